Context: an optimization exercise on an open-source flow, tuned for small area, a short achievable clock period and few clock cycles. The choices shown serve that exercise and are no tape-out recipe. The RTL was checked by simulation tests, not by an equivalence proof against the original design. Order is by start time. A run may have started before the one above it ended, and the first run may already hold edits. Not every run is shown, and edits may drop behaviour that the tests do not exercise.

### run.sh
#!/bin/bash
# synth_recipe.tcl (not shown) runs the flow's synth.tcl, then flattens the netlist and writes it again
# the make line also repeats each setting of config.mk as NAME=value (left out here)
make -C /OpenROAD-flow-scripts/flow DESIGN_CONFIG=/design/flow/config.mk WORK_HOME=/design/flow/orfs CLKGATE_MAP_FILE= SYNTH_SCRIPT=/design/flow/synth_recipe.tcl finish
### config.mk
export PLATFORM = sky130hd
export DESIGN_NAME = flowtex_core
export DESIGN_NICKNAME = flowtex_core
export VERILOG_FILES = /design/flow/design.v
export SDC_FILE = /design/flow/constraint.sdc
export NUM_CORES = 4
export LEC_CHECK = 0
export CAP_MARGIN = 20
export CORE_MARGIN = 2
export CORE_UTILIZATION = 30
export SLEW_MARGIN = 20
### constraint.sdc
create_clock -name core_clock -period 25.0 [get_ports {clk}]
set_input_delay 5.0000 -clock core_clock [delete_from_list [all_inputs] [get_ports {clk}]]
set_output_delay 5.0000 -clock core_clock [all_outputs]
set_load 0.01 [all_outputs]
### design.v
module flowtex_core (
    input  wire         clk,
    input  wire         rst,
    input  wire         cmd_valid,
    input  wire [7:0]   cmd,
    output wire         cmd_ready,
    input  wire [255:0] frame_in,
    input  wire [23:0]  raw_flow_in,
    input  wire [23:0]  raw_range_in,
    input  wire [31:0]  alpha_in,
    input  wire [7:0]   order_in,
    input  wire [31:0]  value_in,
    output reg          rsp_valid,
    output reg  [1:0]   rsp_status,
    output reg  [31:0]  rsp_value,
    output reg          df_valid,
    output reg  [23:0]  df_flow,
    output reg  [15:0]  df_temp,
    output reg  [23:0]  df_range,
    output reg  [79:0]  df_serial,
    output reg  [31:0]  df_fwver,
    output reg  [31:0]  df_fwcs,
    output reg  [31:0]  cfg_alpha,
    output reg  [7:0]   cfg_order
);
    localparam integer  MAX_ORDER     = 8;
    localparam [31:0]   DEFAULT_ALPHA = 32'h3F000000;    
    localparam [7:0]    DEFAULT_ORDER = 8'd1;
    localparam [31:0]   ONE           = 32'h3F800000;
    localparam [1:0] ST_OK = 2'd0, ST_CHECKSUM = 2'd1, ST_CFG_IGNORED = 2'd2,
                     ST_ILLEGAL = 2'd3;
    localparam [7:0] OP_DECODE = 8'h01, OP_CONVERT = 8'h02, OP_CONFIGURE = 8'h03,
                     OP_RESET = 8'h04, OP_PROCESS = 8'h05, OP_GETVALUE = 8'h06;
    localparam [2:0] S_IDLE = 3'd0, S_CV_MUL = 3'd1, S_CV_DIV = 3'd2,
                     S_PR_ONEM = 3'd3, S_PR_M1 = 3'd4, S_PR_M2 = 3'd5,
                     S_PR_ADD = 3'd6;
    reg [2:0]  state;
    reg        init;                        
    reg [31:0] cached;
    reg [31:0] stage [0:MAX_ORDER-1];
    reg [31:0] op_a, op_b;                  
    reg        cv_neg;
    reg [31:0] cur;                         
    reg [31:0] one_minus;
    reg [31:0] m1, m2;
    reg [7:0]  idx;
    assign cmd_ready = (state == S_IDLE);
    wire accept = cmd_valid && cmd_ready;
    reg [7:0] gsum;
    integer   k;
    always @(*) begin
        gsum = 8'd0;
        for (k = 0; k < 32; k = k + 1)
            gsum = gsum + frame_in[8*k +: 8];
    end
    wire        raw_neg = raw_flow_in[23];
    wire [23:0] raw_neg24 = 24'd0 - raw_flow_in;
    wire [23:0] mag = raw_neg ? {1'b0, raw_neg24[22:0]} : raw_flow_in;
    function [31:0] i2f;
        input [23:0] n;
        integer j;
        reg [4:0] msb;
        reg [23:0] sh;
        begin
            msb = 5'd0;
            for (j = 0; j < 24; j = j + 1)
                if (n[j]) msb = j[4:0];
            sh = n << (5'd23 - msb);
            if (n == 24'd0)
                i2f = 32'd0;
            else
                i2f = {1'b0, 8'd127 + {3'b0, msb}, sh[22:0]};
        end
    endfunction
    wire alpha_ok = !alpha_in[31] && (alpha_in[30:0] != 31'd0) &&
                    (alpha_in[30:0] < ONE[30:0]);
    wire order_ok = (order_in >= 8'd1) && (order_in <= MAX_ORDER);
    reg  [31:0] mul_a, mul_b, add_a, add_b;
    wire [31:0] mul_y, add_y;
    wire [31:0] stage_i = stage[idx[2:0]];
    always @(*) begin
        case (state)
            S_PR_M1: begin mul_a = cfg_alpha; mul_b = stage_i; end
            S_PR_M2: begin mul_a = one_minus; mul_b = cur;     end
            default: begin mul_a = op_a;      mul_b = op_b;    end
        endcase
        if (state == S_PR_ONEM) begin
            add_a = ONE;  add_b = {~cfg_alpha[31], cfg_alpha[30:0]};
        end else begin
            add_a = m1;   add_b = m2;
        end
    end
    ftx_fmul u_fmul (.a(mul_a), .b(mul_b), .y(mul_y));
    ftx_fadd u_fadd (.a(add_a), .b(add_b), .y(add_y));
    wire        div_start = (state == S_CV_MUL);
    wire        div_done;
    wire [31:0] div_q;
    ftx_cdiv u_cdiv (.clk(clk), .rst(rst), .start(div_start), .p(mul_y),
                     .done(div_done), .q(div_q));
    integer s;
    always @(posedge clk) begin
        if (rst) begin
            state      <= S_IDLE;
            rsp_valid  <= 1'b0;
            rsp_status <= ST_OK;
            rsp_value  <= 32'd0;
            df_valid   <= 1'b0;
            df_flow    <= 24'd0;
            df_temp    <= 16'd0;
            df_range   <= 24'd0;
            df_serial  <= 80'd0;
            df_fwver   <= 32'd0;
            df_fwcs    <= 32'd0;
            cfg_alpha  <= DEFAULT_ALPHA;
            cfg_order  <= DEFAULT_ORDER;
            init       <= 1'b0;
            cached     <= 32'd0;
            for (s = 0; s < MAX_ORDER; s = s + 1)
                stage[s] <= 32'd0;
            op_a       <= 32'd0;
            op_b       <= 32'd0;
            cv_neg     <= 1'b0;
            cur        <= 32'd0;
            one_minus  <= 32'd0;
            m1         <= 32'd0;
            m2         <= 32'd0;
            idx        <= 8'd0;
        end else begin
            rsp_valid <= 1'b0;
            case (state)
                S_IDLE: if (accept) begin
                    rsp_status <= ST_OK;
                    rsp_value  <= 32'd0;
                    case (cmd)
                        OP_DECODE: begin
                            rsp_valid <= 1'b1;
                            if (gsum != 8'd0) begin
                                rsp_status <= ST_CHECKSUM;
                            end else begin
                                df_flow   <= frame_in[23:0];
                                df_temp   <= frame_in[47:32];
                                df_range  <= frame_in[79:56];
                                df_serial <= frame_in[167:88];
                                df_fwver  <= frame_in[207:176];
                                df_fwcs   <= frame_in[247:216];
                                df_valid  <= 1'b1;
                            end
                        end
                        OP_CONVERT: begin
                            if (mag == 24'd0 || raw_range_in == 24'd0) begin
                                rsp_valid <= 1'b1;           
                            end else begin
                                op_a   <= i2f(mag);
                                op_b   <= i2f(raw_range_in);
                                cv_neg <= raw_neg;
                                state  <= S_CV_MUL;
                            end
                        end
                        OP_CONFIGURE: begin
                            rsp_valid <= 1'b1;
                            if (alpha_ok && order_ok) begin
                                cfg_alpha <= alpha_in;
                                cfg_order <= order_in;
                            end else begin
                                rsp_status <= ST_CFG_IGNORED;
                            end
                        end
                        OP_RESET: begin
                            rsp_valid <= 1'b1;
                            for (s = 0; s < MAX_ORDER; s = s + 1)
                                if (s < cfg_order) stage[s] <= value_in;
                        end
                        OP_PROCESS: begin
                            if (!init)
                                for (s = 0; s < MAX_ORDER; s = s + 1)
                                    if (s < cfg_order) stage[s] <= value_in;
                            init  <= 1'b1;
                            cur   <= value_in;
                            idx   <= 8'd0;
                            state <= S_PR_ONEM;
                        end
                        OP_GETVALUE: begin
                            rsp_valid <= 1'b1;
                            rsp_value <= cached;
                        end
                        default: begin
                            rsp_valid  <= 1'b1;
                            rsp_status <= ST_ILLEGAL;
                        end
                    endcase
                end
                S_CV_MUL: state <= S_CV_DIV;
                S_CV_DIV: if (div_done) begin
                    rsp_valid <= 1'b1;
                    rsp_value <= {cv_neg, div_q[30:0]};
                    state     <= S_IDLE;
                end
                S_PR_ONEM: begin
                    one_minus <= add_y;
                    state     <= S_PR_M1;
                end
                S_PR_M1: begin
                    m1    <= mul_y;
                    state <= S_PR_M2;
                end
                S_PR_M2: begin
                    m2    <= mul_y;
                    state <= S_PR_ADD;
                end
                S_PR_ADD: begin
                    stage[idx[2:0]] <= add_y;
                    cur             <= add_y;
                    if (idx + 8'd1 == cfg_order) begin
                        cached    <= add_y;
                        rsp_valid <= 1'b1;
                        rsp_value <= add_y;
                        state     <= S_IDLE;
                    end else begin
                        idx   <= idx + 8'd1;
                        state <= S_PR_M1;
                    end
                end
                default: state <= S_IDLE;
            endcase
        end
    end
endmodule
module ftx_fmul (
    input  wire [31:0] a,
    input  wire [31:0] b,
    output reg  [31:0] y
);
    localparam [31:0] QNAN = 32'h7FC00000;
    wire       sa = a[31], sb = b[31];
    wire [7:0] ea = a[30:23], eb = b[30:23];
    wire [22:0] fa = a[22:0], fb = b[22:0];
    wire a_nan  = (ea == 8'hFF) && (fa != 0);
    wire b_nan  = (eb == 8'hFF) && (fb != 0);
    wire a_inf  = (ea == 8'hFF) && (fa == 0);
    wire b_inf  = (eb == 8'hFF) && (fb == 0);
    wire a_zero = (ea == 8'h00) && (fa == 0);
    wire b_zero = (eb == 8'h00) && (fb == 0);
    wire sy     = sa ^ sb;
    wire [23:0] ma = {(ea != 0), fa};
    wire [23:0] mb = {(eb != 0), fb};
    wire [9:0]  ea_eff = (ea == 0) ? 10'd1 : {2'b0, ea};
    wire [9:0]  eb_eff = (eb == 0) ? 10'd1 : {2'b0, eb};
    wire [47:0] prod = ma * mb;
    reg  [5:0]  lz;
    integer     i;
    always @(*) begin
        lz = 6'd47;
        for (i = 0; i <= 47; i = i + 1)
            if (prod[i]) lz = 6'd47 - i[5:0];
    end
    wire [47:0] prod_n = prod << lz;
    wire signed [11:0] exp_top = $signed({2'b0, ea_eff}) + $signed({2'b0, eb_eff})
                                 - 12'sd126 - $signed({6'b0, lz});
    wire [31:0] rounded;
    ftx_fp_round #(.W(48)) u_round (
        .sign(sy), .exp_top(exp_top), .sig(prod_n), .result(rounded)
    );
    always @(*) begin
        if (a_nan || b_nan || (a_inf && b_zero) || (a_zero && b_inf))
            y = QNAN;
        else if (a_inf || b_inf)
            y = {sy, 8'hFF, 23'd0};
        else if (a_zero || b_zero)
            y = {sy, 31'd0};
        else
            y = rounded;
    end
endmodule
module ftx_fadd (
    input  wire [31:0] a,
    input  wire [31:0] b,
    output reg  [31:0] y
);
    localparam [31:0] QNAN = 32'h7FC00000;
    wire a_nan = (a[30:23] == 8'hFF) && (a[22:0] != 0);
    wire b_nan = (b[30:23] == 8'hFF) && (b[22:0] != 0);
    wire a_inf = (a[30:23] == 8'hFF) && (a[22:0] == 0);
    wire b_inf = (b[30:23] == 8'hFF) && (b[22:0] == 0);
    wire        swap = (b[30:0] > a[30:0]);
    wire [31:0] x = swap ? b : a;
    wire [31:0] z = swap ? a : b;
    wire [7:0]  ex = x[30:23], ez = z[30:23];
    wire [23:0] mx = {(ex != 0), x[22:0]};
    wire [23:0] mz = {(ez != 0), z[22:0]};
    wire [7:0]  ex_eff = (ex == 0) ? 8'd1 : ex;
    wire [7:0]  ez_eff = (ez == 0) ? 8'd1 : ez;
    wire [7:0]  d = ex_eff - ez_eff;
    wire [26:0] mx_ext = {mx, 3'b000};
    reg  [26:0] mz_ext;
    reg  [53:0] mz_wide;
    always @(*) begin
        mz_wide = {mz, 30'd0} >> ((d > 8'd27) ? 8'd27 : d);
        mz_ext  = {mz_wide[53:28], |mz_wide[27:0]};
    end
    wire        subtract = x[31] ^ z[31];
    wire [27:0] sum = subtract ? ({1'b0, mx_ext} - {1'b0, mz_ext})
                               : ({1'b0, mx_ext} + {1'b0, mz_ext});
    reg  [4:0]  lz;
    integer     i;
    always @(*) begin
        lz = 5'd27;
        for (i = 0; i <= 27; i = i + 1)
            if (sum[i]) lz = 5'd27 - i[4:0];
    end
    wire [27:0] sum_n = sum << lz;
    wire signed [11:0] exp_top = $signed({4'b0, ex_eff}) + 12'sd1 - $signed({7'b0, lz});
    wire [31:0] rounded;
    ftx_fp_round #(.W(28)) u_round (
        .sign(x[31]), .exp_top(exp_top), .sig(sum_n), .result(rounded)
    );
    always @(*) begin
        if (a_nan || b_nan || (a_inf && b_inf && (a[31] != b[31])))
            y = QNAN;
        else if (a_inf)
            y = a;
        else if (b_inf)
            y = b;
        else if (sum == 0)
            y = {a[31] & b[31], 31'd0};
        else
            y = rounded;
    end
endmodule
module ftx_fp_round #(
    parameter W = 48
) (
    input  wire               sign,
    input  wire signed [11:0] exp_top,
    input  wire [W-1:0]       sig,
    output reg  [31:0]        result
);
    reg  [W-1:0]   s;
    reg  [2*W-1:0] wide;
    reg  [11:0]    sh;
    reg  [8:0]     e;
    reg            guard, sticky, up;
    reg  [31:0]    packed_val;
    reg  [9:0]     e_out;
    always @(*) begin
        s = sig;
        e = 9'd0;
        if (exp_top < 12'sd1) begin
            sh = 12'sd1 - exp_top;
            if (sh > W + 1) sh = W + 1;
            wide = {sig, {W{1'b0}}} >> sh;
            s = wide[2*W-1:W] | {{(W-1){1'b0}}, |wide[W-1:0]};
            e = 9'd0;
        end else begin
            sh = 12'd0;
            wide = {2*W{1'b0}};
            e = exp_top[8:0];
        end
        guard  = s[W-25];
        sticky = |s[W-26:0];
        up     = guard & (sticky | s[W-24]);
        {e_out, packed_val[22:0]} = {1'b0, e, s[W-2:W-24]} + {32'd0, up};
        if (exp_top > 12'sd254 || e_out >= 10'd255)
            result = {sign, 8'hFF, 23'd0};
        else
            result = {sign, e_out[7:0], packed_val[22:0]};
    end
endmodule
module ftx_cdiv (
    input  wire        clk,
    input  wire        rst,
    input  wire        start,
    input  wire [31:0] p,
    output reg         done,
    output reg  [31:0] q
);
    localparam [23:0] MD = 24'hFFFFFE;
    reg        busy;
    reg [4:0]  count;
    reg [24:0] rem;
    reg [26:0] quo;
    reg [7:0]  ep;
    wire       ge      = (rem >= {1'b0, MD});
    wire [24:0] rem_sub = ge ? (rem - {1'b0, MD}) : rem;
    wire        top    = quo[26];
    wire [23:0] mant   = top ? quo[26:3] : quo[25:2];
    wire        guard  = top ? quo[2] : quo[1];
    wire        sticky = (top ? (|quo[1:0]) : quo[0]) | (rem != 0);
    wire        up     = guard & (sticky | mant[0]);
    wire [7:0]  e_res  = top ? (ep - 8'd22) : (ep - 8'd23);
    wire [30:0] res    = {e_res, mant[22:0]} + {30'd0, up};
    always @(posedge clk) begin
        if (rst) begin
            busy  <= 1'b0;
            done  <= 1'b0;
            count <= 5'd0;
            rem   <= 25'd0;
            quo   <= 27'd0;
            ep    <= 8'd0;
            q     <= 32'd0;
        end else begin
            done <= 1'b0;
            if (start) begin
                busy  <= 1'b1;
                count <= 5'd0;
                rem   <= {1'b0, 1'b1, p[22:0]};
                quo   <= 27'd0;
                ep    <= p[30:23];
            end else if (busy) begin
                if (count == 5'd27) begin
                    busy <= 1'b0;
                    done <= 1'b1;
                    q    <= {1'b0, res};
                end else begin
                    quo   <= {quo[25:0], ge};
                    rem   <= {rem_sub[23:0], 1'b0};
                    count <= count + 5'd1;
                end
            end
        end
    end
endmodule
==> impl_metrics.py, run 1 <==
metrics = {
    "cts": {
        "cts_max_level": 3,
        "clock-sinks": 876,
        "cts_buffer_depth": 4,
        "cts_tree": "done",
        "clock_latency_ps": 900,
        "cts_hold_buf": 0,
        "cts_buffers": 107,
        "clkTransAtPathRegs_ps": 60,
        "cts_root_buffer": "clkbuf_16",
    },
    "detailed_routing": {
        "wl_per_cell_um": 27.7,
        "vias_per_cell": 5.88,
        "dr_total_vias": 90767,
        "drt_iter0_drc": 12138,
        "dr.pass1.iters": 8,
        "drtAntennaViolNets": 0,
        "drc": 0,
        "routed_wl_mm": 427,
    },
    "synth": {
        "yosys-top-cells-area": "fa_1, dfxtp_1, edfxtp_1, nand2_1, mux2i_1",
        "syn_avg_cell_area_um2": 8.14,
        "postSynthCellCount": 11036,
        "ys_types": 130,
        "synthArstFlopShare": 0,
        "synth.top_cell.area_share": 0.149,
        "synth_edf_count": 256,
        "ys_seq_area_frac": 0.224,
        "syn_area_um2": 89800,
        "synth_common_cells": "nand2_1, nor2_1, inv_1",
        "synth_area_leader_cell": "fa_1",
        "synthFlopType": "dfxtp_1",
        "yosysWarnings": 6,
        "ys_ff_latch": 876,
        "yosysMostFrequentCell": "nand2_1",
    },
    "sta": {
        "slew_headroom": 0.137,
        "skew_ps": 84.1,
        "hold_ws_ps": 457,
        "fin_crit_ps": 23740,
        "setup_viol": 0,
        "max_freq_mhz": 42.1,
        "setup_tns_ps": 0,
        "worst_pin_slew_ps": 1300,
        "drv_slew": 0,
        "hold_viol": 0,
        "period_share": 0.949,
        "rsz0062_at_grt": "no",
    },
    "setup_path": {
        "max_stage_delay_ps": 990,
        "cp-end-kind": "flip-flop",
        "cp-start-kind": "flip-flop",
        "crit_type": "reg2reg",
        "cp-startpoint": "state[1]$_SDFFE_PP0P_",
        "required_ps": 25680,
        "path_common_cell": "a21oi_1",
        "r2r-end": "stage[1][0]$_DFFE_PP_",
        "slowest_stage": "o41ai_1",
        "reg2reg_depth": 80,
        "crit_fanout": 64,
        "r2r_slack_ps": 1260,
        "r2r-start": "state[1]$_SDFFE_PP0P_",
        "cp.arrival_ps": 24420,
    },
    "cells_and_area": {
        "nets": 12748,
        "n_fill_cell": 31051,
        "area_growth_pct": 16.8,
        "drive_gt1_frac": 0.0715,
    },
    "die": {
        "start_util": 0.302,
        "die_area_um2": 304000,
        "fp.dieW_um": 551,
        "coreArea_um2": 297000,
        "ios": 672,
        "fp-row-count": 200,
        "die_h_um": 551,
    },
    "worst_hold_path": {
        "holdPathStages": 2,
        "holdPathEnd": "cached[10]$_SDFFE_PP0P_",
        "hold_start": "cached[10]$_SDFFE_PP0P_",
        "hp-class": "reg2reg",
    },
    "placement": {
        "routabilityCongestion": 1.02,
        "dpl.hpwl_mm": 333,
        "portBuffers": 671,
    },
    "status": {
        "status": "finished clean",
    },
    "global_route": {
        "grt-ovfl-total": 0,
        "grt_pass1_wl_mm": 612,
        "grt_usage": 0.271,
        "grt_antenna_before_repair": 53,
        "grt_max_degree": 126,
        "grt_pass1_vias": 85587,
    },
    "run": {
        "maxCapViolations": 0,
    },
}
## sequential cells by signal, summed over array words and instances, names as in the netlist, 16 cells and up, named ones only
| register | cells |
|---|---|
| m2 | 32 |
| u_cdiv.rem | 25 |
| m1 | 32 |
| u_cdiv.q | 31 |
| cached | 32 |
| stage | 256 |
| rsp_value | 32 |
| cfg_alpha | 32 |
| df_fwver | 32 |
| df_flow | 24 |
| cur | 32 |
| df_fwcs | 32 |
| df_serial | 80 |
| df_temp | 16 |
| u_cdiv.quo | 27 |
| df_range | 24 |
| op_a | 31 |
| op_b | 31 |
| one_minus | 32 |
## through the flow
| stage | instances | worst slack (ps) | cell area, um^2 | util |
|---|---|---|---|---|
| 3_5_place_dp | 15191 | 1120 | 101000 | 0.340 |
| 6_report | 15437 | 1260 | 105000 | 0.353 |
| 2_1_floorplan | 11036 | 4930 | 89800 | - |
| 3_3_place_gp | 15190 | 1460 | 101000 | 0.340 |
| 4_1_cts | 15386 | 1060 | 105000 | 0.352 |
| 5_1_grt | 15421 | 149 | 105000 | 0.353 |
## cell usage in the layout (no fill, tap or decap), drive strengths merged, types with 260 or more instances in the layout
master / n
nand2: 1546
nor2: 1019
inv: 865
fa: 670
clkdlybuf4s50: 670
dfxtp: 620
a21oi: 594
o21ai: 570
mux2i: 515
ha: 324
nand3: 302
o22ai: 260
## metal layers
metal	vias up	global-route usage	wire, um
met5	-	0	265
met1	44366	0.335	161000
li1	39819	-	-
met4	14	0.166	31000
met3	1080	0.0748	46800
met2	5488	0.420	188000
## layout make-up
type                       instances  area [um^2]  share of cell area
multi-input combinational       8596        64200               0.613
sequential                       876        20100               0.192
timing repair buffer             928         8680              0.0828
tap                             3939         4930              0.0470
inverter                         858         3230              0.0308
clock buffer                     137         2930              0.0280
clock inverter                    58          603             0.00575
antenna                           45          113             0.00107
## how the worst max path moves through the flow
stage,end,slack [ps],depth (start not counted)
3_5_place_dp,stage[2][1]$_DFFE_PP_,1120,80
3_3_place_gp,stage[0][1]$_DFFE_PP_,1460,79
2_1_floorplan,stage[5][14]$_DFFE_PP_,4930,93
6_report,stage[1][0]$_DFFE_PP_,1260,80
5_1_grt,stage[7][11]$_DFFE_PP_,150,86
4_1_cts,stage[2][1]$_DFFE_PP_,1060,79
## repair_timing
action | in CTS | in global routing
setup endpoints to repair | 0 | 355
setup buffers | 0 | 3
gates resized for setup | 0 | 7
## critical path, delay by kind of cell (launching register included)
kind                     cells  cell delay (ps)
AO/OA/AOI/OAI               31             8430
AND/OR/NAND/NOR             31             9500
adder cells (fa/ha/maj)      5             1730
buffers and inverters        9             1890
flip-flops                   1              440
XOR/XNOR                     1              410
multiplexers                 3             1050
## logic make-up (layout without fill, tap and decap cells)
| group | Yosys count | after routing | share of synthesized area |
|---|---|---|---|
| fa+ha+maj | 994 | 994 | 0.195 |
| compound gates | 2701 | 2701 | 0.202 |
| xor+xnor | 319 | 319 | 0.0311 |
| buf+inv | 1566 | 1981 | 0.0666 |
| other cells | 0 | 45 | 0 |
| mux | 631 | 631 | 0.0813 |
| simple gates | 3949 | 3951 | 0.200 |
| flops | 876 | 876 | 0.224 |
Testbench counts, summed over its fixed seeds: cycles 98,952.
Power of run 1 is not shown: the default activity estimate is doubtful for this run.
==> run 2, diff against run 1 <==
==> design.v (replaced) <==
module flowtex_core (
    input  wire         clk,
    input  wire         rst,
    input  wire         cmd_valid,
    input  wire [7:0]   cmd,
    output wire         cmd_ready,
    input  wire [255:0] frame_in,
    input  wire [23:0]  raw_flow_in,
    input  wire [23:0]  raw_range_in,
    input  wire [31:0]  alpha_in,
    input  wire [7:0]   order_in,
    input  wire [31:0]  value_in,
    output reg          rsp_valid,
    output reg  [1:0]   rsp_status,
    output wire [31:0]  rsp_value,
    output reg          df_valid,
    output reg  [23:0]  df_flow,
    output reg  [15:0]  df_temp,
    output reg  [23:0]  df_range,
    output reg  [79:0]  df_serial,
    output reg  [31:0]  df_fwver,
    output reg  [31:0]  df_fwcs,
    output reg  [31:0]  cfg_alpha,
    output wire [7:0]   cfg_order
);
    localparam integer  MAX_ORDER     = 8;
    localparam [31:0]   DEFAULT_ALPHA = 32'h3F000000;    
    localparam [3:0]    DEFAULT_ORDER = 4'd1;
    localparam [31:0]   ONE           = 32'h3F800000;
    localparam [1:0] ST_OK = 2'd0, ST_CHECKSUM = 2'd1, ST_CFG_IGNORED = 2'd2,
                     ST_ILLEGAL = 2'd3;
    localparam [7:0] OP_DECODE = 8'h01, OP_CONVERT = 8'h02, OP_CONFIGURE = 8'h03,
                     OP_RESET = 8'h04, OP_PROCESS = 8'h05, OP_GETVALUE = 8'h06;
    localparam [2:0] S_IDLE = 3'd0, S_CV = 3'd1, S_PA = 3'd2, S_PB = 3'd3,
                     S_PC = 3'd4;
    localparam [1:0] R_ZERO = 2'd0, R_CACHED = 2'd1, R_CONV = 2'd2;
    reg [2:0]  state;
    reg        init;                        
    reg [31:0] cached;
    reg [31:0] stage [0:MAX_ORDER-1];
    reg [3:0]  order;
    reg [31:0] om;                          
    reg [31:0] m1, m2;                      
    reg [31:0] cur;                         
    reg [2:0]  idx;
    reg        cv_neg;
    reg [1:0]  rsel;
    assign cmd_ready = (state == S_IDLE);
    assign cfg_order = {4'd0, order};
    wire accept = cmd_valid && cmd_ready;
    reg [7:0] gsum;
    integer   k;
    always @(*) begin
        gsum = 8'd0;
        for (k = 0; k < 32; k = k + 1)
            gsum = gsum + frame_in[8*k +: 8];
    end
    wire        raw_neg = raw_flow_in[23];
    wire [22:0] raw_neg23 = 23'd0 - raw_flow_in[22:0];
    wire [22:0] mag = raw_neg ? raw_neg23 : raw_flow_in[22:0];
    wire        cv_zero = (raw_flow_in[22:0] == 23'd0) || (raw_range_in == 24'd0);
    wire [31:0] div_q;
    ftx_cdiv u_cdiv (.p(m2), .q(div_q));
    wire alpha_ok = !alpha_in[31] && (alpha_in[30:0] != 31'd0) &&
                    (alpha_in[30:0] < ONE[30:0]);
    wire order_ok = (order_in >= 8'd1) && (order_in <= MAX_ORDER);
    wire [2:0]  ridx    = (state == S_PC) ? idx + 3'd1 : idx;
    wire [31:0] stage_r = stage[ridx];
    reg  [31:0] mul_a, mul_b, add_a, add_b;
    wire [31:0] mul_y, add_y;
    wire        imode = (state == S_CV);
    always @(*) begin
        case (state)
            S_PB:    begin mul_a = om;        mul_b = cur;     end
            S_CV:    begin mul_a = m1;        mul_b = m2;      end
            default: begin mul_a = cfg_alpha; mul_b = stage_r; end
        endcase
        if (state == S_PC) begin
            add_a = m1;   add_b = m2;
        end else begin
            add_a = ONE;  add_b = {~cfg_alpha[31], cfg_alpha[30:0]};
        end
    end
    ftx_fmul u_fmul (.a(mul_a), .b(mul_b), .imode(imode), .y(mul_y));
    ftx_fadd u_fadd (.a(add_a), .b(add_b), .y(add_y));
    assign rsp_value = (rsel == R_CACHED) ? cached :
                       (rsel == R_CONV)   ? {cv_neg, div_q[30:0]} : 32'd0;
    wire last = ({1'b0, idx} + 4'd1 == order);
    always @(posedge clk) begin
        if (state == S_IDLE)
            om <= add_y;
        if (accept && cmd == OP_CONVERT) begin
            m1 <= {9'd0, mag};
            m2 <= {8'd0, raw_range_in};
            cv_neg <= raw_neg;
        end
        if ((accept && cmd == OP_PROCESS) || state == S_PA || state == S_PC)
            m1 <= mul_y;
        if (state == S_PB || state == S_CV)
            m2 <= mul_y;
        if (accept && cmd == OP_PROCESS)
            cur <= value_in;
        else if (state == S_PC)
            cur <= add_y;
        if (accept || (state == S_PC && last))
            idx <= 3'd0;
        else if (state == S_PC)
            idx <= idx + 3'd1;
    end
    integer s;
    always @(posedge clk) begin
        if (rst) begin
            state      <= S_IDLE;
            rsp_valid  <= 1'b0;
            df_valid   <= 1'b0;
            df_flow    <= 24'd0;
            df_temp    <= 16'd0;
            df_range   <= 24'd0;
            df_serial  <= 80'd0;
            df_fwver   <= 32'd0;
            df_fwcs    <= 32'd0;
            cfg_alpha  <= DEFAULT_ALPHA;
            order      <= DEFAULT_ORDER;
            init       <= 1'b0;
            cached     <= 32'd0;
            for (s = 0; s < MAX_ORDER; s = s + 1)
                stage[s] <= 32'd0;
        end else begin
            rsp_valid <= 1'b0;
            case (state)
                S_IDLE: if (accept) begin
                    rsp_status <= ST_OK;
                    rsel       <= R_ZERO;
                    case (cmd)
                        OP_DECODE: begin
                            rsp_valid <= 1'b1;
                            if (gsum != 8'd0) begin
                                rsp_status <= ST_CHECKSUM;
                            end else begin
                                df_flow   <= frame_in[23:0];
                                df_temp   <= frame_in[47:32];
                                df_range  <= frame_in[79:56];
                                df_serial <= frame_in[167:88];
                                df_fwver  <= frame_in[207:176];
                                df_fwcs   <= frame_in[247:216];
                                df_valid  <= 1'b1;
                            end
                        end
                        OP_CONVERT: begin
                            if (cv_zero)
                                rsp_valid <= 1'b1;           
                            else
                                state <= S_CV;
                        end
                        OP_CONFIGURE: begin
                            rsp_valid <= 1'b1;
                            if (alpha_ok && order_ok) begin
                                cfg_alpha <= alpha_in;
                                order     <= order_in[3:0];
                            end else begin
                                rsp_status <= ST_CFG_IGNORED;
                            end
                        end
                        OP_RESET: begin
                            rsp_valid <= 1'b1;
                            for (s = 0; s < MAX_ORDER; s = s + 1)
                                if (s < order) stage[s] <= value_in;
                        end
                        OP_PROCESS: begin
                            if (!init)
                                for (s = 0; s < MAX_ORDER; s = s + 1)
                                    if (s < order) stage[s] <= value_in;
                            init  <= 1'b1;
                            state <= init ? S_PB : S_PA;
                        end
                        OP_GETVALUE: begin
                            rsp_valid <= 1'b1;
                            rsel      <= R_CACHED;
                        end
                        default: begin
                            rsp_valid  <= 1'b1;
                            rsp_status <= ST_ILLEGAL;
                        end
                    endcase
                end
                S_CV: begin
                    rsp_valid <= 1'b1;
                    rsel      <= R_CONV;
                    state     <= S_IDLE;
                end
                S_PA: state <= S_PB;
                S_PB: state <= S_PC;
                S_PC: begin
                    stage[idx] <= add_y;
                    if (last) begin
                        cached    <= add_y;
                        rsp_valid <= 1'b1;
                        rsel      <= R_CACHED;
                        state     <= S_IDLE;
                    end else begin
                        state <= S_PB;
                    end
                end
                default: state <= S_IDLE;
            endcase
        end
    end
endmodule
module ftx_fmul (
    input  wire [31:0] a,
    input  wire [31:0] b,
    input  wire        imode,     
    output wire [31:0] y
);
    localparam [31:0] QNAN = 32'h7FC00000;
    wire [7:0] ea = a[30:23], eb = b[30:23];
    wire a_max  = (ea == 8'hFF), b_max = (eb == 8'hFF);
    wire a_fz   = (a[22:0] == 0), b_fz = (b[22:0] == 0);
    wire a_nan  = a_max && !a_fz;
    wire b_nan  = b_max && !b_fz;
    wire a_inf  = a_max && a_fz;
    wire b_inf  = b_max && b_fz;
    wire a_zero = (ea == 8'h00) && a_fz;
    wire b_zero = (eb == 8'h00) && b_fz;
    wire sign   = a[31] ^ b[31];
    wire an = (ea != 0), bn = (eb != 0);
    wire [23:0] ma = imode ? a[23:0] : {an, a[22:0]};
    wire [23:0] mb = imode ? b[23:0] : {bn, b[22:0]};
    wire signed [9:0] e0 = imode ? 10'sd174 :
        $signed({2'b0, an ? ea : 8'd1}) + $signed({2'b0, bn ? eb : 8'd1}) - 10'sd126;
    wire [31:0] yr;
    assign y = imode ? yr :
               (a_nan || b_nan || (a_inf && b_zero) || (a_zero && b_inf)) ? QNAN :
               (a_inf || b_inf) ? {sign, 8'hFF, 23'd0} :
               (a_zero || b_zero) ? {sign, 31'd0} : yr;
    function [4:0] lzc24;
        input [23:0] v;
        integer j;
        begin
            lzc24 = 5'd24;
            for (j = 0; j < 24; j = j + 1)
                if (v[j]) lzc24 = 5'd23 - j[4:0];
        end
    endfunction
    wire [47:0] prod = ma * mb;
    wire [5:0]  lin  = {1'b0, lzc24(ma)} + {1'b0, lzc24(mb)};
    wire signed [10:0] em1  = {e0[9], e0} - 11'sd1;           
    wire               big  = (em1 >= $signed({5'd0, lin}));
    wire [5:0]         l1   = big ? lin : em1[5:0];
    wire [47:0]        s1   = prod << l1;
    wire               one  = big && !s1[47] && (em1 > $signed({5'd0, lin}));
    wire [47:0]        sl   = one ? {s1[46:0], 1'b0} : s1;
    wire [9:0]         ebl  = e0 - 10'd1 - {4'd0, l1} - {9'd0, one};
    wire [9:0]   rsh  = 10'd1 - e0;
    wire [5:0]   rs   = (rsh > 10'd26) ? 6'd26 : rsh[5:0];
    wire [73:0]  wr   = {prod, 26'd0} >> rs;
    wire [47:0]  sr   = {wr[73:27], |wr[26:0]};
    wire         neg  = e0[9] || (e0 == 10'd0);
    wire [47:0]  s    = neg ? sr : sl;
    wire [9:0]   ebx  = neg ? 10'd0 : ebl;
    ftx_fp_round u_round (
        .sign(sign & !imode), .eb(ebx), .m(s[47:24]), .guard(s[23]),
        .sticky(|s[22:0]), .result(yr)
    );
endmodule
module ftx_fadd (
    input  wire [31:0] a,
    input  wire [31:0] b,
    output reg  [31:0] y
);
    localparam [31:0] QNAN = 32'h7FC00000;
    wire a_max = (a[30:23] == 8'hFF), b_max = (b[30:23] == 8'hFF);
    wire a_nan = a_max && (a[22:0] != 0);
    wire b_nan = b_max && (b[22:0] != 0);
    wire a_inf = a_max && (a[22:0] == 0);
    wire b_inf = b_max && (b[22:0] == 0);
    wire        swap = (b[30:0] > a[30:0]);
    wire [31:0] x = swap ? b : a;
    wire [31:0] z = swap ? a : b;
    wire [7:0]  ex = x[30:23], ez = z[30:23];
    wire        xn = (ex != 0), zn = (ez != 0);
    wire [23:0] mx = {xn, x[22:0]};
    wire [23:0] mz = {zn, z[22:0]};
    wire [7:0]  ex_eff = xn ? ex : 8'd1;
    wire [7:0]  d = ex - ez - {7'd0, zn ^ xn};
    wire [4:0]  ds = (d > 8'd27) ? 5'd27 : d[4:0];
    wire [50:0] mz_wide = {mz, 27'd0} >> ds;
    wire [26:0] mz_ext  = {mz_wide[50:25], |mz_wide[24:0]};
    wire [26:0] mx_ext  = {mx, 3'b000};
    wire        subtract = x[31] ^ z[31];
    wire [27:0] sum = subtract ? ({1'b0, mx_ext} - {1'b0, mz_ext})
                               : ({1'b0, mx_ext} + {1'b0, mz_ext});
    reg  [4:0]  lz;
    integer     i;
    always @(*) begin
        lz = 5'd27;
        for (i = 0; i <= 27; i = i + 1)
            if (sum[i]) lz = 5'd27 - i[4:0];
    end
    wire [8:0]  exq  = {1'b0, ex_eff};
    wire        lim  = ({4'd0, lz} > exq);
    wire [4:0]  l    = lim ? ex_eff[4:0] : lz;
    wire [27:0] s    = sum << l;
    wire [8:0]  eb   = exq - {4'd0, l};
    wire [31:0] rounded;
    ftx_fp_round u_round (
        .sign(x[31]), .eb({1'b0, eb}), .m(s[27:4]), .guard(s[3]),
        .sticky(|s[2:0]), .result(rounded)
    );
    always @(*) begin
        if (a_nan || b_nan || (a_inf && b_inf && (a[31] != b[31])))
            y = QNAN;
        else if (a_inf)
            y = a;
        else if (b_inf)
            y = b;
        else if (sum == 0)
            y = {a[31] & b[31], 31'd0};
        else
            y = rounded;
    end
endmodule
module ftx_fp_round (
    input  wire        sign,
    input  wire [9:0]  eb,
    input  wire [23:0] m,
    input  wire        guard,
    input  wire        sticky,
    output wire [31:0] result
);
    wire        up = guard & (sticky | m[0]);
    wire [32:0] r  = {eb, m[22:0]} + {9'd0, m[23], 23'd0} + {32'd0, up};
    assign result = (r[32:23] >= 10'd255) ? {sign, 8'hFF, 23'd0} : {sign, r[30:0]};
endmodule
module ftx_cdiv (
    input  wire [31:0] p,
    output wire [31:0] q
);
    wire [22:0] l    = p[22:0];
    wire [7:0]  ep   = p[30:23];
    wire        c22  = &l[21:0];                 
    wire        g    = l[22] ^ c22;              
    wire        hi1  = (l == 23'h7FFFFE);
    wire        hi2  = (l == 23'h7FFFFF);
    wire [22:0] frac = l + {21'd0, g, !g};       
    assign q = (hi1 || hi2) ? {1'b0, ep - 8'd22, 22'd0, hi2}
                            : {1'b0, ep - 8'd23, frac};
endmodule
==> impl_metrics.py, run 2 <==
metrics = {
    "status": {
        "status": "finished clean",
    },
    "detailed_routing": {
        "wl_per_cell_um": 29.0,
        "routed_wl_mm": 378,
        "dr.pass1.iters": 9,
        "drc": 0,
        "dr_total_vias": 75125,
        "vias_per_cell": 5.76,
        "drtAntennaViolNets": 0,
        "drt_iter0_drc": 9292,
    },
    "placement": {
        "routabilityCongestion": 1.02,
        "dpl.hpwl_mm": 299,
        "portBuffers": 667,
    },
    "cts": {
        "cts_hold_buf": 0,
        "cts_root_buffer": "clkbuf_16",
        "cts_setup_buffers": 0,
        "cts_buffers": 86,
        "clock_latency_ps": 780,
        "clkTransAtPathRegs_ps": 60,
        "cts_buffer_depth": 3,
        "clock-sinks": 674,
        "cts_tree": "done",
        "cts_resized": 0,
        "cts_max_level": 3,
    },
    "synth": {
        "yosysWarnings": 3,
        "synth_area_leader_cell": "fa_1",
        "postSynthCellCount": 9164,
        "ys_types": 128,
        "synth_xor_xnor_area_share": 0.0318,
        "synthFlopType": "edfxtp_1",
        "ys_seq_area_frac": 0.228,
        "syn_area_um2": 76400,
        "yosys-top-cells-area": "fa_1, edfxtp_1, nand2_1, dfxtp_1, ha_1",
        "yosysMostFrequentCell": "nand2_1",
        "synthArstFlopShare": 0,
        "synthMuxAreaShare": 0.0560,
        "synth_comb_area_leader": "adder cells",
        "syn_avg_cell_area_um2": 8.34,
        "synth-simple-area-share": 0.196,
        "yosys.area_share.adder": 0.231,
        "ys_ff_latch": 674,
        "synth_compound_area_frac": 0.185,
        "synth_edf_count": 389,
        "synth.top_cell.area_share": 0.176,
        "synth_common_cells": "nand2_1, inv_1, fa_1",
    },
    "worst_hold_path": {
        "hp-class": "reg2reg",
    },
    "die": {
        "ios": 672,
        "die_h_um": 509,
        "fp-row-count": 185,
        "fp.dieW_um": 509,
        "die_area_um2": 259000,
        "coreArea_um2": 254000,
        "start_util": 0.301,
    },
    "setup_path": {
        "max_stage_delay_ps": 800,
        "cp-end-kind": "flip-flop",
        "required_ps": 25480,
        "cp.arrival_ps": 22600,
        "slowest_stage": "o2bb2ai_1",
        "crit_fanout": 87,
        "path_common_cell": "a21oi_1",
        "r2r_slack_ps": 2870,
        "cp-start-kind": "flip-flop",
        "crit_type": "reg2reg",
    },
    "cells_and_area": {
        "nets": 10947,
        "largest_register": "stage",
        "layout_common_cells": "nand2_1, inv_1, fa_1, clkdlybuf4s50_1, nor2_1",
        "area_growth_pct": 18.1,
        "reg.largest.list": "stage: 256 flops, df_serial: 80 flops",
        "drive_gt1_frac": 0.0713,
        "layout_commonest_cell": "nand2_1",
        "largest_register_ff_count": 256,
    },
    "sta": {
        "setup_tns_ps": 0,
        "hold_viol": 0,
        "skew_ps": 114,
        "fin_crit_ps": 22130,
        "rsz0062_at_grt": "no",
        "max_freq_mhz": 45.2,
        "drv_slew": 0,
        "setup_viol": 0,
        "hold_ws_ps": 452,
        "slew_headroom": 0.187,
        "period_share": 0.885,
        "worst_pin_slew_ps": 1210,
    },
    "global_route": {
        "grt-ovfl-total": 0,
        "grt_antenna_before_repair": 67,
        "grt_max_degree": 184,
        "grt_usage": 0.282,
        "grt_pass1_vias": 73696,
        "grt_pass1_wl_mm": 534,
    },
    "run": {
        "maxCapViolations": 0,
    },
}
[run 2: changes by cell type in the layout (fill, tap and decap cells not counted), sizes merged, moves of 60 or more]
| cell | change |
|---|---|
| dfxtp | -335 |
| nand3 | -132 |
| a22oi | -76 |
| o21ai | -95 |
| nand2 | +154 |
| nor3 | -66 |
| edfxtp | +133 |
| o22ai | -176 |
| a32o | +60 |
| nor2 | -371 |
| mux2i | -302 |
| and2 | -60 |
[run 2: area by class of cell]
cell class	count	area (um^2)
diodes	47	118
repair buffers	895	8500
inverters	832	3120
clock inverters	45	567
fillers	26251	163000
well taps	3366	4210
clock buffers	110	2410
flip-flops and latches	674	17400
multi-input cells	7065	53900
[run 2: through the flow]
step	utilization	instances	cell area [um^2]	worst slack, ps
5_1_grt	0.356	13023	90200	1370
2_1_floorplan	-	9167	76400	5210
3_5_place_dp	0.343	12829	87100	3420
6_report	0.356	13034	90300	2870
4_1_cts	0.355	12984	90100	3390
3_3_place_gp	0.343	12828	87100	3790
[run 2: kinds of logic after synthesis]
| group | Yosys count |
|---|---|
| buffers and inverters | 1428 |
| other | 1 |
| flip-flops | 674 |
| AO/OA/AOI/OAI | 2102 |
| AND/OR/NAND/NOR | 3346 |
| multiplexers | 329 |
| adder cells (fa/ha/maj) | 1007 |
| XOR/XNOR | 277 |
[run 2: per-layer routing]
metal	part of all wire	up-vias	global-route usage
met5	0.00024	-	0
met4	0.079	14	0.193
met3	0.10	889	0.0762
met2	0.45	4280	0.447
met1	0.37	37277	0.333
li1	-	32665	-
[run 2: worst paths after layout]
path                            depth (start not counted)                   start                     end
worst max-delay path                                   81   state[2]$_SDFFE_PP0P_   stage[0][5]$_DFFE_PP_
worst min-delay path                                    2  cached[5]$_SDFFE_PP0P_  cached[5]$_SDFFE_PP0P_
worst max register to register                         81   state[2]$_SDFFE_PP0P_   stage[0][5]$_DFFE_PP_
worst min register to register                          2  cached[5]$_SDFFE_PP0P_  cached[5]$_SDFFE_PP0P_
[run 2: critical path, delay by kind of cell (launching register included)]
kind                       cells  cell delay, ps
AOI/OAI and AO/OA             34            8160
and+or+nand+nor               26            6670
adders and majority gates      7            2320
buffers and inverters          9            2280
muxes                          3             840
xor gates and xnor gates       2             830
DFF                            1             590
Testbench counts for the RTL of run 2, summed over its fixed seeds: cycles 26,048.
Power of run 2 is not shown: the default activity estimate is doubtful for this run.
==> run 3, diff against run 2 <==
==> design.v (replaced) <==
module flowtex_core (
    input  wire         clk,
    input  wire         rst,
    input  wire         cmd_valid,
    input  wire [7:0]   cmd,
    output wire         cmd_ready,
    input  wire [255:0] frame_in,
    input  wire [23:0]  raw_flow_in,
    input  wire [23:0]  raw_range_in,
    input  wire [31:0]  alpha_in,
    input  wire [7:0]   order_in,
    input  wire [31:0]  value_in,
    output reg          rsp_valid,
    output reg  [1:0]   rsp_status,
    output wire [31:0]  rsp_value,
    output reg          df_valid,
    output reg  [23:0]  df_flow,
    output reg  [15:0]  df_temp,
    output reg  [23:0]  df_range,
    output reg  [79:0]  df_serial,
    output reg  [31:0]  df_fwver,
    output reg  [31:0]  df_fwcs,
    output reg  [31:0]  cfg_alpha,
    output wire [7:0]   cfg_order
);
    localparam integer  MAX_ORDER     = 8;
    localparam [31:0]   DEFAULT_ALPHA = 32'h3F000000;    
    localparam [31:0]   DEFAULT_OM    = 32'h3F000000;    
    localparam [3:0]    DEFAULT_ORDER = 4'd1;
    localparam [31:0]   ONE           = 32'h3F800000;
    localparam [1:0] ST_OK = 2'd0, ST_CHECKSUM = 2'd1, ST_CFG_IGNORED = 2'd2,
                     ST_ILLEGAL = 2'd3;
    localparam [7:0] OP_DECODE = 8'h01, OP_CONVERT = 8'h02, OP_CONFIGURE = 8'h03,
                     OP_RESET = 8'h04, OP_PROCESS = 8'h05, OP_GETVALUE = 8'h06;
    localparam [1:0] R_ZERO = 2'd0, R_CACHED = 2'd1, R_CONV = 2'd2;
    reg        st_cv;                       
    reg        st_pa;                       
    reg        st_pb;                       
    reg        st_pc;                       
    wire       idle = !(st_cv || st_pa || st_pb || st_pc);
    reg        init;                        
    reg [31:0] cached;
    reg [31:0] stage [0:MAX_ORDER-1];
    reg [MAX_ORDER-1:0] zs;                 
    reg [3:0]  order;
    reg [31:0] om;                          
    reg        omc;                         
    reg [31:0] m1, m2;
    reg [2:0]  idx;                         
    reg [2:0]  rp;                          
    reg        c0;                          
    reg        lastf;                       
    reg        cv_neg;
    reg [1:0]  rsel;
    assign cmd_ready = idle;
    assign cfg_order = {4'd0, order};
    wire accept = cmd_valid && idle;
    reg [7:0] gsum;
    integer   k;
    always @(*) begin
        gsum = 8'd0;
        for (k = 0; k < 32; k = k + 1)
            gsum = gsum + frame_in[8*k +: 8];
    end
    wire        raw_neg = raw_flow_in[23];
    wire [22:0] raw_neg23 = 23'd0 - raw_flow_in[22:0];
    wire [22:0] mag = raw_neg ? raw_neg23 : raw_flow_in[22:0];
    wire        cv_zero = (raw_flow_in[22:0] == 23'd0) || (raw_range_in == 24'd0);
    wire [31:0] div_q;
    ftx_cdiv u_cdiv (.p(m2), .q(div_q));
    wire alpha_ok = !alpha_in[31] && (alpha_in[30:0] != 31'd0) &&
                    (alpha_in[30:0] < ONE[30:0]);
    wire order_ok = (order_in >= 8'd1) && (order_in <= MAX_ORDER);
    wire cfg_ok   = alpha_ok && order_ok;
    wire [31:0] stage_r = zs[rp] ? 32'd0 : stage[rp];
    wire        selm2   = st_cv || (st_pb && c0);
    wire [31:0] mul_a   = st_pb ? om : st_cv ? m1 : cfg_alpha;
    wire [31:0] mul_b   = selm2 ? m2 : stage_r;
    wire [31:0] mul_y, add_y;
    ftx_fmul u_fmul (.a(mul_a), .b(mul_b), .imode(st_cv), .y(mul_y));
    ftx_fadd u_fadd (.a(m1), .b(m2), .y(add_y));
    assign rsp_value = (rsel == R_CACHED) ? cached :
                       (rsel == R_CONV)   ? {cv_neg, div_q[30:0]} : 32'd0;
    wire acc_cv  = accept && cmd == OP_CONVERT;
    wire acc_cf  = accept && cmd == OP_CONFIGURE;
    wire acc_pr  = accept && cmd == OP_PROCESS;
    always @(posedge clk) begin
        if (acc_cv) begin
            m1     <= {9'd0, mag};
            m2     <= {8'd0, raw_range_in};
            cv_neg <= raw_neg;
        end else if (acc_cf) begin
            m1 <= ONE;
            m2 <= {~alpha_in[31], alpha_in[30:0]};
        end else begin
            if (acc_pr || st_pa || st_pc)
                m1 <= mul_y;
            if (acc_pr)
                m2 <= value_in;
            else if (st_pb || st_cv)
                m2 <= mul_y;
        end
        if (acc_pr) begin
            idx   <= 3'd0;
            rp    <= 3'd0;
            c0    <= 1'b1;
            lastf <= (order == 4'd1);
        end else if (st_pb) begin
            rp    <= idx + 3'd1;
        end else if (st_pc) begin
            idx   <= idx + 3'd1;
            rp    <= lastf ? 3'd0 : idx;
            c0    <= 1'b0;
            lastf <= ({1'b0, idx} + 4'd2 == order);
        end
    end
    reg [MAX_ORDER-1:0] wmask;
    integer w;
    always @(*)
        for (w = 0; w < MAX_ORDER; w = w + 1)
            wmask[w] = (w < order);
    wire        wr_in = accept && (cmd == OP_RESET || (cmd == OP_PROCESS && !init));
    wire [31:0] wdata = st_pc ? add_y : value_in;
    always @(posedge clk)
        for (w = 0; w < MAX_ORDER; w = w + 1)
            if ((wr_in && wmask[w]) || (st_pc && idx == w))
                stage[w] <= wdata;
    always @(posedge clk) begin
        if (rst) begin
            st_cv      <= 1'b0;
            st_pa      <= 1'b0;
            st_pb      <= 1'b0;
            st_pc      <= 1'b0;
            rsp_valid  <= 1'b0;
            df_valid   <= 1'b0;
            df_flow    <= 24'd0;
            df_temp    <= 16'd0;
            df_range   <= 24'd0;
            df_serial  <= 80'd0;
            df_fwver   <= 32'd0;
            df_fwcs    <= 32'd0;
            cfg_alpha  <= DEFAULT_ALPHA;
            order      <= DEFAULT_ORDER;
            om         <= DEFAULT_OM;
            omc        <= 1'b0;
            init       <= 1'b0;
            cached     <= 32'd0;
            zs         <= {MAX_ORDER{1'b1}};
        end else begin
            rsp_valid <= 1'b0;
            omc       <= 1'b0;
            if (omc)
                om <= add_y;
            if (accept) begin
                rsp_status <= ST_OK;
                rsel       <= R_ZERO;
                case (cmd)
                    OP_DECODE: begin
                        rsp_valid <= 1'b1;
                        if (gsum != 8'd0) begin
                            rsp_status <= ST_CHECKSUM;
                        end else begin
                            df_flow   <= frame_in[23:0];
                            df_temp   <= frame_in[47:32];
                            df_range  <= frame_in[79:56];
                            df_serial <= frame_in[167:88];
                            df_fwver  <= frame_in[207:176];
                            df_fwcs   <= frame_in[247:216];
                            df_valid  <= 1'b1;
                        end
                    end
                    OP_CONVERT: begin
                        if (cv_zero)
                            rsp_valid <= 1'b1;           
                        else
                            st_cv <= 1'b1;
                    end
                    OP_CONFIGURE: begin
                        rsp_valid <= 1'b1;
                        if (cfg_ok) begin
                            cfg_alpha <= alpha_in;
                            order     <= order_in[3:0];
                            omc       <= 1'b1;
                        end else begin
                            rsp_status <= ST_CFG_IGNORED;
                        end
                    end
                    OP_RESET: begin
                        rsp_valid <= 1'b1;
                        zs        <= zs & ~wmask;
                    end
                    OP_PROCESS: begin
                        if (!init)
                            zs <= zs & ~wmask;
                        init  <= 1'b1;
                        st_pa <= !init;
                        st_pb <= init;
                    end
                    OP_GETVALUE: begin
                        rsp_valid <= 1'b1;
                        rsel      <= R_CACHED;
                    end
                    default: begin
                        rsp_valid  <= 1'b1;
                        rsp_status <= ST_ILLEGAL;
                    end
                endcase
            end
            if (st_cv) begin
                st_cv     <= 1'b0;
                rsp_valid <= 1'b1;
                rsel      <= R_CONV;
            end
            if (st_pa) begin
                st_pa <= 1'b0;
                st_pb <= 1'b1;
            end
            if (st_pb) begin
                st_pb <= 1'b0;
                st_pc <= 1'b1;
            end
            if (st_pc) begin
                zs[idx] <= 1'b0;
                st_pc   <= 1'b0;
                if (lastf) begin
                    cached    <= add_y;
                    rsp_valid <= 1'b1;
                    rsel      <= R_CACHED;
                end else begin
                    st_pb <= 1'b1;
                end
            end
        end
    end
endmodule
module ftx_fmul (
    input  wire [31:0] a,
    input  wire [31:0] b,
    input  wire        imode,     
    output wire [31:0] y
);
    localparam [31:0] QNAN = 32'h7FC00000;
    wire [7:0] ea = a[30:23], eb = b[30:23];
    wire a_max  = (ea == 8'hFF), b_max = (eb == 8'hFF);
    wire a_fz   = (a[22:0] == 0), b_fz = (b[22:0] == 0);
    wire a_nan  = a_max && !a_fz;
    wire b_nan  = b_max && !b_fz;
    wire a_inf  = a_max && a_fz;
    wire b_inf  = b_max && b_fz;
    wire a_zero = (ea == 8'h00) && a_fz;
    wire b_zero = (eb == 8'h00) && b_fz;
    wire sign   = a[31] ^ b[31];
    wire an = (ea != 0), bn = (eb != 0);
    wire [23:0] ma = imode ? a[23:0] : {an, a[22:0]};
    wire [23:0] mb = imode ? b[23:0] : {bn, b[22:0]};
    wire signed [9:0] e0 = imode ? 10'sd174 :
        $signed({2'b0, an ? ea : 8'd1}) + $signed({2'b0, bn ? eb : 8'd1}) - 10'sd126;
    wire [31:0] yr;
    assign y = imode ? yr :
               (a_nan || b_nan || (a_inf && b_zero) || (a_zero && b_inf)) ? QNAN :
               (a_inf || b_inf) ? {sign, 8'hFF, 23'd0} :
               (a_zero || b_zero) ? {sign, 31'd0} : yr;
    function [4:0] lzc24;
        input [23:0] v;
        integer j;
        begin
            lzc24 = 5'd24;
            for (j = 0; j < 24; j = j + 1)
                if (v[j]) lzc24 = 5'd23 - j[4:0];
        end
    endfunction
    wire [47:0] prod = ma * mb;
    wire [5:0]  lin  = {1'b0, lzc24(ma)} + {1'b0, lzc24(mb)};
    wire signed [10:0] em1 = {e0[9], e0} - 11'sd1;            
    wire               big = (em1 >= $signed({5'd0, lin}));
    wire               more = (em1 > $signed({5'd0, lin}));
    wire [5:0]         l1  = big ? lin : em1[5:0];
    wire               neg = e0[9] || (e0 == 10'd0);
    wire [9:0]         rsh = 10'd1 - e0;
    wire [5:0]         rs  = (rsh > 10'd26) ? 6'd26 : rsh[5:0];
    wire [6:0]         u0  = neg ? 7'd47 + {1'b0, rs} : 7'd47 - {1'b0, l1};
    wire [152:0]       ext = {80'd0, prod, 25'd0};
    wire [88:0]        f6  = u0[6] ? ext[64 +: 89] : ext[0 +: 89];
    wire [56:0]        f5  = u0[5] ? f6[32 +: 57] : f6[0 +: 57];
    wire [40:0]        f4  = u0[4] ? f5[16 +: 41] : f5[0 +: 41];
    wire [32:0]        f3  = u0[3] ? f4[8 +: 33]  : f4[0 +: 33];
    wire [28:0]        f2  = u0[2] ? f3[4 +: 29]  : f3[0 +: 29];
    wire [26:0]        f1  = u0[1] ? f2[2 +: 27]  : f2[0 +: 27];
    wire [25:0]        win = u0[0] ? f1[1 +: 26]  : f1[0 +: 26];
    reg  [47:0]        below;
    integer            j2;
    always @(*)
        for (j2 = 0; j2 < 48; j2 = j2 + 1)
            below[j2] = ({1'b0, j2[6:0]} + 8'd25 < {1'b0, u0});
    wire               st_lo = |(prod & below);
    wire         one    = big && more && !neg && !win[25];
    wire [23:0]  m      = one ? win[24:1] : win[25:2];
    wire         guard  = one ? win[0] : win[1];
    wire         sticky = st_lo | (!one && win[0]);
    wire [9:0]   ebx    = neg ? 10'd0 : e0 - 10'd1 - {4'd0, l1} - {9'd0, one};
    ftx_fp_round u_round (
        .sign(sign & !imode), .eb(ebx), .m(m), .guard(guard),
        .sticky(sticky), .result(yr)
    );
endmodule
module ftx_fadd (
    input  wire [31:0] a,
    input  wire [31:0] b,
    output reg  [31:0] y
);
    localparam [31:0] QNAN = 32'h7FC00000;
    wire a_max = (a[30:23] == 8'hFF), b_max = (b[30:23] == 8'hFF);
    wire a_nan = a_max && (a[22:0] != 0);
    wire b_nan = b_max && (b[22:0] != 0);
    wire a_inf = a_max && (a[22:0] == 0);
    wire b_inf = b_max && (b[22:0] == 0);
    wire        swap = (b[30:0] > a[30:0]);
    wire [31:0] x = swap ? b : a;
    wire [31:0] z = swap ? a : b;
    wire [7:0]  ex = x[30:23], ez = z[30:23];
    wire        xn = (ex != 0), zn = (ez != 0);
    wire [23:0] mx = {xn, x[22:0]};
    wire [23:0] mz = {zn, z[22:0]};
    wire [7:0]  ex_eff = xn ? ex : 8'd1;
    wire [7:0]  d = ex - ez - {7'd0, zn ^ xn};
    wire        subtract = x[31] ^ z[31];
    wire [4:0]  ds = (d > 8'd27) ? 5'd27 : d[4:0];
    wire [25:0] mz_sh = {mz, 2'b00} >> ds;
    reg  [23:0] zbelow;                     
    integer     j2;
    always @(*)
        for (j2 = 0; j2 < 24; j2 = j2 + 1)
            zbelow[j2] = (j2 + 2 < ds);
    wire [26:0] mz_ext  = {mz_sh, |(mz & zbelow)};
    wire [26:0] mx_ext  = {mx, 3'b000};
    wire [27:0] fsum = subtract ? ({1'b0, mx_ext} - {1'b0, mz_ext})
                                : ({1'b0, mx_ext} + {1'b0, mz_ext});
    reg  [23:0] fm;
    reg         fg, fs;
    reg  [8:0]  feb;
    always @(*) begin
        if (fsum[27]) begin
            fm = fsum[27:4]; fg = fsum[3]; fs = |fsum[2:0];
            feb = {1'b0, ex_eff};
        end else if (fsum[26] || ex_eff == 8'd1) begin
            fm = fsum[26:3]; fg = fsum[2]; fs = |fsum[1:0];
            feb = {1'b0, ex_eff} - 9'd1;
        end else begin
            fm = fsum[25:2]; fg = fsum[1]; fs = fsum[0];
            feb = {1'b0, ex_eff} - 9'd2;
        end
    end
    wire [24:0] cz   = d[0] ? {1'b0, mz} : {mz, 1'b0};
    wire [24:0] cdif = {mx, 1'b0} - cz;
    reg  [4:0]  clz;
    integer     i;
    always @(*) begin
        clz = 5'd25;
        for (i = 0; i <= 24; i = i + 1)
            if (cdif[i]) clz = 5'd24 - i[4:0];
    end
    wire [8:0]  exm1 = {1'b0, ex_eff} - 9'd1;
    wire        clim = ({4'd0, clz} > exm1);
    wire [4:0]  cl   = clim ? exm1[4:0] : clz;
    wire [24:0] cs   = cdif << cl;
    wire [8:0]  ceb  = exm1 - {4'd0, cl};
    wire        close = subtract && (d[7:1] == 7'd0);
    wire        zero  = close ? (cdif == 25'd0) : (fsum == 28'd0);
    wire [31:0] rounded;
    ftx_fp_round u_round (
        .sign(x[31]),
        .eb({1'b0, close ? ceb : feb}),
        .m(close ? cs[24:1] : fm),
        .guard(close ? cs[0] : fg),
        .sticky(close ? 1'b0 : fs),
        .result(rounded)
    );
    always @(*) begin
        if (a_nan || b_nan || (a_inf && b_inf && (a[31] != b[31])))
            y = QNAN;
        else if (a_inf)
            y = a;
        else if (b_inf)
            y = b;
        else if (zero)
            y = {a[31] & b[31], 31'd0};
        else
            y = rounded;
    end
endmodule
module ftx_fp_round (
    input  wire        sign,
    input  wire [9:0]  eb,
    input  wire [23:0] m,
    input  wire        guard,
    input  wire        sticky,
    output wire [31:0] result
);
    wire        up = guard & (sticky | m[0]);
    wire [32:0] r  = {eb, m[22:0]} + {9'd0, m[23], 23'd0} + {32'd0, up};
    assign result = (r[32:23] >= 10'd255) ? {sign, 8'hFF, 23'd0} : {sign, r[30:0]};
endmodule
module ftx_cdiv (
    input  wire [31:0] p,
    output wire [31:0] q
);
    wire [22:0] l    = p[22:0];
    wire [7:0]  ep   = p[30:23];
    wire        c22  = &l[21:0];                 
    wire        g    = l[22] ^ c22;              
    wire        hi1  = (l == 23'h7FFFFE);
    wire        hi2  = (l == 23'h7FFFFF);
    wire [22:0] frac = l + {21'd0, g, !g};       
    assign q = (hi1 || hi2) ? {1'b0, ep - 8'd22, 22'd0, hi2}
                            : {1'b0, ep - 8'd23, frac};
endmodule
==> flow/run.sh (new file) <==
#!/bin/bash
# Standard ORFS layout (standard.sh, standard synthesis unchanged)
# with these changes to how the layout is made:
#  - higher core utilisation (fewer tap cells, shorter wires)
#  - port buffers of the smallest buffer cell
set -euo pipefail
bash standard.sh \
    CORE_UTILIZATION=55 \
    SETUP_SLACK_MARGIN=10 \
    TNS_END_PERCENT=10 \
    "BUFFER_PORTS_ARGS=-buffer_cell sky130_fd_sc_hd__buf_1" \
    finish > make.log 2>&1
==> standard.sh (new file) <==
#!/bin/bash
# synth_recipe.tcl (not shown) runs the flow's synth.tcl, then flattens the netlist and writes it again
# the make line also repeats each setting of config.mk as NAME=value (left out here)
make -C /OpenROAD-flow-scripts/flow DESIGN_CONFIG=/design/flow/config.mk WORK_HOME=/design/flow/orfs CLKGATE_MAP_FILE= SYNTH_SCRIPT=/design/flow/synth_recipe.tcl "${@:-finish}"
removed: run.sh
==> impl_metrics.py, run 3 <==
metrics = {
    "cts": {
        "cts_root_buffer": "clkbuf_16",
        "cts_buffer_depth": 3,
        "cts_max_level": 3,
        "cts_buffers": 76,
        "clkTransAtPathRegs_ps": 60,
        "cts_hold_buf": 0,
        "cts_tree": "done",
        "clock_latency_ps": 730,
        "clock-sinks": 657,
    },
    "synth": {
        "synth_common_cells": "nand2_1, inv_1, fa_1",
        "syn_area_um2": 73800,
        "ys_seq_area_frac": 0.220,
        "yosys-top-cells-area": "fa_1, edfxtp_1, dfxtp_1, nand2_1, ha_1",
        "syn_avg_cell_area_um2": 8.33,
        "yosysMostFrequentCell": "nand2_1",
        "yosysWarnings": 4,
        "synth.top_cell.area_share": 0.183,
        "synth_area_leader_cell": "fa_1",
        "ys_types": 129,
        "synthFlopType": "dfxtp_1",
        "synthArstFlopShare": 0,
        "postSynthCellCount": 8854,
        "synth_edf_count": 309,
        "ys_ff_latch": 657,
    },
    "cells_and_area": {
        "drive_gt1_frac": 0.0784,
        "largest_register": "stage",
        "layout_common_cells": "nand2_1, inv_1, fa_1, buf_1, a21oi_1",
        "final_core_util": 0.616,
        "layout_commonest_cell": "nand2_1",
        "n_fill_cell": 11292,
        "reg.largest.list": "stage: 256 flops, df_serial: 80 flops",
        "area_growth_pct": 11.3,
        "largest_register_ff_count": 256,
        "nets": 10748,
    },
    "setup_path": {
        "required_ps": 25440,
        "cp-end-kind": "flip-flop",
        "cp.arrival_ps": 15240,
        "slowest_stage": "nor2_1",
        "crit_fanout": 30,
        "crit_type": "reg2reg",
        "cp-start-kind": "flip-flop",
        "path_common_cell": "a21oi_1",
        "max_stage_delay_ps": 790,
    },
    "global_route": {
        "grt_use_met2": 0.731,
        "busiest_layer": "met2",
        "grt_pass1_wl_mm": 508,
        "grt_pass1_vias": 72858,
        "grtUsageMet1": 0.583,
        "grt_max_degree": 212,
        "grt-ovfl-total": 0,
        "grt_antenna_before_repair": 56,
        "use_met3": 0.261,
        "grt_usage": 0.510,
    },
    "die": {
        "coreArea_um2": 133000,
        "fp-row-count": 134,
        "ios": 672,
        "start_util": 0.554,
        "fp.dieW_um": 370,
        "die_h_um": 370,
        "die_area_um2": 137000,
    },
    "sta": {
        "skew_ps": 53.5,
        "setup_viol": 0,
        "fin_crit_ps": 14800,
        "drv_slew": 5,
        "hold_ws_ps": 454,
        "period_share": 0.592,
        "worst_pin_slew_ps": 2090,
        "setup_tns_ps": 0,
        "hold_viol": 0,
        "setup_ws_ps": 10200,
        "max_freq_mhz": 67.6,
        "rsz0062_at_grt": "yes",
        "slew_headroom": -0.401,
    },
    "detailed_routing": {
        "dr_total_vias": 76857,
        "drtAntennaViolNets": 0,
        "wl_per_cell_um": 32.3,
        "routed_wl_mm": 361,
        "vias_per_cell": 6.87,
        "dr.pass1.iters": 14,
        "drc": 0,
        "drt_iter0_drc": 12182,
    },
    "placement": {
        "place_ws_ps": 8260,
        "portBuffers": 667,
        "dpl.hpwl_mm": 280,
        "routabilityCongestion": 1.25,
    },
    "status": {
        "failed_checks": "max-capacitance violations, max-slew violations",
        "status": "complete, but fails checks",
    },
    "run": {
        "maxCapViolations": 1,
    },
    "worst_hold_path": {
        "hp-class": "reg2reg",
    },
}
[run 3: changes by cell type after synthesis, sizes merged, moves of 51 or more]
| cell | change |
|---|---|
| edfxtp | -80 |
| nand2 | -229 |
| dfxtp | +63 |
| a21oi | +118 |
| mux2i | +59 |
| mux4 | -51 |
| o21ai | -76 |
[run 3: metal layers]
layer  part of all wire  wire length [um]
met1               0.33            121000
met3               0.16             59100
met5             0.0022               808
met2               0.41            147000
met4              0.093             33600
[run 3: worst paths after layout]
path | startpoint | end | slack [ps] | cells after the start
worst max-delay path | m1[25]$_SDFFE_PP0P_ | stage[2][22]$_DFFE_PP_ | 10200 | 51
worst max register to register | m1[25]$_SDFFE_PP0P_ | stage[2][22]$_DFFE_PP_ | 10200 | 51
worst min-delay path | df_fwcs[30]$_SDFFE_PP0P_ | df_fwcs[30]$_SDFFE_PP0P_ | 450 | 2
worst min register to register | df_fwcs[30]$_SDFFE_PP0P_ | df_fwcs[30]$_SDFFE_PP0P_ | 450 | 2
[run 3: cell families (layout without fill, tap and decap cells)]
| group | count (synthesis) | in the layout | share of synthesized area |
|---|---|---|---|
| adders and majority gates | 1060 | 1060 | 0.248 |
| other | 1 | 46 | 0.0000508 |
| AOI/OAI and AO/OA | 2082 | 2083 | 0.186 |
| and+or+nand+nor | 2983 | 2984 | 0.182 |
| DFF | 657 | 657 | 0.220 |
| buffers and inverters | 1413 | 1924 | 0.0747 |
| muxes | 354 | 355 | 0.0529 |
| xor gates and xnor gates | 304 | 304 | 0.0366 |
[run 3: metrics by stage]
step / area (um^2) / std cells
after CTS: 81200 / 11110
after global routing: 82000 / 11153
final: 82100 / 11181
after detailed placement: 78300 / 10962
after floorplan: 73800 / 8857
after global placement: 78200 / 10960
[run 3: what timing repair did]
action	4_1_cts	5_1_grt
gates cloned	2	3
pin swaps	1	6
setup endpoints to repair	382	382
resized for setup	56	100
setup buffers	4	26
[run 3: layout make-up]
class	instances	area, um^2	area share
tap	1768	2210	0.0269
sequential	657	16300	0.198
antenna	42	105	0.00128
timing repair buffer	896	4460	0.0543
multi-input combinational	6790	53100	0.647
inverter	886	3340	0.0407
clock buffer	93	2040	0.0248
clock inverter	49	583	0.00710
[run 3: worst max-delay path, delay by kind of cell (launching register included)]
family                     cells  cell delay [ps]
AOI/OAI and AO/OA             28             7180
and+or+nand+nor               11             3460
adders and majority gates      5             1740
buffers and inverters          3              640
DFF                            1              490
xor gates and xnor gates       2              490
muxes                          2              460
Testbench counts for the RTL of run 3, summed over its fixed seeds: cycles 26,048.
Power of run 3 is not shown: default switching activity piles up to over one toggle a cycle in this logic, so the estimate is an artifact.
==> run 4, diff against run 3 <==
--- a/design.v
+++ b/design.v
@@ -55,13 +55,19 @@
     assign cmd_ready = idle;
     assign cfg_order = {4'd0, order};
     wire accept = cmd_valid && idle;
-    reg [7:0] gsum;
+    reg [7:0] csa [0:91];
     integer   k;
     always @(*) begin
-        gsum = 8'd0;
         for (k = 0; k < 32; k = k + 1)
-            gsum = gsum + frame_in[8*k +: 8];
+            csa[k] = frame_in[8*k +: 8];
+        for (k = 0; k < 30; k = k + 1) begin
+            csa[32 + 2*k] = csa[3*k] ^ csa[3*k+1] ^ csa[3*k+2];
+            csa[33 + 2*k] = ((csa[3*k] & csa[3*k+1]) | (csa[3*k] & csa[3*k+2]) |
+                             (csa[3*k+1] & csa[3*k+2])) << 1;
+        end
     end
+    wire [7:0] cs_s = csa[90], cs_c = csa[91];
+    wire       sum_zero = ((cs_s ^ cs_c) == {cs_s[6:0] | cs_c[6:0], 1'b0});
     wire        raw_neg = raw_flow_in[23];
     wire [22:0] raw_neg23 = 23'd0 - raw_flow_in[22:0];
     wire [22:0] mag = raw_neg ? raw_neg23 : raw_flow_in[22:0];
@@ -157,7 +163,7 @@
                 case (cmd)
                     OP_DECODE: begin
                         rsp_valid <= 1'b1;
-                        if (gsum != 8'd0) begin
+                        if (!sum_zero) begin
                             rsp_status <= ST_CHECKSUM;
                         end else begin
                             df_flow   <= frame_in[23:0];
@@ -297,7 +303,9 @@
     wire [23:0]  m      = one ? win[24:1] : win[25:2];
     wire         guard  = one ? win[0] : win[1];
     wire         sticky = st_lo | (!one && win[0]);
-    wire [9:0]   ebx    = neg ? 10'd0 : e0 - 10'd1 - {4'd0, l1} - {9'd0, one};
+    wire [9:0]   eb1    = e0 - 10'd1 - {4'd0, l1};
+    wire [9:0]   eb2    = e0 - 10'd2 - {4'd0, l1};
+    wire [9:0]   ebx    = neg ? 10'd0 : one ? eb2 : eb1;
     ftx_fp_round u_round (
         .sign(sign & !imode), .eb(ebx), .m(m), .guard(guard),
         .sticky(sticky), .result(yr)
@@ -314,16 +322,19 @@
     wire b_nan = b_max && (b[22:0] != 0);
     wire a_inf = a_max && (a[22:0] == 0);
     wire b_inf = b_max && (b[22:0] == 0);
-    wire        swap = (b[30:0] > a[30:0]);
+    wire        an = (a[30:23] != 0), bn = (b[30:23] != 0);
+    wire [7:0]  ea = an ? a[30:23] : 8'd1;           
+    wire [7:0]  eb = bn ? b[30:23] : 8'd1;
+    wire [8:0]  dab = {1'b0, ea} - {1'b0, eb};
+    wire [8:0]  dba = {1'b0, eb} - {1'b0, ea};
+    wire        swap = dab[8];                       
     wire [31:0] x = swap ? b : a;
     wire [31:0] z = swap ? a : b;
-    wire [7:0]  ex = x[30:23], ez = z[30:23];
-    wire        xn = (ex != 0), zn = (ez != 0);
-    wire [23:0] mx = {xn, x[22:0]};
-    wire [23:0] mz = {zn, z[22:0]};
-    wire [7:0]  ex_eff = xn ? ex : 8'd1;
-    wire [7:0]  d = ex - ez - {7'd0, zn ^ xn};
-    wire        subtract = x[31] ^ z[31];
+    wire [7:0]  ex_eff = swap ? eb : ea;
+    wire [7:0]  d = swap ? dba[7:0] : dab[7:0];
+    wire [23:0] mx = {swap ? bn : an, x[22:0]};
+    wire [23:0] mz = {swap ? an : bn, z[22:0]};
+    wire        subtract = a[31] ^ b[31];
     wire [4:0]  ds = (d > 8'd27) ? 5'd27 : d[4:0];
     wire [25:0] mz_sh = {mz, 2'b00} >> ds;
     reg  [23:0] zbelow;                     
@@ -351,7 +362,10 @@
         end
     end
     wire [24:0] cz   = d[0] ? {1'b0, mz} : {mz, 1'b0};
-    wire [24:0] cdif = {mx, 1'b0} - cz;
+    wire [25:0] cd1  = {1'b0, mx, 1'b0} - {1'b0, cz};
+    wire [24:0] cd2  = {mz, 1'b0} - {mx, 1'b0};      
+    wire        cneg = cd1[25];
+    wire [24:0] cdif = cneg ? cd2 : cd1[24:0];
     reg  [4:0]  clz;
     integer     i;
     always @(*) begin
@@ -366,9 +380,10 @@
     wire [8:0]  ceb  = exm1 - {4'd0, cl};
     wire        close = subtract && (d[7:1] == 7'd0);
     wire        zero  = close ? (cdif == 25'd0) : (fsum == 28'd0);
+    wire        sgn   = (close && cneg) ? z[31] : x[31];
     wire [31:0] rounded;
     ftx_fp_round u_round (
-        .sign(x[31]),
+        .sign(sgn),
         .eb({1'b0, close ? ceb : feb}),
         .m(close ? cs[24:1] : fm),
         .guard(close ? cs[0] : fg),
@@ -397,7 +412,8 @@
     output wire [31:0] result
 );
     wire        up = guard & (sticky | m[0]);
-    wire [32:0] r  = {eb, m[22:0]} + {9'd0, m[23], 23'd0} + {32'd0, up};
+    wire [9:0]  eh = eb + {9'd0, m[23]};
+    wire [32:0] r  = {eh, m[22:0]} + {32'd0, up};
     assign result = (r[32:23] >= 10'd255) ? {sign, 8'hFF, 23'd0} : {sign, r[30:0]};
 endmodule
 module ftx_cdiv (
==> flow/run.sh (replaced) <==
#!/bin/bash
# Standard ORFS layout (standard.sh, standard synthesis unchanged)
# with these changes to how the layout is made:
#  - core utilisation 40 (the default), above the design's 30
#  - port buffers of the smallest buffer cell
set -euo pipefail
bash standard.sh \
    CORE_UTILIZATION=40 \
    SETUP_SLACK_MARGIN=14 \
    TNS_END_PERCENT=10 \
    "BUFFER_PORTS_ARGS=-buffer_cell sky130_fd_sc_hd__buf_1" \
    finish > make.log 2>&1
==> impl_metrics.py, run 4 <==
metrics = {
    "die": {
        "fp-row-count": 161,
        "die_h_um": 445,
        "ios": 672,
        "coreArea_um2": 193000,
        "start_util": 0.403,
        "fp.dieW_um": 445,
        "die_area_um2": 198000,
    },
    "synth": {
        "syn_avg_cell_area_um2": 8.27,
        "synth.top_cell.area_share": 0.174,
        "postSynthCellCount": 9398,
        "ys_types": 135,
        "yosysWarnings": 5,
        "synth_comb_area_leader": "adder cells",
        "synth_xor_xnor_area_share": 0.0383,
        "synth_compound_area_frac": 0.191,
        "yosys-top-cells-area": "fa_1, edfxtp_1, dfxtp_1, ha_1, nand2_1",
        "synthMuxAreaShare": 0.0575,
        "synthFlopType": "dfxtp_1",
        "yosysMostFrequentCell": "nand2_1",
        "synth_common_cells": "nand2_1, inv_1, nor2_1",
        "syn_area_um2": 77700,
        "synthArstFlopShare": 0,
        "synth_edf_count": 309,
        "synth_area_leader_cell": "fa_1",
        "ys_seq_area_frac": 0.209,
        "yosys.area_share.adder": 0.235,
        "ys_ff_latch": 657,
        "synth-simple-area-share": 0.190,
    },
    "status": {
        "status": "finished clean",
    },
    "cells_and_area": {
        "drive_gt1_frac": 0.146,
        "final_core_util": 0.487,
        "largest_register": "stage",
        "largest_register_ff_count": 256,
        "reg.largest.list": "stage: 256 flops, df_serial: 80 flops",
        "nets": 11630,
        "layout_common_cells": "nand2_1, inv_1, nor2_1, buf_1, fa_1",
        "layout_commonest_cell": "nand2_1",
        "area_growth_pct": 20.9,
    },
    "sta": {
        "setup_tns_ps": 0,
        "rsz0062_at_grt": "yes",
        "max_freq_mhz": 73.5,
        "hold_viol": 0,
        "skew_ps": 33.9,
        "fin_crit_ps": 13600,
        "worst_pin_slew_ps": 1390,
        "setup_viol": 0,
        "setup_ws_ps": 11400,
        "hold_ws_ps": 458,
        "period_share": 0.544,
        "slew_headroom": 0.0726,
        "drv_slew": 0,
    },
    "setup_path": {
        "cp-start-kind": "flip-flop",
        "cp.arrival_ps": 14080,
        "slowest_stage": "a221oi_1",
        "max_stage_delay_ps": 630,
        "cp-end-kind": "flip-flop",
        "crit_type": "reg2reg",
        "required_ps": 25480,
        "path_common_cell": "fa_1",
        "r2r_slack_ps": 11400,
        "critical_path.top_delay_family": "adder cells",
        "crit_fanout": 7,
        "cp.depth": 50,
        "reg2reg_depth": 50,
        "cp_num_buf_inv": 9,
    },
    "global_route": {
        "busiest_layer": "met2",
        "grt_max_degree": 86,
        "grt_usage": 0.410,
        "grt_use_met2": 0.613,
        "grt_pass1_wl_mm": 584,
        "grt_antenna_before_repair": 55,
        "grtUsageMet1": 0.526,
        "grt-ovfl-total": 0,
        "use_met3": 0.107,
        "grt_pass1_vias": 76813,
    },
    "cts": {
        "cts_root_buffer": "clkbuf_16",
        "cts_buffer_depth": 3,
        "clock-sinks": 657,
        "cts_hold_buf": 0,
        "cts_buffers": 76,
        "cts_max_level": 3,
        "clock_latency_ps": 670,
        "cts_tree": "done",
        "clkTransAtPathRegs_ps": 60,
    },
    "run": {
        "maxCapViolations": 0,
    },
    "placement": {
        "place_ws_ps": 7460,
        "portBuffers": 667,
        "routabilityCongestion": 1.13,
        "dpl.hpwl_mm": 325,
    },
    "detailed_routing": {
        "drt_iter0_drc": 11000,
        "vias_per_cell": 6.40,
        "dr_total_vias": 82090,
        "routed_wl_mm": 425,
        "wl_per_cell_um": 33.1,
        "drtAntennaViolNets": 0,
        "drc": 0,
        "dr.pass1.iters": 14,
    },
    "worst_hold_path": {
        "hp-class": "reg2reg",
        "holdPathStages": 2,
    },
}
-- run 4: changes by cell type after synthesis, sizes merged, moves of 28 or more --
cell    previous run  this run
a21o             107        77
a21oi            670       521
buf              115       143
inv              879      1008
mux2i            272       352
nand2           1471      1093
nand3            141       178
nand4             57        97
nor2             614       937
nor2b             71       113
nor4              76       106
o211ai            58        92
o21ai            399       458
xnor2            191       219
-- run 4: logic make-up (layout without fill, tap and decap cells) --
group           after synthesis  after routing
simple gates               3180           3191
compound gates             2179           2182
buf+inv                    1564           2414
fa+ha+maj                  1059           1059
flops                       657            657
mux                         421            421
xor+xnor                    337            337
other cells                   1             42
-- run 4: area by class of cell --
| class | count | area, um^2 |
|---|---|---|
| antenna | 38 | 95.1 |
| clock buffer | 108 | 2200 |
| clock inverter | 32 | 277 |
| fill | 18646 | 98800 |
| inverter | 1014 | 3870 |
| multi-input combinational | 7194 | 59700 |
| sequential | 657 | 16300 |
| tap | 2526 | 3160 |
| timing repair buffer | 1258 | 8360 |
| timing repair inverter | 2 | 13.8 |
-- run 4: final timing paths --
path | start | endpoint
worst max-delay path | rp[0]$_SDFFE_PP0P_ | m2[13]$_DFFE_PP_
worst min-delay path | zs[0]$_SDFF_PP1_ | zs[0]$_SDFF_PP1_
worst max register to register | rp[0]$_SDFFE_PP0P_ | m2[13]$_DFFE_PP_
worst min register to register | zs[0]$_SDFF_PP1_ | zs[0]$_SDFF_PP1_
-- run 4: tightest hold or removal path: cells and delay by family, from the launching register on --
family	cells	cell delay [ps]
AND/OR/NAND/NOR	2	110
flip-flops	1	310
-- run 4: through the flow --
step | instances | instance area, um^2
after CTS | 12602 | 90400
after floorplan | 9401 | 78900
after global routing | 12810 | 93900
after detailed placement | 12266 | 84000
after global placement | 12266 | 83900
final | 12829 | 94000
-- run 4: layer usage --
layer  part of all wire  routed length [um]
met5            0.00048                 204
met1               0.38              161000
met3               0.11               48000
met4              0.083               35200
met2               0.43              181000
-- run 4: repair_timing --
| item | 4_1_cts | 5_1_grt |
|---|---|---|
| pin swaps | 102 | 157 |
| setup buffers | 166 | 168 |
| setup endpoints to repair | 592 | 594 |
| gates resized for setup | 408 | 367 |
| cloned | 30 | 20 |
Testbench counts for the RTL of run 4, summed over its fixed seeds: cycles 26,048.
Power of run 4 is not shown: the default activity estimate is doubtful for this run.
==> run 5, diff against run 4 <==
--- a/design.v
+++ b/design.v
@@ -47,7 +47,7 @@
     reg        omc;                         
     reg [31:0] m1, m2;
     reg [2:0]  idx;                         
-    reg [2:0]  rp;                          
+    reg [31:0] ob;                          
     reg        c0;                          
     reg        lastf;                       
     reg        cv_neg;
@@ -78,10 +78,9 @@
                     (alpha_in[30:0] < ONE[30:0]);
     wire order_ok = (order_in >= 8'd1) && (order_in <= MAX_ORDER);
     wire cfg_ok   = alpha_ok && order_ok;
-    wire [31:0] stage_r = zs[rp] ? 32'd0 : stage[rp];
     wire        selm2   = st_cv || (st_pb && c0);
     wire [31:0] mul_a   = st_pb ? om : st_cv ? m1 : cfg_alpha;
-    wire [31:0] mul_b   = selm2 ? m2 : stage_r;
+    wire [31:0] mul_b   = selm2 ? m2 : ob;
     wire [31:0] mul_y, add_y;
     ftx_fmul u_fmul (.a(mul_a), .b(mul_b), .imode(st_cv), .y(mul_y));
     ftx_fadd u_fadd (.a(m1), .b(m2), .y(add_y));
@@ -108,17 +107,21 @@
         end
         if (acc_pr) begin
             idx   <= 3'd0;
-            rp    <= 3'd0;
             c0    <= 1'b1;
             lastf <= (order == 4'd1);
-        end else if (st_pb) begin
-            rp    <= idx + 3'd1;
         end else if (st_pc) begin
             idx   <= idx + 3'd1;
-            rp    <= lastf ? 3'd0 : idx;
             c0    <= 1'b0;
             lastf <= ({1'b0, idx} + 4'd2 == order);
         end
+        if (st_pb)
+            ob <= stage_n;                  
+        else if (st_pc && !lastf)
+            ob <= add_y;                    
+        else if (wr0)
+            ob <= wdata;
+        else
+            ob <= stage_0;
     end
     reg [MAX_ORDER-1:0] wmask;
     integer w;
@@ -127,6 +130,10 @@
             wmask[w] = (w < order);
     wire        wr_in = accept && (cmd == OP_RESET || (cmd == OP_PROCESS && !init));
     wire [31:0] wdata = st_pc ? add_y : value_in;
+    wire        wr0   = wr_in || (st_pc && idx == 3'd0);     
+    wire [2:0]  nidx  = idx + 3'd1;
+    wire [31:0] stage_0 = zs[0] ? 32'd0 : stage[0];
+    wire [31:0] stage_n = zs[nidx] ? 32'd0 : stage[nidx];
     always @(posedge clk)
         for (w = 0; w < MAX_ORDER; w = w + 1)
             if ((wr_in && wmask[w]) || (st_pc && idx == w))
==> impl_metrics.py, run 5 <==
metrics = {
    "status": {
        "status": "finished clean",
    },
    "synth": {
        "ys_ff_latch": 686,
        "syn_area_um2": 78800,
        "synth_comb_area_leader": "adder cells",
        "synth_common_cells": "nand2_1, nor2_1, inv_1",
        "synthFlopType": "dfxtp_1",
        "synth.top_cell.area_share": 0.171,
        "yosysMostFrequentCell": "nand2_1",
        "yosys.area_share.adder": 0.233,
        "postSynthCellCount": 9620,
        "synth_area_leader_cell": "fa_1",
        "yosysWarnings": 5,
        "ys_types": 123,
        "synthMuxAreaShare": 0.0523,
        "synth_edf_count": 309,
        "syn_avg_cell_area_um2": 8.19,
        "yosys-top-cells-area": "fa_1, edfxtp_1, dfxtp_1, ha_1, nand2_1",
        "synth_compound_area_frac": 0.192,
        "synthArstFlopShare": 0,
        "synth-simple-area-share": 0.190,
        "synth_xor_xnor_area_share": 0.0405,
        "ys_seq_area_frac": 0.214,
    },
    "detailed_routing": {
        "drc": 0,
        "routed_wl_mm": 433,
        "dr.pass1.iters": 10,
        "drt_iter0_drc": 11091,
        "drtAntennaViolNets": 0,
        "vias_per_cell": 6.31,
        "dr_total_vias": 83142,
        "wl_per_cell_um": 32.8,
    },
    "setup_path": {
        "crit_fanout": 11,
        "path_common_cell": "fa_1",
        "crit_type": "reg2reg",
        "max_stage_delay_ps": 780,
        "required_ps": 25460,
        "cp.arrival_ps": 13330,
        "cp-end-kind": "flip-flop",
        "slowest_stage": "edfxtp_1",
        "cp-start-kind": "flip-flop",
    },
    "cts": {
        "cts_buffer_depth": 3,
        "clock-sinks": 686,
        "cts_tree": "done",
        "cts_hold_buf": 0,
        "cts_root_buffer": "clkbuf_16",
        "cts_buffers": 73,
        "clock_latency_ps": 730,
        "cts_max_level": 3,
        "clkTransAtPathRegs_ps": 70,
    },
    "die": {
        "start_util": 0.403,
        "fp.dieW_um": 448,
        "coreArea_um2": 195000,
        "die_area_um2": 201000,
        "fp-row-count": 162,
        "ios": 672,
        "die_h_um": 448,
    },
    "placement": {
        "portBuffers": 667,
        "dpl.hpwl_mm": 322,
        "routabilityCongestion": 1.08,
    },
    "cells_and_area": {
        "n_fill_cell": 18886,
        "drive_gt1_frac": 0.155,
        "layout_commonest_cell": "nand2_1",
        "nets": 11893,
        "area_growth_pct": 22.9,
        "layout_common_cells": "nand2_1, nor2_1, inv_1, buf_1, fa_1",
        "largest_register": "stage",
        "largest_register_ff_count": 256,
        "reg.largest.list": "stage: 256 flops, df_serial: 80 flops",
    },
    "global_route": {
        "grt_pass1_wl_mm": 601,
        "grt_antenna_before_repair": 33,
        "grt_max_degree": 132,
        "grt-ovfl-total": 0,
        "grt_pass1_vias": 81108,
        "grt_usage": 0.420,
    },
    "sta": {
        "max_freq_mhz": 77.7,
        "drv_slew": 0,
        "hold_viol": 0,
        "slew_headroom": 0.164,
        "setup_tns_ps": 0,
        "skew_ps": 42.4,
        "period_share": 0.515,
        "rsz0062_at_grt": "yes",
        "worst_pin_slew_ps": 1250,
        "setup_viol": 0,
        "fin_crit_ps": 12870,
    },
    "worst_hold_path": {
        "hp-class": "reg2reg",
    },
    "run": {
        "maxCapViolations": 0,
    },
}
==> run 5: changes by cell type after synthesis, moves of 26 or more <==
cell and delta:
nor2_1 +109, nor2b_1 -60, a21oi_1 +55, nand3_1 +45, a32o_1 -43, and2_1 -33, a22oi_1 -31, inv_1 -30
dfxtp_1 +29, o41ai_1 +29, a222oi_1 +28, a31oi_1 +26
==> run 5: metrics by stage <==
| step | cells | area, um^2 | worst slack (ps) | utilization | hold WS [ps] |
|---|---|---|---|---|---|
| 6_report | 13172 | 96800 | 12130 | 0.495 | 454 |
| 4_1_cts | 13047 | 94900 | 12350 | 0.486 | 454 |
| 3_5_place_dp | 12522 | 84900 | 8900 | 0.435 | 436 |
| 2_1_floorplan | 9623 | 80300 | 12240 | - | 420 |
| 3_3_place_gp | 12521 | 84900 | 8930 | 0.435 | 428 |
| 5_1_grt | 13163 | 96800 | 12020 | 0.495 | 467 |
==> run 5: final timing paths <==
kind / from / endpoint / slack (ps) / cells after the start
worst max-delay path: m1[14]$_DFFE_PP_ / m2[4]$_DFFE_PP_ / 12130 / 46
worst min-delay path: df_valid$_SDFFE_PP0P_ / df_valid$_SDFFE_PP0P_ / 450 / 2
worst min register to register: df_valid$_SDFFE_PP0P_ / df_valid$_SDFFE_PP0P_ / 450 / 2
worst max register to register: m1[14]$_DFFE_PP_ / m2[4]$_DFFE_PP_ / 12130 / 46
==> run 5: cell type report <==
class | count | area [um^2] | area share
Antenna cell | 23 | 57.6 | 0.000594
Clock buffer | 96 | 1990 | 0.0205
Clock inverter | 38 | 556 | 0.00574
Inverter | 984 | 3730 | 0.0386
Multi-Input combinational cell | 7370 | 60700 | 0.627
Sequential cell | 686 | 16900 | 0.174
Tap cell | 2624 | 3280 | 0.0339
Timing Repair Buffer | 1349 | 9610 | 0.0993
Timing Repair inverter | 2 | 13.8 | 0.000142
==> run 5: cells by family (layout without fill, tap and decap cells) <==
kind of cell               count (synthesis)  after routing
muxes                                    403            403
DFF                                      686            686
buffers and inverters                   1580           2469
xor gates and xnor gates                 358            358
adders and majority gates               1065           1065
AOI/OAI and AO/OA                       2245           2250
other                                      1             27
and+or+nand+nor                         3282           3290
==> run 5: worst max-delay path: cells and delay by family, from the launching register on <==
family                     cells  cell delay [ps]
AOI/OAI and AO/OA             16             3680
xor gates and xnor gates       1              110
adders and majority gates      9             4130
buffers and inverters          7              880
DFF                            1              780
muxes                          1              280
and+or+nand+nor               12             2680
==> run 5: metal layers <==
layer,share of wire,track usage,wire (um),vias up
li1,-,-,-,35235
met1,0.34,0.463,146000,40590
met2,0.44,0.649,190000,5710
met3,0.11,0.117,45800,1593
met4,0.12,0.401,51000,14
met5,0.00030,0.000733,128,-
==> run 5: what timing repair did <==
| action | 4_1_cts | 5_1_grt |
|---|---|---|
| hold endpoints to repair | 0 | 0 |
| setup buffers | 333 | 90 |
| resized for setup | 713 | 194 |
| setup endpoints to repair | 623 | 629 |
| cloned | 58 | 4 |
| pin swaps | 182 | 107 |
Testbench counts for the RTL of run 5, summed over its fixed seeds: cycles 26,048.
Power of run 5 is not shown: the default activity estimate is doubtful for this run.
==> run 6, diff against run 5 <==
--- a/design.v
+++ b/design.v
@@ -332,8 +332,14 @@
     wire        an = (a[30:23] != 0), bn = (b[30:23] != 0);
     wire [7:0]  ea = an ? a[30:23] : 8'd1;           
     wire [7:0]  eb = bn ? b[30:23] : 8'd1;
-    wire [8:0]  dab = {1'b0, ea} - {1'b0, eb};
-    wire [8:0]  dba = {1'b0, eb} - {1'b0, ea};
+    wire [8:0]  r0  = {1'b0, a[30:23]} - {1'b0, b[30:23]};
+    wire [8:0]  rp1 = {1'b0, a[30:23]} - {1'b0, b[30:23]} + 9'd1;
+    wire [8:0]  rm1 = {1'b0, a[30:23]} - {1'b0, b[30:23]} - 9'd1;
+    wire [8:0]  dab = (!an && bn) ? rp1 : (an && !bn) ? rm1 : r0;
+    wire [8:0]  q0  = {1'b0, b[30:23]} - {1'b0, a[30:23]};
+    wire [8:0]  qp1 = {1'b0, b[30:23]} - {1'b0, a[30:23]} + 9'd1;
+    wire [8:0]  qm1 = {1'b0, b[30:23]} - {1'b0, a[30:23]} - 9'd1;
+    wire [8:0]  dba = (!bn && an) ? qp1 : (bn && !an) ? qm1 : q0;
     wire        swap = dab[8];                       
     wire [31:0] x = swap ? b : a;
     wire [31:0] z = swap ? a : b;
--- a/flow/run.sh
+++ b/flow/run.sh
@@ -8,5 +8,7 @@
     CORE_UTILIZATION=40 \
     SETUP_SLACK_MARGIN=14 \
     TNS_END_PERCENT=10 \
+    SLEW_MARGIN=35 \
+    CAP_MARGIN=35 \
     "BUFFER_PORTS_ARGS=-buffer_cell sky130_fd_sc_hd__buf_1" \
     finish > make.log 2>&1
==> impl_metrics.py, run 6 <==
metrics = {
    "sta": {
        "hold_viol": 0,
        "skew_ps": 62.8,
        "fin_crit_ps": 12660,
        "slew_headroom": 0.256,
        "worst_pin_slew_ps": 1110,
        "rsz0062_at_grt": "yes",
        "setup_tns_ps": 0,
        "max_freq_mhz": 79.0,
        "hold_ws_ps": 463,
        "setup_viol": 0,
        "period_share": 0.506,
        "drv_slew": 0,
    },
    "global_route": {
        "grt_usage": 0.397,
        "grt_use_met2": 0.621,
        "grt_pass1_vias": 77650,
        "use_met3": 0.0864,
        "grt_max_degree": 166,
        "grt_pass1_wl_mm": 572,
        "grtUsageMet1": 0.455,
        "grt_antenna_before_repair": 42,
        "busiest_layer": "met2",
        "grt-ovfl-total": 0,
    },
    "placement": {
        "portBuffers": 667,
        "dpl.hpwl_mm": 312,
        "routabilityCongestion": 1.07,
    },
    "cells_and_area": {
        "largest_register": "stage",
        "area_growth_pct": 21.0,
        "layout_common_cells": "nand2_1, inv_1, nor2_1, fa_1, buf_1",
        "n_fill_cell": 19040,
        "drive_gt1_frac": 0.146,
        "reg.largest.list": "stage: 256 flops, df_serial: 80 flops",
        "largest_register_ff_count": 256,
        "nets": 11650,
        "layout_commonest_cell": "nand2_1",
    },
    "synth": {
        "synth_area_leader_cell": "fa_1",
        "synthArstFlopShare": 0,
        "yosysMostFrequentCell": "nand2_1",
        "syn_area_um2": 78800,
        "synth_common_cells": "nand2_1, inv_1, nor2_1",
        "ys_types": 127,
        "synth_edf_count": 309,
        "postSynthCellCount": 9436,
        "synthFlopType": "dfxtp_1",
        "yosysWarnings": 5,
        "yosys-top-cells-area": "fa_1, edfxtp_1, dfxtp_1, ha_1, mux2i_1",
        "ys_ff_latch": 686,
        "ys_seq_area_frac": 0.213,
        "synth.top_cell.area_share": 0.171,
        "syn_avg_cell_area_um2": 8.35,
    },
    "detailed_routing": {
        "drtAntennaViolNets": 0,
        "wl_per_cell_um": 31.9,
        "dr.pass1.iters": 7,
        "drt_iter0_drc": 10132,
        "dr_total_vias": 80508,
        "routed_wl_mm": 413,
        "drc": 0,
        "vias_per_cell": 6.23,
    },
    "setup_path": {
        "required_ps": 25450,
        "cp.arrival_ps": 13110,
        "cp-start-kind": "flip-flop",
        "path_common_cell": "fa_1",
        "slowest_stage": "fa_1",
        "max_stage_delay_ps": 600,
        "crit_type": "reg2reg",
        "crit_fanout": 7,
        "cp-end-kind": "flip-flop",
    },
    "worst_hold_path": {
        "hp-class": "reg2reg",
    },
    "die": {
        "die_h_um": 448,
        "fp-row-count": 162,
        "coreArea_um2": 195000,
        "die_area_um2": 201000,
        "fp.dieW_um": 448,
        "ios": 672,
        "start_util": 0.403,
    },
    "cts": {
        "cts_buffer_depth": 3,
        "clock-sinks": 686,
        "clock_latency_ps": 720,
        "cts_buffers": 73,
        "cts_root_buffer": "clkbuf_16",
        "cts_hold_buf": 0,
        "cts_max_level": 3,
        "cts_tree": "done",
        "clkTransAtPathRegs_ps": 60,
    },
    "status": {
        "status": "finished clean",
    },
    "run": {
        "maxCapViolations": 0,
    },
}
-- run 6: cell types whose count changed after synthesis, sizes merged, moves of 52 or more --
| cell | previous run | this run |
|---|---|---|
| a22oi | 29 | 91 |
| o21ai | 465 | 397 |
| mux2i | 350 | 449 |
| a21oi | 574 | 522 |
| nand2 | 1112 | 1032 |
| nor2 | 1048 | 957 |
-- run 6: final timing paths --
check | start | endpoint | depth (start not counted) | slack, ps
worst min-delay path | zs[7]$_SDFF_PP1_ | zs[7]$_SDFF_PP1_ | 2 | 460
worst max-delay path | st_pb$_SDFF_PP0_ | m2[8]$_DFFE_PP_ | 48 | 12340
worst min register to register | zs[7]$_SDFF_PP1_ | zs[7]$_SDFF_PP1_ | 2 | 460
worst max register to register | st_pb$_SDFF_PP0_ | m2[8]$_DFFE_PP_ | 48 | 12340
-- run 6: critical path: cells and delay by family, from the launching register on --
| kind | cells | cell delay [ps] |
|---|---|---|
| adder cells (fa/ha/maj) | 8 | 3790 |
| flip-flops | 1 | 460 |
| multiplexers | 1 | 550 |
| AO/OA/AOI/OAI | 13 | 2710 |
| AND/OR/NAND/NOR | 14 | 2900 |
| XOR/XNOR | 2 | 450 |
| buffers and inverters | 10 | 1480 |
-- run 6: final cells by class --
| type | instances | area (um^2) | share of cell area |
|---|---|---|---|
| clock buffer | 91 | 2050 | 0.0215 |
| sequential | 686 | 16900 | 0.177 |
| timing repair inverter | 1 | 8.76 | 0.0000918 |
| inverter | 980 | 3730 | 0.0391 |
| multi-input combinational | 7211 | 60200 | 0.631 |
| timing repair buffer | 1260 | 8610 | 0.0903 |
| tap | 2624 | 3280 | 0.0344 |
| clock inverter | 42 | 552 | 0.00579 |
| antenna | 31 | 77.6 | 0.000813 |
-- run 6: what timing repair did --
action                     4_1_cts  5_1_grt
pin swaps                      129      125
gates resized for setup        563      234
cloned                          36       12
setup endpoints to repair      624      625
setup buffers                  242       91
-- run 6: logic make-up (layout without fill, tap and decap cells) --
group | Yosys count | in the layout | share of synthesized area
buffers and inverters | 1553 | 2374 | 0.0768
adder cells (fa/ha/maj) | 1068 | 1068 | 0.233
other | 1 | 35 | 0.0000476
AO/OA/AOI/OAI | 2161 | 2163 | 0.187
flip-flops | 686 | 686 | 0.213
AND/OR/NAND/NOR | 3077 | 3082 | 0.180
XOR/XNOR | 367 | 367 | 0.0413
multiplexers | 523 | 527 | 0.0681
-- run 6: per-stage QoR --
step / cell area, um^2 / cells / setup WS [ps] / util
after floorplan: 79800 / 9439 / 12310 / -
after global placement: 84900 / 12376 / 7340 / 0.435
after detailed placement: 85100 / 12378 / 7010 / 0.436
after CTS: 93100 / 12789 / 12600 / 0.477
after global routing: 95400 / 12918 / 11990 / 0.488
final: 95400 / 12926 / 12340 / 0.488
-- run 6: layer usage --
layer	routed length, um	up-vias
met5	25	-
met4	46400	4
met3	40900	1361
met2	183000	5082
met1	142000	39527
li1	-	34534
Testbench counts for the RTL of run 6, summed over its fixed seeds: cycles 26,048.
Power of run 6 is not shown: the default activity estimate is doubtful for this run.
==> run 7, diff against run 6 <==
--- a/flow/run.sh
+++ b/flow/run.sh
@@ -6,7 +6,7 @@
 set -euo pipefail
 bash standard.sh \
     CORE_UTILIZATION=40 \
-    SETUP_SLACK_MARGIN=14 \
+    SETUP_SLACK_MARGIN=12 \
     TNS_END_PERCENT=10 \
     SLEW_MARGIN=35 \
     CAP_MARGIN=35 \
==> impl_metrics.py, run 7 <==
metrics = {
    "cells_and_area": {
        "largest_register": "stage",
        "regArea_um2": 16900,
        "drive_gt1_frac": 0.127,
        "multiInputGateArea_um2": 59000,
        "layout_commonest_cell": "nand2_1",
        "nets": 11573,
        "layout_common_cells": "nand2_1, inv_1, nor2_1, fa_1, buf_1",
        "area_growth_pct": 18.2,
        "n_fill_cell": 19328,
        "reg.largest.list": "stage: 256 flops, df_serial: 80 flops",
        "largest_register_ff_count": 256,
    },
    "synth": {
        "synth_edf_count": 309,
        "syn_avg_cell_area_um2": 8.35,
        "synth_common_cells": "nand2_1, inv_1, nor2_1",
        "ys_seq_area_frac": 0.213,
        "yosysMostFrequentCell": "nand2_1",
        "ys_ff_latch": 686,
        "yosysWarnings": 5,
        "syn_area_um2": 78800,
        "yosys-top-cells-area": "fa_1, edfxtp_1, dfxtp_1, ha_1, mux2i_1",
        "synthArstFlopShare": 0,
        "postSynthCellCount": 9436,
        "ys_types": 127,
        "synth_area_leader_cell": "fa_1",
        "synthFlopType": "dfxtp_1",
        "synth.top_cell.area_share": 0.171,
    },
    "die": {
        "coreArea_um2": 195000,
        "fp.dieW_um": 448,
        "start_util": 0.403,
        "die_area_um2": 201000,
        "die_h_um": 448,
        "fp-row-count": 162,
        "ios": 672,
    },
    "detailed_routing": {
        "routed.top_layer": "met5",
        "m1WireLength_mm": 147,
        "drc": 0,
        "wl_per_cell_um": 32.4,
        "vias_per_cell": 6.20,
        "dr.pass1.iters": 9,
        "met3_length_mm": 42.4,
        "drtAntennaViolNets": 0,
        "dr_total_vias": 79724,
        "wl_met2_mm": 185,
        "drt_iter0_drc": 9865,
        "routed_wl_mm": 416,
    },
    "sta": {
        "fin_crit_ps": 12970,
        "skew_ps": 46.1,
        "setup_viol": 0,
        "max_freq_mhz": 77.1,
        "drv_slew": 0,
        "hold_viol": 0,
        "worst_pin_slew_ps": 1040,
        "setup_tns_ps": 0,
        "slew_headroom": 0.298,
        "rsz0062_at_grt": "yes",
        "period_share": 0.519,
    },
    "global_route": {
        "grt_max_degree": 90,
        "grt_antenna_before_repair": 72,
        "grt_pass1_vias": 76624,
        "grt_usage": 0.400,
        "grt_pass1_wl_mm": 573,
        "grt-ovfl-total": 0,
    },
    "worst_hold_path": {
        "hp-class": "reg2reg",
    },
    "setup_path": {
        "cp-end-kind": "flip-flop",
        "slowest_stage": "fa_1",
        "critical_path.top_delay_family": "adder cells",
        "path_common_cell": "fa_1",
        "crit_fanout": 72,
        "cp-start-kind": "input pin",
        "cp.arrival_ps": 13510,
        "crit_type": "in2reg",
        "r2r_slack_ps": 12210,
        "required_ps": 25530,
        "max_stage_delay_ps": 660,
        "cp_num_buf_inv": 9,
    },
    "cts": {
        "cts_max_level": 3,
        "clock_latency_ps": 700,
        "cts_root_buffer": "clkbuf_16",
        "cts_buffer_depth": 3,
        "clkTransAtPathRegs_ps": 70,
        "cts_buffers": 70,
        "cts_tree": "done",
        "clock-sinks": 686,
    },
    "status": {
        "status": "finished clean",
    },
    "placement": {
        "portBuffers": 667,
        "dpl.hpwl_mm": 325,
        "routabilityCongestion": 1.07,
    },
    "run": {
        "maxCapViolations": 0,
    },
}
-- run 7: cell counts after synthesis --
No cell type changed its count.
-- run 7: cell families (layout without fill, tap and decap cells) --
group,after synthesis,in the layout,synth area share
multiplexers,523,524,0.0681
AND/OR/NAND/NOR,3077,3078,0.180
XOR/XNOR,367,367,0.0413
AO/OA/AOI/OAI,2161,2162,0.187
adder cells (fa/ha/maj),1068,1068,0.233
buffers and inverters,1553,2304,0.0768
flip-flops,686,686,0.213
other,1,49,0.0000476
-- run 7: per-layer routing --
metal,vias to the layer above,track usage
li1,34400,-
met1,39275,0.461
met2,4829,0.629
met5,-,0
met3,1178,0.101
met4,42,0.322
-- run 7: cell type report --
cell class	count	area share
multi-input combinational	7203	0.634
sequential	686	0.181
timing repair buffer	1194	0.0821
inverter	980	0.0403
tap	2624	0.0353
clock buffer	103	0.0224
clock inverter	26	0.00373
antenna	45	0.00121
timing repair inverter	1	0.0000940
-- run 7: repair_timing --
item                       in CTS  in global routing
pin swaps                      46                102
gates cloned                   10                 18
resized for setup             288                382
hold buffers                    0                  0
setup endpoints to repair     483                474
setup buffers                 106                160
-- run 7: tightest hold or removal path, cell delays in order (launching register included) --
cell and delay, ps:
dfxtp_1 310, nand3_1 60, nand2_1 50
-- run 7: final timing paths --
check                                      start                    endpoint  cells past startpoint
worst max register to register  m2[23]$_DFFE_PP_               ob[0]$_DFF_P_                     61
worst max-delay path                frame_in[21]  df_serial[72]$_SDFFE_PP0P_                     28
worst min-delay path            zs[7]$_SDFF_PP1_            zs[7]$_SDFF_PP1_                      2
worst min register to register  zs[7]$_SDFF_PP1_            zs[7]$_SDFF_PP1_                      2
-- run 7: stage by stage --
stage	setup slack (ps)	std cells	hold WS [ps]	instance area [um^2]	utilization
global route	11710	12850	475	93100	0.476
detailed placement	8080	12394	453	84800	0.434
finish	12030	12862	463	93100	0.477
CTS	11880	12639	467	89600	0.459
global placement	8340	12389	445	84600	0.433
floorplan	11990	9439	431	79200	-
Power of run 7 is not shown: the default activity estimate is doubtful for this run.
==> run 8, diff against run 7 <==
--- a/config.mk
+++ b/config.mk
@@ -5,7 +5,8 @@
 export SDC_FILE = /design/flow/constraint.sdc
 export NUM_CORES = 4
 export LEC_CHECK = 0
+export ABC_AREA = 1
 export CAP_MARGIN = 20
 export CORE_MARGIN = 2
-export CORE_UTILIZATION = 30
+export CORE_UTILIZATION = 40
 export SLEW_MARGIN = 20
==> impl_metrics.py, run 8 <==
metrics = {
    "global_route": {
        "grt_max_degree": 105,
        "grt_pass1_wl_mm": 527,
        "grt_usage": 0.377,
        "grt_antenna_before_repair": 78,
        "grt-ovfl-total": 0,
        "grt_pass1_vias": 74167,
    },
    "cells_and_area": {
        "stdcell_count": 13384,
        "layout_common_cells": "nand2_1, inv_1, nor2_1, o21ai_0, fa_1",
        "nets": 12219,
        "area_growth_pct": 12.4,
        "largest_register_ff_count": 256,
        "reg.largest.list": "stage: 256 flops, df_serial: 80 flops",
        "layout_commonest_cell": "nand2_1",
        "drive_gt1_frac": 0.0876,
        "largest_register": "stage",
    },
    "detailed_routing": {
        "wl_per_cell_um": 28.0,
        "drtAntennaViolNets": 0,
        "routed.top_layer": "met5",
        "drc": 0,
        "wl_met2_mm": 169,
        "dr.pass1.iters": 8,
        "routed_wl_mm": 375,
        "drt_iter0_drc": 8382,
        "vias_per_cell": 5.70,
        "dr_total_vias": 76270,
        "m1WireLength_mm": 139,
        "met3_length_mm": 32.8,
    },
    "setup_path": {
        "cp-start-kind": "input pin",
        "max_stage_delay_ps": 710,
        "crit_fanout": 81,
        "slowest_stage": "buf_4",
        "path_common_cell": "fa_1",
        "cp.arrival_ps": 13270,
        "r2r-start": "st_pb$_SDFF_PP0_",
        "required_ps": 25600,
        "cp-startpoint": "frame_in[5]",
        "cp-end-kind": "flip-flop",
        "crit_type": "in2reg",
    },
    "synth": {
        "synth_common_cells": "nand2_1, inv_1, nor2_1",
        "synth.top_cell.area_share": 0.179,
        "yosysMostFrequentCell": "nand2_1",
        "synthArstFlopShare": 0,
        "postSynthCellCount": 10249,
        "yosysWarnings": 5,
        "synth_area_leader_cell": "fa_1",
        "ys_ff_latch": 686,
        "syn_area_um2": 75500,
        "syn_avg_cell_area_um2": 7.37,
        "synth_edf_count": 309,
        "yosys-top-cells-area": "fa_1, edfxtp_1, nand2_1, dfxtp_1, inv_1",
        "ys_seq_area_frac": 0.223,
        "synthFlopType": "dfxtp_1",
        "ys_types": 89,
    },
    "cts": {
        "cts_buffers": 73,
        "clock_latency_ps": 690,
        "cts_hold_buf": 0,
        "clkTransAtPathRegs_ps": 70,
        "cts_max_level": 3,
        "cts_root_buffer": "clkbuf_16",
        "cts_buffer_depth": 3,
        "cts_tree": "done",
        "clock-sinks": 686,
    },
    "placement": {
        "portBuffers": 667,
        "routabilityCongestion": 1.07,
        "dp_cells": 13096,
        "dpl.hpwl_mm": 297,
    },
    "sta": {
        "drv_slew": 0,
        "fin_crit_ps": 12670,
        "slew_headroom": 0.247,
        "period_share": 0.507,
        "setup_viol": 0,
        "rsz0062_at_grt": "yes",
        "max_freq_mhz": 78.9,
        "setup_tns_ps": 0,
        "hold_viol": 0,
        "worst_pin_slew_ps": 1120,
        "skew_ps": 47.9,
    },
    "die": {
        "die_area_um2": 192000,
        "coreArea_um2": 188000,
        "die_h_um": 439,
        "start_util": 0.402,
        "fp.dieW_um": 439,
        "ios": 672,
        "fp-row-count": 159,
    },
    "run": {
        "maxCapViolations": 0,
    },
    "worst_hold_path": {
        "hp-class": "reg2reg",
        "hold_start": "init$_SDFFE_PP0P_",
    },
    "status": {
        "status": "finished clean",
    },
}
-- run 8: stage by stage --
step	setup WS, ps	hold slack (ps)	utilization	cell area [um^2]
floorplan	13360	421	-	75500
global placement	10210	444	0.426	80000
detailed placement	9950	445	0.426	80000
CTS	11950	454	0.442	83000
global route	11820	483	0.452	84900
finish	12330	455	0.452	84900
-- run 8: layer usage --
| metal | track usage | vias up |
|---|---|---|
| met5 | 0 | - |
| met4 | 0.289 | 48 |
| met3 | 0.0793 | 998 |
| met2 | 0.595 | 3946 |
| met1 | 0.450 | 37168 |
| li1 | - | 34110 |
-- run 8: path summary, 6_finish.rpt --
kind	end	depth (start not counted)	slack, ps
min reg2reg	st_pa$_SDFF_PP0_	1	460
min	st_pa$_SDFF_PP0_	1	460
max	df_temp[11]$_SDFFE_PP0P_	26	12330
max reg2reg	m1[3]$_DFFE_PP_	58	12380
-- run 8: cell type report --
cell class / instances / area (um^2)
Antenna cell: 49 / 123
Clock buffer: 90 / 1960
Clock inverter: 43 / 495
Fill cell: 19562 / 103000
Inverter: 1710 / 6620
Multi-Input combinational cell: 7420 / 51300
Sequential cell: 686 / 16800
Tap cell: 2495 / 3120
Timing Repair Buffer: 884 / 4370
Timing Repair inverter: 7 / 52.6
-- run 8: cells by family after synthesis --
logic type,count (synthesis),share of synthesized area
AOI/OAI and AO/OA,1916,0.146
buffers and inverters,2161,0.118
other,1,0.0000496
DFF,686,0.223
xor gates and xnor gates,283,0.0334
and+or+nand+nor,4145,0.238
muxes,7,0.000928
adders and majority gates,1050,0.241
-- run 8: what timing repair did --
action                                  in CTS  in global routing
pin swaps                                    6                 30
cloned                                      12                 14
endpoints found under the hold margin        0                  0
endpoints found under the setup margin     404                478
gates resized for setup                     91                262
setup buffers                               11                 69
-- run 8: worst max-delay path, delay by kind of cell --
family / cells / cell delay, ps
fa+ha+maj: 9 / 4280
buf+inv: 9 / 2140
xor+xnor: 4 / 880
simple gates: 3 / 630
compound gates: 1 / 180
Power of run 8 is not shown: the default activity estimate is doubtful for this run.
==> run 9, diff against run 8 <==
--- a/flow/run.sh
+++ b/flow/run.sh
@@ -6,7 +6,7 @@
 set -euo pipefail
 bash standard.sh \
     CORE_UTILIZATION=40 \
-    SETUP_SLACK_MARGIN=12 \
+    SETUP_SLACK_MARGIN=14 \
     TNS_END_PERCENT=10 \
     SLEW_MARGIN=35 \
     CAP_MARGIN=35 \
==> impl_metrics.py, run 9 <==
metrics = {
    "status": {
        "status": "finished clean",
    },
    "cells_and_area": {
        "drive_gt1_frac": 0.178,
        "area_growth_pct": 23.9,
        "largest_register_ff_count": 256,
        "reg.largest.list": "stage: 256 flops, df_serial: 80 flops",
        "n_fill_cell": 18684,
        "nets": 12675,
        "layout_commonest_cell": "nand2_1",
        "layout_common_cells": "nand2_1, inv_1, nor2_1, buf_1, fa_1",
        "multiInputGateArea_um2": 54900,
        "largest_register": "stage",
        "regArea_um2": 16900,
    },
    "detailed_routing": {
        "vias_per_cell": 5.76,
        "drt_iter0_drc": 8941,
        "drc": 0,
        "routed_wl_mm": 392,
        "wl_per_cell_um": 28.3,
        "drtAntennaViolNets": 0,
        "dr.pass1.iters": 9,
        "dr_total_vias": 79681,
    },
    "sta": {
        "setup_tns_ps": 0,
        "max_freq_mhz": 86.8,
        "setup_viol": 0,
        "hold_viol": 0,
        "period_share": 0.461,
        "skew_ps": 63.9,
        "worst_pin_slew_ps": 1060,
        "rsz0062_at_grt": "yes",
        "drv_slew": 0,
        "fin_crit_ps": 11520,
        "slew_headroom": 0.288,
    },
    "global_route": {
        "grt-ovfl-total": 0,
        "grt_usage": 0.388,
        "grt_pass1_wl_mm": 542,
        "grt_antenna_before_repair": 68,
        "grt_pass1_vias": 76310,
        "grt_max_degree": 133,
    },
    "synth": {
        "synth_edf_count": 309,
        "ys_ff_latch": 686,
        "syn_area_um2": 75500,
        "synthArstFlopShare": 0,
        "ys_seq_area_frac": 0.223,
        "yosysWarnings": 5,
        "postSynthCellCount": 10249,
        "synth_area_leader_cell": "fa_1",
        "yosys-top-cells-area": "fa_1, edfxtp_1, nand2_1, dfxtp_1, inv_1",
        "synth.top_cell.area_share": 0.179,
        "yosysMostFrequentCell": "nand2_1",
        "syn_avg_cell_area_um2": 7.37,
        "synth_common_cells": "nand2_1, inv_1, nor2_1",
        "ys_types": 89,
        "synthFlopType": "dfxtp_1",
    },
    "setup_path": {
        "max_stage_delay_ps": 680,
        "required_ps": 25470,
        "path_common_cell": "fa_1",
        "cp-end-kind": "flip-flop",
        "crit_type": "reg2reg",
        "crit_fanout": 15,
        "cp-start-kind": "flip-flop",
        "cp.arrival_ps": 11990,
        "slowest_stage": "edfxtp_1",
    },
    "die": {
        "die_area_um2": 192000,
        "die_h_um": 439,
        "ios": 672,
        "start_util": 0.402,
        "fp.dieW_um": 439,
        "fp-row-count": 159,
        "coreArea_um2": 188000,
    },
    "placement": {
        "dpl.hpwl_mm": 293,
        "portBuffers": 667,
        "routabilityCongestion": 1.09,
    },
    "worst_hold_path": {
        "hp-class": "reg2reg",
    },
    "cts": {
        "cts_hold_buf": 0,
        "cts_max_level": 3,
        "cts_root_buffer": "clkbuf_16",
        "clock_latency_ps": 710,
        "cts_buffers": 73,
        "cts_buffer_depth": 3,
        "clkTransAtPathRegs_ps": 70,
        "clock-sinks": 686,
        "cts_tree": "done",
    },
    "run": {
        "maxCapViolations": 0,
    },
}
-- run 9: cell counts after synthesis --
Identical to the previous run, type by type.
-- run 9: stage by stage --
stage	setup slack (ps)	cell area (um^2)	hold WS, ps	utilization	instances
after floorplan	13970	75800	421	-	10252
after global placement	9720	79900	446	0.425	13082
after detailed placement	9650	79900	455	0.425	13082
after CTS	13590	88300	468	0.470	13523
after global routing	13210	93600	479	0.498	13815
final	13480	93600	472	0.498	13828
-- run 9: worst paths after layout --
kind                          from               end  slack, ps  depth (start not counted)
setup / recovery  m1[22]$_DFFE_PP_  m2[20]$_DFFE_PP_      13480                         57
hold / removal    zs[4]$_SDFF_PP1_  zs[4]$_SDFF_PP1_        470                          2
setup reg to reg  m1[22]$_DFFE_PP_  m2[20]$_DFFE_PP_      13480                         57
hold reg to reg   zs[4]$_SDFF_PP1_  zs[4]$_SDFF_PP1_        470                          2
-- run 9: area by class of cell --
cell class                      instances  area share
Inverter                             1710      0.0731
Tap cell                             2495      0.0334
Timing Repair Buffer                 1322      0.0978
Clock inverter                         23     0.00309
Sequential cell                       686       0.180
Antenna cell                           37    0.000989
Multi-Input combinational cell       7430       0.586
Timing Repair inverter                 15     0.00167
Clock buffer                          110      0.0237
-- run 9: critical path, delay by kind of cell, from the launching register on --
kind                     cells  cell delay [ps]
buffers and inverters       14             1750
AND/OR/NAND/NOR             19             2350
XOR/XNOR                     1              220
flip-flops                   1              680
AO/OA/AOI/OAI               14             2210
adder cells (fa/ha/maj)      9             3960
-- run 9: kinds of logic after synthesis --
group / Yosys count / synth area share
AO/OA/AOI/OAI: 1916 / 0.146
adder cells (fa/ha/maj): 1050 / 0.241
AND/OR/NAND/NOR: 4145 / 0.238
flip-flops: 686 / 0.223
XOR/XNOR: 283 / 0.0334
other: 1 / 0.0000496
buffers and inverters: 2161 / 0.118
multiplexers: 7 / 0.000928
-- run 9: metal layers --
metal	vias up	wire length [um]	global-route usage
met3	1314	40100	0.0932
met2	4681	173000	0.606
met5	-	355	0
li1	35098	-	-
met1	38542	138000	0.453
met4	46	40300	0.321
-- run 9: timing repair --
item | CTS | global route
endpoints found under the setup margin | 624 | 627
gates cloned | 48 | 22
resized for setup | 723 | 688
pin swaps | 155 | 372
setup buffers | 260 | 245
Power of run 9 is not shown: the default activity estimate is doubtful for this run.

-- separate check: timing with driven ports --
Ports are ideal in the flow. The routed layouts listed here were re-timed in OpenROAD. Step 1, drivers: a clkbuf_16 drives clk and a buf_2 each remaining input, both assumed. Step 2 adds t to the input delays and takes it off the output delays; t is the mean of the earliest and latest rising clock arrival at the registers after step 1. Input paths then give back, and output paths get back, about the clock's delay inside the block. Slacks: ideal ports / drivers / drivers and shift; pairs: ideal ports / drivers.
run	t (ns)	setup WS [ns]	cell pins on the clock port's net
run 1	0.959	1.263 / 1.263 / 1.263	1
run 2	0.842	2.874 / 2.874 / 2.874	1
run 3	0.793	10.204 / 10.204 / 10.204	1
run 4	0.736	11.402 / 11.402 / 11.043	1
run 5	0.796	12.129 / 12.129 / 11.628	1
run 6	0.770	12.344 / 12.344 / 11.881	1
run 7	0.754	12.026 / 12.081 / 11.326	1
run 8	0.745	12.330 / 12.370 / 11.625	1
run 9	0.755	13.482 / 13.482 / 12.929	1
For run 8, which loses most, drivers alone change the setup slack by +0.040 ns; drivers and shift together by -0.705 ns.
